This design comes from an exercise in tuning for small area, a short achievable clock period and few clock cycles per item on the open sky130 flow, not from production work. In this exercise RTL edits were held to simulation tests only and were not proved equivalent to the original. Order is by start time. A run may have started before the one above it ended, and the first run may already hold edits. Not every run is shown, and edits may drop behaviour that the tests do not exercise. No activity file was given, so power comes from the tool's default toggle rates.

<file path="design.v">
module vm_fpu (
    input  wire        clk,
    input  wire        rst,
    input  wire        in_valid,
    output wire        in_ready,
    input  wire [7:0]  in_op,
    input  wire [63:0] in_a,
    input  wire [63:0] in_b,
    output reg         out_valid,
    output reg  [63:0] out_result
);
    localparam [7:0] OP_ADD = 8'h42, OP_SUB = 8'h46, OP_MUL = 8'h4A, OP_DIV = 8'h4E;
    localparam [63:0] QNAN = 64'h7FF8000000000000;
    localparam [2:0] S_IDLE = 3'd0, S_ADD = 3'd1, S_MUL = 3'd2, S_DPREP = 3'd3,
                     S_DIV = 3'd4, S_NORM = 3'd5, S_ROUND = 3'd6;
    reg  [2:0]   state;
    reg  [5:0]   count;
    reg          sa, sb;         
    reg  signed [13:0] ea, eb;   
    reg  [52:0]  ma, mb;         
    reg          rsign;          
    reg  [105:0] prod;           
    reg  [105:0] mcand;          
    reg  [52:0]  mplier;         
    reg  [53:0]  rem;            
    reg  [56:0]  quo;            
    reg  [127:0]        nval;    
    reg  signed [13:0]  nexp;    
    reg                 nsticky;
    reg  [63:0]         rsig;    
    reg  signed [13:0]  rexp;    
    reg                 rsticky;
    assign in_ready = (state == S_IDLE);
    wire accept = in_valid && in_ready;
    wire        a_s    = in_a[63];
    wire [10:0] a_e    = in_a[62:52];
    wire [51:0] a_f    = in_a[51:0];
    wire        b_s    = in_b[63] ^ (in_op == OP_SUB);
    wire [10:0] b_e    = in_b[62:52];
    wire [51:0] b_f    = in_b[51:0];
    wire a_nan  = (a_e == 11'h7FF) && (a_f != 52'd0);
    wire b_nan  = (b_e == 11'h7FF) && (b_f != 52'd0);
    wire a_inf  = (a_e == 11'h7FF) && (a_f == 52'd0);
    wire b_inf  = (b_e == 11'h7FF) && (b_f == 52'd0);
    wire a_zero = (in_a[62:0] == 63'd0);
    wire b_zero = (in_b[62:0] == 63'd0);
    wire [52:0] a_m  = {a_e != 11'd0, a_f};
    wire [52:0] b_m  = {b_e != 11'd0, b_f};
    wire signed [13:0] a_ex = (a_e == 11'd0) ? 14'sd1 : $signed({3'b000, a_e});
    wire signed [13:0] b_ex = (b_e == 11'd0) ? 14'sd1 : $signed({3'b000, b_e});
    wire        ps   = a_s ^ b_s;    
    wire [63:0] INF_P = 64'h7FF0000000000000;
    reg        special;
    reg [63:0] special_res;
    always @(*) begin
        special     = 1'b1;
        special_res = QNAN;
        case (in_op)
            OP_ADD, OP_SUB: begin
                if (a_nan || b_nan)                  special_res = QNAN;
                else if (a_inf && b_inf && a_s != b_s) special_res = QNAN;
                else if (a_inf)                      special_res = {a_s, INF_P[62:0]};
                else if (b_inf)                      special_res = {b_s, INF_P[62:0]};
                else                                 special = 1'b0;
            end
            OP_MUL: begin
                if (a_nan || b_nan)                  special_res = QNAN;
                else if ((a_inf && b_zero) || (a_zero && b_inf)) special_res = QNAN;
                else if (a_inf || b_inf)             special_res = {ps, INF_P[62:0]};
                else if (a_zero || b_zero)           special_res = {ps, 63'd0};
                else                                 special = 1'b0;
            end
            default: begin  
                if (a_nan || b_nan)                  special_res = QNAN;
                else if ((a_inf && b_inf) || (a_zero && b_zero)) special_res = QNAN;
                else if (a_inf || b_zero)            special_res = {ps, INF_P[62:0]};
                else if (a_zero || b_inf)            special_res = {ps, 63'd0};
                else                                 special = 1'b0;
            end
        endcase
    end
    wire        a_ge    = {ea, ma} >= {eb, mb};
    wire        xs      = a_ge ? sa : sb;
    wire        ys      = a_ge ? sb : sa;
    wire signed [13:0] xe = a_ge ? ea : eb;
    wire signed [13:0] ye = a_ge ? eb : ea;
    wire [52:0] xm      = a_ge ? ma : mb;
    wire [52:0] ym      = a_ge ? mb : ma;
    wire [13:0] ediff   = xe - ye;
    wire [63:0] xw      = {1'b0, xm, 10'd0};
    wire [63:0] yw      = {1'b0, ym, 10'd0};
    wire [63:0] yw_sh   = (ediff > 14'd63) ? 64'd0 : (yw >> ediff[5:0]);
    wire [63:0] yw_lost = (ediff > 14'd63) ? yw : (yw & ~({64{1'b1}} << ediff[5:0]));
    wire [63:0] yw_al   = {yw_sh[63:1], yw_sh[0] | (yw_lost != 64'd0)};
    wire [63:0] asum    = (xs == ys) ? xw + yw_al : xw - yw_al;
    wire [105:0] prod_next = mplier[0] ? prod + mcand : prod;
    function [69:0] norm64(input [63:0] v);    
        reg [63:0] t;
        reg [5:0]  c;
        begin
            t = v;
            c[5] = (t[63:32] == 32'd0); if (c[5]) t = t << 32;
            c[4] = (t[63:48] == 16'd0); if (c[4]) t = t << 16;
            c[3] = (t[63:56] == 8'd0);  if (c[3]) t = t << 8;
            c[2] = (t[63:60] == 4'd0);  if (c[2]) t = t << 4;
            c[1] = (t[63:62] == 2'd0);  if (c[1]) t = t << 2;
            c[0] = (t[63] == 1'b0);     if (c[0]) t = t << 1;
            norm64 = {c, t};
        end
    endfunction
    wire [69:0] na  = norm64({ma, 11'd0});
    wire [69:0] nb  = norm64({mb, 11'd0});
    wire [5:0]  lza = na[69:64];
    wire [5:0]  lzb = nb[69:64];
    wire [54:0] rem_diff = {1'b0, rem} - {2'b00, mb};
    wire        q_bit    = !rem_diff[54];
    wire [53:0] rem_sub  = q_bit ? rem_diff[53:0] : rem;
    wire         nz6 = (nval[127:64] == 64'd0);
    wire [127:0] ns6 = nz6 ? {nval[63:0], 64'd0} : nval;
    wire         nz5 = (ns6[127:96] == 32'd0);
    wire [127:0] ns5 = nz5 ? {ns6[95:0], 32'd0} : ns6;
    wire         nz4 = (ns5[127:112] == 16'd0);
    wire [127:0] ns4 = nz4 ? {ns5[111:0], 16'd0} : ns5;
    wire         nz3 = (ns4[127:120] == 8'd0);
    wire [127:0] ns3 = nz3 ? {ns4[119:0], 8'd0} : ns4;
    wire         nz2 = (ns3[127:124] == 4'd0);
    wire [127:0] ns2 = nz2 ? {ns3[123:0], 4'd0} : ns3;
    wire         nz1 = (ns2[127:126] == 2'd0);
    wire [127:0] ns1 = nz1 ? {ns2[125:0], 2'd0} : ns2;
    wire         nz0 = !ns1[127];
    wire [127:0] nshift = nz0 ? {ns1[126:0], 1'b0} : ns1;
    wire [6:0]   nlz = {nz6, nz5, nz4, nz3, nz2, nz1, nz0};
    wire               r_zero  = (rsig == 64'd0);
    wire               r_ovf   = (rexp >= 14'sd2047);
    wire               r_sub   = (rexp <= 14'sd0);
    wire signed [13:0] r_shamt = 14'sd1 - rexp;
    wire               r_far   = r_shamt > 14'sd63;
    wire [63:0]        r_shd   = r_far ? 64'd0 : (rsig >> r_shamt[5:0]);
    wire [63:0]        r_lostm = r_far ? 64'hFFFFFFFFFFFFFFFF : ~({64{1'b1}} << r_shamt[5:0]);
    wire               r_lost  = (rsig & r_lostm) != 64'd0;
    wire [63:0]        r_sig   = r_sub ? r_shd : rsig;
    wire               r_stk   = rsticky | (r_sub & r_lost) | (r_sig[9:0] != 10'd0);
    wire [10:0]        r_fld   = r_sub ? 11'd0 : rexp[10:0];
    wire               r_inc   = r_sig[10] & (r_stk | r_sig[11]);
    wire [62:0]        r_mag   = {r_fld, r_sig[62:11]} + {62'd0, r_inc};
    wire [63:0]        r_res   = r_zero ? {rsign, 63'd0} :
                                 r_ovf  ? {rsign, INF_P[62:0]} :
                                          {rsign, r_mag};
    reg is_add_op;
    always @(posedge clk) begin
        if (rst) begin
            state     <= S_IDLE;
            out_valid <= 1'b0;
            count     <= 6'd0;
        end else begin
            out_valid <= 1'b0;
            case (state)
                S_IDLE: begin
                    if (accept) begin
                        sa <= a_s;
                        sb <= b_s;
                        ea <= a_ex;
                        eb <= b_ex;
                        ma <= a_m;
                        mb <= b_m;
                        rsign <= ps;
                        if (special) begin
                            out_valid  <= 1'b1;
                            out_result <= special_res;
                        end else if (in_op == OP_ADD || in_op == OP_SUB) begin
                            state <= S_ADD;
                        end else if (in_op == OP_MUL) begin
                            state  <= S_MUL;
                            count  <= 6'd52;
                            prod   <= 106'd0;
                            mcand  <= {53'd0, a_m};
                            mplier <= b_m;
                        end else begin
                            state <= S_DPREP;
                        end
                    end
                end
                S_ADD: begin
                    nval    <= {asum, 64'd0};
                    nexp    <= xe + 14'sd1;
                    nsticky <= 1'b0;
                    rsign   <= (asum == 64'd0) ? (xs & ys) : xs;
                    state   <= S_NORM;
                end
                S_MUL: begin
                    prod   <= prod_next;
                    mcand  <= {mcand[104:0], 1'b0};
                    mplier <= {1'b0, mplier[52:1]};
                    count  <= count - 6'd1;
                    if (count == 6'd0) begin
                        nval    <= {prod_next, 22'd0};
                        nexp    <= ea + eb - 14'sd1022;
                        nsticky <= 1'b0;
                        state   <= S_NORM;
                    end
                end
                S_DPREP: begin
                    ma    <= na[63:11];
                    mb    <= nb[63:11];
                    ea    <= ea - $signed({8'd0, lza});
                    eb    <= eb - $signed({8'd0, lzb});
                    rem   <= {1'b0, na[63:11]};
                    quo   <= 57'd0;
                    count <= 6'd56;
                    state <= S_DIV;
                end
                S_DIV: begin
                    quo   <= {quo[55:0], q_bit};
                    rem   <= {rem_sub[52:0], 1'b0};
                    count <= count - 6'd1;
                    if (count == 6'd0) begin
                        nval    <= {quo[55:0], q_bit, 71'd0};
                        nexp    <= ea - eb + 14'sd1023;
                        nsticky <= (rem_sub != 54'd0);
                        state   <= S_NORM;
                    end
                end
                S_NORM: begin
                    rsig    <= nshift[127:64];
                    rsticky <= nsticky | (nshift[63:0] != 64'd0);
                    rexp    <= nexp - $signed({7'd0, nlz});
                    state   <= S_ROUND;
                end
                S_ROUND: begin
                    out_valid  <= 1'b1;
                    out_result <= r_res;
                    state      <= S_IDLE;
                end
                default: state <= S_IDLE;
            endcase
        end
    end
endmodule
</file>
<file path="run.sh">
#!/bin/bash
# synth_recipe.tcl (not shown) runs the flow's synth.tcl, then flattens the netlist and writes it again
# the make line also repeats each setting of config.mk as NAME=value (left out here)
make -C /OpenROAD-flow-scripts/flow DESIGN_CONFIG=/design/flow/config.mk WORK_HOME=/design/flow/orfs CLKGATE_MAP_FILE= SYNTH_SCRIPT=/design/flow/synth_recipe.tcl finish
</file>
<file path="config.mk">
export PLATFORM = sky130hd
export DESIGN_NAME = vm_fpu
export DESIGN_NICKNAME = vm_fpu
export VERILOG_FILES = /design/flow/design.v
export SDC_FILE = /design/flow/constraint.sdc
export NUM_CORES = 4
export LEC_CHECK = 0
export CAP_MARGIN = 20
export CORE_MARGIN = 2
export CORE_UTILIZATION = 40
export SLEW_MARGIN = 20
</file>
<file path="constraint.sdc">
create_clock -name core_clock -period 14.0 [get_ports {clk}]
set_input_delay 2.8000 -clock core_clock [delete_from_list [all_inputs] [get_ports {clk}]]
set_output_delay 2.8000 -clock core_clock [all_outputs]
set_load 0.01 [all_outputs]
</file>
==> impl_metrics.yaml, run 1 <==
global_route:
  grt_pass1_wl_mm: 536.3
  antenna_found_initial: 35
  grt_max_degree: 150
  grt_use_total: 0.3831
  grt_pass1_vias: 71940
  gr-total-overflow: 0
clock_network:
  clkTransAtPathRegs_ps: 60
  cts_hold_buf: 0
  cts.path.max_buffers: 3
  numCtsBuffers: 96
  insertion_delay_ps: 840
  cts_tree: "done"
  cts_sinks: 786
  postCtsSetupBuffers: 0
  cts-root-buf: "clkbuf_16"
  htree_levels: 3
  cts_resized: 0
die:
  top_level_ports: 205
  start_util: 0.4032
  chipWidth_um: 439.6
  core.rowCount: 159
  dieArea_sq_um: 193200
  coreArea_sq_um: 188200
  die_h_um: 439.6
yosys:
  synth_top_area_share: 0.3071
  synth_nets: 9816
  yosys.area.top_type: "edfxtp_1"
  synth.ff_latch_count: 786
  synth.cell_area_sq_um: 75890
  ys_warn_count: 1
  synth.area.top_cells: "edfxtp_1 (31%), nand2_1 (6.8%), ha_1 (6.6%)"
  synth_flop_cell: "edfxtp_1"
  synthCells: 9264
  synth_seq_area_share: 0.3097
  synth_cell_types: 104
  syn_avg_cell_area_sq_um: 8.192
  synth_edf_count: 776
  async_flop_share: 0
critical_path:
  critPathKind: "reg2reg"
  cpMaxStageDelayCell: "nor4_1"
  worstPathRequired_ps: 14500
  r2r_setup_slack_ps: 760
  worst_ep_arrival_time_ps: 13740
  crit_path_max_fanout: 30
  start_kind: "flip-flop"
  reg2reg_depth: 46
  critical_path.most_common_cell: "buf_4"
  r2r-start: "mb[43]$_DFFE_PP_"
  r2r_end: "rsign$_DFFE_PP_"
  cp-end-kind: "flip-flop"
  critPathMaxStageDelay_ps: 670
place:
  numPortBuffers: 204
  place_hpwl_mm: 304.5
  finalWeightedCongestion: 1.062
cells_and_area:
  fin_nets: 9881
  syn2layout_area_growth_pct: 12.45
  drive_gt1_frac: 0.08874
hold_path:
  hold_start: "mplier[32]$_DFFE_PP_"
  min_path_cells: 2
  hold_end: "mplier[31]$_DFFE_PP_"
  hold_class: "reg2reg"
flow_run:
  maxCapViolations: 0
timing:
  rsz0062_at_grt: "false"
  period_minus_slack_ps: 13240
  finalSetupViolCount: 0
  post-route-period-util: 0.9460
  final-max-slew-violation-count: 0
  worstMarginPinSlew_ps: 1337
  maxSlewHeadroom: 0.09948
  setup_tns_ps: 0
  fmax_mhz: 75.50
  fin_skew_ps: 94.52
  finalHoldViolations: 0
  holdWs_ps: 500.1
drt:
  route.detailed.drc: 0
  drtPass1Iterations: 9
  num_vias: 77000
  wl_mm: 383.5
  ant_nets: 0
  wl_per_cell_um: 32.20
  vias_per_cell: 6.464
  drt_iter0_markers: 9814
outcome:
  status: "complete, no violations"
pwr:
  p_seq_frac: 0.229
  power.switching_w: 0.008314
  combPwrFrac: 0.601
  clkPwrFrac: 0.169
  switching_share: 0.5045
  p_leak_nw: 34.05
  ir_drop_mv: 0.1153
  intPower_w: 0.008167
  powerDensity_nw_per_um2: 193.1
-- worst max-delay path, delay by kind of cell, from the launching register on --
family                     cells  cell delay (ps)
AOI/OAI and AO/OA             25             5870
xor gates and xnor gates       1              180
adders and majority gates      2              720
buffers and inverters          7             1740
DFF                            1              650
and+or+nand+nor               11             3760
-- cells in the final DEF, fill, tap and decap left out, types with 123 or more instances in the layout --
cell type,count
a21o_1,186
a21oi_1,874
and3_1,181
buf_4,345
clkdlybuf4s50_1,204
edfxtp_1,776
ha_1,395
inv_1,326
mux2i_1,492
mux4_2,123
nand2_1,1369
nand3_1,147
nor2_1,942
nor3_1,199
nor4_1,140
o21ai_0,691
xnor2_1,202
-- sequential cells by signal, indices dropped and copies added, names as in the netlist, 53 cells and up --
name        count
rem            54
ma             53
out_result     64
prod          106
rsig           64
mcand         106
quo            56
mb             53
mplier         53
nval          106
-- routing by layer --
metal	GRT usage	wire length, um	up-vias
li1	-	-	34330
met1	0.4920	153300	37600
met2	0.6097	173000	4140
met3	0.05946	30660	917
met4	0.2243	26480	14
met5	0.0002481	110	-
-- area by class of cell --
class	instances	area, sq um
inverter	339	1272
timing repair buffer	560	4852
tap	2495	3122
antenna	7	17.52
fill	18770	102900
clock buffer	114	2520
clock inverter	65	947.2
multi-input combinational	7546	49100
sequential	786	23510
-- power groups by stage --
| stage | clock, W | combinational [W] | sequential, W |
|---|---|---|---|
| 5_1_grt | 0.00290 | 0.0104 | 0.00378 |
| 3_3_place_gp | 0 | 0.00961 | 0.00379 |
| 3_5_place_dp | 0 | 0.00959 | 0.00380 |
| 4_1_cts | 0.00282 | 0.00963 | 0.00375 |
| 2_1_floorplan | 0 | 0.00591 | 0.00360 |
| 6_report | 0.00279 | 0.00991 | 0.00378 |
-- per-stage QoR --
| stage | setup WS (ps) | total power, W | std cells | instance area (sq um) | util |
|---|---|---|---|---|---|
| 2_1_floorplan | 1095 | 0.009505 | 9264 | 75900 | - |
| 3_3_place_gp | 1119 | 0.01340 | 11730 | 81830 | 0.4348 |
| 3_5_place_dp | 1180 | 0.01339 | 11730 | 81840 | 0.4349 |
| 4_1_cts | 1111 | 0.01620 | 11910 | 85310 | 0.4533 |
| 5_1_grt | 52.04 | 0.01710 | 11910 | 85320 | 0.4534 |
| 6_report | 755.4 | 0.01648 | 11910 | 85330 | 0.4534 |
-- worst max-delay path by stage --
stage                                start                endpoint  depth (start not counted)
after floorplan                   in_op[0]  mcand[0]$_SDFFCE_PP0P_                          7
after global placement    mb[42]$_DFFE_PP_         rsign$_DFFE_PP_                         45
after detailed placement  mb[42]$_DFFE_PP_         rsign$_DFFE_PP_                         45
after CTS                  eb[9]$_DFFE_PP_         rsign$_DFFE_PP_                         46
after global routing      eb[10]$_DFFE_PP_         rsign$_DFFE_PP_                         47
final                     mb[43]$_DFFE_PP_         rsign$_DFFE_PP_                         46
-- cell usage after synthesis, drive strengths merged, types with 81 or more instances --
cell type / n
nand4: 111
a211oi: 81
a21oi: 879
nor3: 203
xnor2: 207
mux2i: 492
ha: 399
xor2: 104
mux4: 123
nand2: 1375
clkbuf: 456
a31oi: 86
inv: 332
buf: 137
nand3: 148
edfxtp: 776
o21ai: 708
a21o: 187
nor4: 147
nor2: 951
and3: 182
-- cells by family after synthesis --
kind of cell,share of synthesized area
AND/OR/NAND/NOR,0.2089
AO/OA/AOI/OAI,0.2151
buffers and inverters,0.04786
flip-flops,0.3097
multiplexers,0.1128
adder cells (fa/ha/maj),0.06974
XOR/XNOR,0.03589
Testbench counts, summed over its fixed seeds: cycles 135,695, ops 4,800.
==> run 2: changes to the inputs <==
==> design.v (replaced) <==
module vm_fpu (
    input  wire        clk,
    input  wire        rst,
    input  wire        in_valid,
    output wire        in_ready,
    input  wire [7:0]  in_op,
    input  wire [63:0] in_a,
    input  wire [63:0] in_b,
    output reg         out_valid,
    output reg  [63:0] out_result
);
    localparam [1:0] K_ADD = 2'd0, K_MUL = 2'd1, K_DIV = 2'd2, K_SP = 2'd3;
    localparam [63:0] QNAN = 64'h7FF8000000000000;
    localparam integer DR  = 4;                     
    localparam integer DIT = (56 + DR - 1) / DR;    
    localparam integer NQ  = DR * DIT;              
    reg         va;
    reg  [1:0]  op1;             
    reg  [63:0] a1, b1;
    wire        a_adv;
    assign in_ready = !va || a_adv;
    always @(posedge clk) begin
        if (in_ready) begin
            a1  <= in_a;
            b1  <= in_b;
            op1 <= in_op[3:2];
        end
        if (rst)           va <= 1'b0;
        else if (in_ready) va <= in_valid;
    end
    wire [10:0] ea1   = a1[62:52];
    wire [10:0] eb1   = b1[62:52];
    wire        a_fz  = (a1[51:0] == 52'd0);
    wire        b_fz  = (b1[51:0] == 52'd0);
    wire        a_ez  = (ea1 == 11'd0);
    wire        b_ez  = (eb1 == 11'd0);
    wire        a_em  = &ea1;
    wire        b_em  = &eb1;
    wire        a_nan = a_em & !a_fz;
    wire        b_nan = b_em & !b_fz;
    wire        a_inf = a_em & a_fz;
    wire        b_inf = b_em & b_fz;
    wire        a_zero = a_ez & a_fz;
    wire        b_zero = b_ez & b_fz;
    wire        sa1   = a1[63];
    wire        sb1   = b1[63] ^ (op1 == 2'd1);
    wire        ps1   = a1[63] ^ b1[63];
    wire [10:0] ea1e  = a_ez ? 11'd1 : ea1;
    wire [10:0] eb1e  = b_ez ? 11'd1 : eb1;
    wire [52:0] ma1   = {!a_ez, a1[51:0]};
    wire [52:0] mb1   = {!b_ez, b1[51:0]};
    reg special1, sp_nan1, sp_inf1, sp_sign1;
    always @(*) begin
        special1 = 1'b1;
        sp_nan1  = 1'b0;
        sp_inf1  = 1'b0;
        sp_sign1 = ps1;
        if (!op1[1]) begin
            sp_sign1 = a_inf ? sa1 : sb1;
            if (a_nan || b_nan || (a_inf && b_inf && sa1 != sb1)) sp_nan1 = 1'b1;
            else if (a_inf || b_inf)                              sp_inf1 = 1'b1;
            else                                                  special1 = 1'b0;
        end else if (!op1[0]) begin
            if (a_nan || b_nan || (a_inf && b_zero) || (a_zero && b_inf)) sp_nan1 = 1'b1;
            else if (a_inf || b_inf)                                      sp_inf1 = 1'b1;
            else if (!(a_zero || b_zero))                                 special1 = 1'b0;
        end else begin
            if (a_nan || b_nan || (a_inf && b_inf) || (a_zero && b_zero)) sp_nan1 = 1'b1;
            else if (a_inf || b_zero)                                     sp_inf1 = 1'b1;
            else if (!(a_zero || b_inf))                                  special1 = 1'b0;
        end
    end
    reg         md_busy, md_div, md_norm, md_wait, md_sign;
    reg  [3:0]  md_cnt;
    reg  [52:0] ra, rb;
    reg  signed [12:0] me;
    reg  [57:0] S, C;
    reg  [NQ-1:0] Q, QM;
    reg         mcin;
    wire md_type1 = op1[1] & !special1;
    assign a_adv  = va & (!md_busy | (md_wait & !op1[1]));
    wire a_to_md  = a_adv & md_type1;
    wire a_to_b   = a_adv & !md_type1;
    wire md_iter  = md_busy & !md_norm & !md_wait;
    wire md_last  = md_iter & (md_cnt == (md_div ? DIT - 1 : 6));
    wire        a_ge  = (a1[62:0] >= b1[62:0]);
    wire [10:0] dab   = ea1e - eb1e;
    wire [10:0] dba   = eb1e - ea1e;
    wire [10:0] ediff = a_ge ? dab : dba;
    wire [52:0] xm    = a_ge ? ma1 : mb1;
    wire [52:0] ym    = a_ge ? mb1 : ma1;
    wire        xs    = a_ge ? sa1 : sb1;
    wire        ys    = a_ge ? sb1 : sa1;
    wire [10:0] xe    = a_ge ? ea1e : eb1e;
    wire [5:0]  ash   = (ediff[10:6] != 5'd0) ? 6'd63 : ediff[5:0];
    wire [56:0] yw    = {ym, 4'd0};
    wire [56:0] ysh   = yw >> ash;
    wire        jam   = |(yw & ~({57{1'b1}} << ash));
    wire [56:0] yal   = {ysh[56:1], ysh[0] | jam};
    wire        md_idle = !md_busy;
    wire        it_div  = md_idle ? op1[0] : md_div;
    wire [52:0] mopa    = md_idle ? ma1 : ra;
    wire [52:0] mopb    = md_idle ? mb1 : rb;
    wire [57:0] Sin     = md_idle ? (op1[0] ? {4'd0, ma1, 1'b0} : 58'd0) : S;
    wire [57:0] Cin     = md_idle ? 58'd0 : C;
    wire [NQ-1:0] Qin   = md_idle ? {NQ{1'b0}} : Q;
    wire [NQ-1:0] QMin  = md_idle ? {NQ{1'b1}} : QM;
    wire        cin_in  = md_idle ? 1'b0 : mcin;
    function [123:0] csa62(input [61:0] x, input [61:0] y, input [61:0] z);
        reg [61:0] s, c;
        begin
            s = x ^ y ^ z;
            c = ((x & y) | (x & z) | (y & z));
            csa62 = {s, c[60:0], 1'b0};
        end
    endfunction
    wire [7:0]  mbyte = mopb[7:0];
    wire [61:0] pp0 = mbyte[0] ? {9'd0, mopa}       : 62'd0;
    wire [61:0] pp1 = mbyte[1] ? {8'd0, mopa, 1'd0} : 62'd0;
    wire [61:0] pp2 = mbyte[2] ? {7'd0, mopa, 2'd0} : 62'd0;
    wire [61:0] pp3 = mbyte[3] ? {6'd0, mopa, 3'd0} : 62'd0;
    wire [61:0] pp4 = mbyte[4] ? {5'd0, mopa, 4'd0} : 62'd0;
    wire [61:0] pp5 = mbyte[5] ? {4'd0, mopa, 5'd0} : 62'd0;
    wire [61:0] pp6 = mbyte[6] ? {3'd0, mopa, 6'd0} : 62'd0;
    wire [61:0] pp7 = mbyte[7] ? {2'd0, mopa, 7'd0} : 62'd0;
    wire [61:0] ms0 = {9'd0, Sin[52:0]};
    wire [61:0] mc0 = {9'd0, Cin[52:0]};
    wire [123:0] t1a = csa62(pp0, pp1, pp2);
    wire [123:0] t1b = csa62(pp3, pp4, pp5);
    wire [123:0] t1c = csa62(pp6, pp7, ms0);
    wire [123:0] t2a = csa62(t1a[123:62], t1a[61:0], t1b[123:62]);
    wire [123:0] t2b = csa62(t1b[61:0], t1c[123:62], t1c[61:0]);
    wire [123:0] t3  = csa62(t2a[123:62], t2a[61:0], t2b[123:62]);
    wire [123:0] t4  = csa62(t3[123:62], t3[61:0], t2b[61:0]);
    wire [123:0] t5  = csa62(t4[123:62], t4[61:0], mc0);
    wire [61:0]  mS  = t5[123:62];
    wire [61:0]  mC  = t5[61:0];
    wire [8:0]   lowsum = {1'b0, mS[7:0]} + {1'b0, mC[7:0]} + {8'd0, cin_in};
    wire [57:0] dd  = {3'd0, mopb, 2'd0};
    wire [4:0]  ddt = dd[56:52];
    function [1:0] qsel(input [3:0] a, input [3:0] b);    
        reg [3:0] y;
        begin
            y    = a + b;
            qsel = {!y[3], y[3] & (y != 4'hF)};
        end
    endfunction
    function [1:0] qnext(input [4:0] s, input [4:0] c, input [4:0] dt);
        reg [3:0] ns, nc;
        begin
            ns    = s[4:1] ^ c[4:1] ^ dt[4:1];
            nc    = (s[3:0] & c[3:0]) | (s[3:0] & dt[3:0]) | (c[3:0] & dt[3:0]);
            qnext = qsel(ns, nc);
        end
    endfunction
    wire [58*(DR+1)-1:0] sxv, scv;    
    wire [DR:1] qpv, qnv;
    assign sxv[57:0] = Sin;
    assign scv[57:0] = Cin;
    assign {qpv[1], qnv[1]} = qsel(Sin[56:53], Cin[56:53]);
    genvar gj;
    generate
        for (gj = 1; gj <= DR; gj = gj + 1) begin : g_srt
            wire [57:0] ps = sxv[58*(gj-1) +: 58];
            wire [57:0] pc = scv[58*(gj-1) +: 58];
            wire [57:0] s2 = {ps[56:0], 1'b0};
            wire [57:0] c2 = {pc[56:0], 1'b0};
            wire [57:0] dm = qpv[gj] ? ~dd : (qnv[gj] ? dd : 58'd0);
            assign sxv[58*gj +: 58] = s2 ^ c2 ^ dm;
            assign scv[58*gj +: 58] = {((s2[56:0] & c2[56:0]) | (s2[56:0] & dm[56:0]) | (c2[56:0] & dm[56:0])), qpv[gj]};
            if (gj < DR) begin : g_next
                wire [1:0] cp = qnext(ps[55:51], pc[55:51], ~ddt);
                wire [1:0] cz = qnext(ps[55:51], pc[55:51], 5'd0);
                wire [1:0] cn = qnext(ps[55:51], pc[55:51], ddt);
                assign {qpv[gj+1], qnv[gj+1]} = qpv[gj] ? cp : (qnv[gj] ? cn : cz);
            end
        end
    endgenerate
    wire [57:0] dS = sxv[58*DR +: 58];
    wire [57:0] dC = scv[58*DR +: 58];
    wire [DR-1:0] dP, dN;
    generate
        for (gj = 1; gj <= DR; gj = gj + 1) begin : g_dig
            assign dP[DR-gj] = qpv[gj];
            assign dN[DR-gj] = qnv[gj];
        end
    endgenerate
    wire [DR:0]   dvs  = {1'b0, dP} - {1'b0, dN};
    wire [DR:0]   dvm  = dvs - 1'b1;
    wire          d_ge = (dP >= dN);
    wire          d_gt = (dP > dN);
    wire [NQ-1:0] dQ   = d_ge ? {Qin[NQ-1-DR:0], dvs[DR-1:0]} : {QMin[NQ-1-DR:0], dvs[DR-1:0]};
    wire [NQ-1:0] dQM  = d_gt ? {Qin[NQ-1-DR:0], dvm[DR-1:0]} : {QMin[NQ-1-DR:0], dvm[DR-1:0]};
    wire [57:0] it_S  = it_div ? dS  : {5'd0, mS[60:8]};
    wire [57:0] it_C  = it_div ? dC  : {5'd0, mC[60:8]};
    wire [NQ-1:0] it_Q  = it_div ? dQ : {lowsum[7:0], Qin[NQ-1:8]};
    wire [NQ-1:0] it_QM = dQM;
    wire        ra8 = (ra[52:45] == 8'd0);
    wire        rb8 = (rb[52:45] == 8'd0);
    wire [3:0]  nda = ra[52] ? 4'd0 : (ra8 ? 4'd8 : 4'd1);
    wire [3:0]  ndb = rb[52] ? 4'd0 : (rb8 ? 4'd8 : 4'd1);
    always @(posedge clk) begin
        if (rst) begin
            md_busy <= 1'b0;
            md_norm <= 1'b0;
            md_wait <= 1'b0;
        end else if (a_to_md) begin
            md_busy <= 1'b1;
            md_div  <= op1[0];
            md_sign <= ps1;
            ra      <= ma1;
            me      <= op1[0] ? $signed({2'b0, ea1e}) - $signed({2'b0, eb1e}) + 13'sd1023
                              : $signed({2'b0, ea1e}) + $signed({2'b0, eb1e}) - 13'sd1023;
            if (!a_ez && !b_ez) begin
                md_norm <= 1'b0;
                md_cnt  <= 4'd1;
                rb      <= op1[0] ? mb1 : {8'd0, mb1[52:8]};
                S       <= it_S;
                C       <= it_C;
                Q       <= it_Q;
                QM      <= it_QM;
                mcin    <= lowsum[8];
            end else begin
                md_norm <= 1'b1;
                rb      <= mb1;
            end
        end else if (md_busy) begin
            if (md_wait) begin
                md_wait <= 1'b0;
                md_busy <= 1'b0;
            end else if (md_norm) begin
                if (ra[52] && rb[52]) begin
                    md_norm <= 1'b0;
                    md_cnt  <= 4'd0;
                    S       <= md_div ? {4'd0, ra, 1'b0} : 58'd0;
                    C       <= 58'd0;
                    Q       <= {NQ{1'b0}};
                    QM      <= {NQ{1'b1}};
                    mcin    <= 1'b0;
                end else begin
                    ra <= ra[52] ? ra : (ra8 ? {ra[44:0], 8'd0} : {ra[51:0], 1'b0});
                    rb <= rb[52] ? rb : (rb8 ? {rb[44:0], 8'd0} : {rb[51:0], 1'b0});
                    me <= me - $signed({9'd0, nda})
                             + (md_div ? $signed({9'd0, ndb}) : -$signed({9'd0, ndb}));
                end
            end else begin
                md_cnt <= md_cnt + 4'd1;
                S      <= it_S;
                C      <= it_C;
                Q      <= it_Q;
                QM     <= it_QM;
                mcin   <= lowsum[8];
                if (!md_div) rb <= {8'd0, rb[52:8]};
                if (md_last) begin
                    if (md_div) md_wait <= 1'b1;
                    else        md_busy <= 1'b0;
                end
            end
        end
    end
    reg         v2, inv2, cin2, s2, zs2, st2, spn2, spi2;
    reg  [1:0]  k2;
    reg  [57:0] cx2, cy2;
    reg  signed [12:0] e2;
    always @(posedge clk) begin
        if (rst) v2 <= 1'b0;
        else     v2 <= md_last | a_to_b;
        if (md_last) begin
            k2   <= md_div ? K_DIV : K_MUL;
            cx2  <= md_div ? dS : {mS[57:0]};
            cy2  <= md_div ? dC : {mC[57:0]};
            inv2 <= 1'b0;
            cin2 <= md_div ? 1'b0 : cin_in;
            e2   <= me;
            s2   <= md_sign;
            zs2  <= 1'b0;
            st2  <= (Q[NQ-1:NQ-48] != 48'd0);
            spn2 <= 1'b0;
            spi2 <= 1'b0;
        end else begin
            k2   <= special1 ? K_SP : K_ADD;
            cx2  <= {1'b0, xm, 4'd0};
            cy2  <= {1'b0, yal};
            inv2 <= xs ^ ys;
            cin2 <= xs ^ ys;
            e2   <= $signed({2'b0, xe});
            s2   <= special1 ? sp_sign1 : xs;
            zs2  <= xs & ys;
            st2  <= 1'b0;
            spn2 <= sp_nan1;
            spi2 <= sp_inf1;
        end
    end
    wire [58:0] wsum = {cx2, cin2} + {cy2 ^ {58{inv2}}, cin2};
    wire [57:0] W    = wsum[58:1];
    wire        zW   = (W == 58'd0);
    wire [57:0] dreg = {3'd0, rb, 2'd0};
    wire        negd = ((W ^ dreg) == {(W[56:0] | dreg[56:0]), 1'b0});
    wire [NQ-1:0] Qsel = W[57] ? QM : Q;
    wire        qlow = (NQ > 56) ? (Qsel[NQ-57:0] != 0) : 1'b0;
    wire        isdiv2 = (k2 == K_DIV);
    wire [57:0] V2   = isdiv2 ? {1'b0, Qsel[NQ-1:NQ-56], 1'b0} : W;
    wire        e2pos = !e2[12] && (e2 != 13'sd0);
    wire        e2ge2 = !e2[12] && (e2[11:1] != 11'd0);
    wire [12:0] sidx  = 13'd57 - e2;                            
    wire        sok   = e2pos && (e2 <= 13'sd57);
    wire [56:0] sent  = sok ? (57'd1 << sidx[5:0]) : 57'd0;
    wire [5:0]  lzw;
    vm_fpu_lzc64 u_lzc (.v({W[56:0] | sent, 7'h7F}), .cnt(lzw));
    wire [5:0]  lz    = isdiv2 ? {5'd0, !Qsel[NQ-1] & e2ge2} : lzw;
    wire [12:0] ome   = 13'd1 - e2;
    wire [5:0]  rsat  = (e2 < -13'sd62) ? 6'd63 : ome[5:0];
    reg         dirl;
    reg  [5:0]  amt;
    always @(*) begin
        if (V2[57]) begin
            dirl = 1'b0;
            amt  = e2[12] ? rsat : 6'd1;
        end else if (e2pos) begin
            dirl = 1'b1;
            amt  = lz;
        end else begin
            dirl = 1'b0;
            amt  = rsat;
        end
    end
    reg         v3, dirl3, s3, st3, sp3, spn3, spi3;
    reg  [57:0] V3;
    reg  [5:0]  amt3;
    reg  signed [12:0] e3;
    always @(posedge clk) begin
        if (rst) v3 <= 1'b0;
        else     v3 <= v2;
        V3    <= V2;
        dirl3 <= dirl;
        amt3  <= amt;
        e3    <= e2;
        s3    <= (k2 == K_ADD && zW) ? zs2 : s2;
        st3   <= isdiv2 ? (!(zW | negd) | qlow) : st2;
        sp3   <= (k2 == K_SP);
        spn3  <= spn2;
        spi3  <= spi2;
    end
    function [57:0] rev58(input [57:0] x);
        integer i;
        begin
            for (i = 0; i < 58; i = i + 1) rev58[i] = x[57 - i];
        end
    endfunction
    wire [57:0] T3   = dirl3 ? rev58(V3) : V3;
    wire [57:0] U3   = T3 >> amt3;
    wire        lost = |(T3 & ~({58{1'b1}} << amt3));
    wire [57:0] N3   = dirl3 ? rev58(U3) : U3;
    wire [12:0] ef3  = dirl3 ? e3 - $signed({7'd0, amt3}) : e3 + $signed({7'd0, amt3});
    reg         v4, g4, st4, s4, sp4, spn4, spi4, ovf4;
    reg  [52:0] m4;
    reg  [10:0] ef4;
    always @(posedge clk) begin
        if (rst) v4 <= 1'b0;
        else     v4 <= v3;
        m4   <= N3[56:4];
        g4   <= N3[3];
        st4  <= (N3[2:0] != 3'd0) | st3 | (!dirl3 & lost);
        ef4  <= ef3[10:0];
        ovf4 <= !ef3[12] && (ef3 > 13'sd2046);
        s4   <= s3;
        sp4  <= sp3;
        spn4 <= spn3;
        spi4 <= spi3;
    end
    wire [10:0] expf = m4[52] ? ef4 : 11'd0;
    wire        rnd  = g4 & (st4 | m4[0]);
    wire [62:0] mag  = {expf, m4[51:0]} + {62'd0, rnd};
    wire [63:0] res  = sp4 ? (spn4 ? QNAN : {s4, spi4 ? 11'h7FF : 11'h000, 52'd0}) :
                       (m4[52] & ovf4) ? {s4, 11'h7FF, 52'd0} : {s4, mag};
    always @(posedge clk) begin
        if (rst) out_valid <= 1'b0;
        else     out_valid <= v4;
        out_result <= res;
    end
endmodule
module vm_fpu_lzc64 (
    input  wire [63:0] v,
    output wire [5:0]  cnt
);
    wire [31:0] z1;
    wire [31:0] c1;
    wire [15:0] z2;
    wire [31:0] c2;
    wire [7:0]  z3;
    wire [23:0] c3;
    wire [3:0]  z4;
    wire [15:0] c4;
    wire [1:0]  z5;
    wire [9:0]  c5;
    genvar i;
    generate
        for (i = 0; i < 32; i = i + 1) begin : g1
            assign z1[i] = ~(v[2*i+1] | v[2*i]);
            assign c1[i] = ~v[2*i+1];
        end
        for (i = 0; i < 16; i = i + 1) begin : g2
            assign z2[i] = z1[2*i+1] & z1[2*i];
            assign c2[2*i+1:2*i] = z1[2*i+1] ? {1'b1, c1[2*i]} : {1'b0, c1[2*i+1]};
        end
        for (i = 0; i < 8; i = i + 1) begin : g3
            assign z3[i] = z2[2*i+1] & z2[2*i];
            assign c3[3*i+2:3*i] = z2[2*i+1] ? {1'b1, c2[4*i+1:4*i]} : {1'b0, c2[4*i+3:4*i+2]};
        end
        for (i = 0; i < 4; i = i + 1) begin : g4
            assign z4[i] = z3[2*i+1] & z3[2*i];
            assign c4[4*i+3:4*i] = z3[2*i+1] ? {1'b1, c3[6*i+2:6*i]} : {1'b0, c3[6*i+5:6*i+3]};
        end
        for (i = 0; i < 2; i = i + 1) begin : g5
            assign z5[i] = z4[2*i+1] & z4[2*i];
            assign c5[5*i+4:5*i] = z4[2*i+1] ? {1'b1, c4[8*i+3:8*i]} : {1'b0, c4[8*i+7:8*i+4]};
        end
    endgenerate
    assign cnt = z5[1] ? {1'b1, c5[4:0]} : {1'b0, c5[9:5]};
endmodule
--- a/config.mk
+++ b/config.mk
@@ -8,4 +8,5 @@
 export CAP_MARGIN = 20
 export CORE_MARGIN = 2
 export CORE_UTILIZATION = 40
+export SETUP_SLACK_MARGIN = 5
 export SLEW_MARGIN = 20
==> impl_metrics.yaml, run 2 <==
yosys:
  synth_seq_area_share: 0.2572
  synth_nets: 11380
  synth.ff_latch_count: 846
  synthCells: 10240
  synth_edf_count: 482
  synth_cell_types: 112
  ys_warn_count: 1
  async_flop_share: 0
  synth_top_area_share: 0.1711
  synth_flop_cell: "edfxtp_1"
  synth.most_common_cell: "inv_1"
  synth_common_cells: "inv_1 (1161), nand2_1 (1113), nor2_1 (1084)"
  synth.area.top_cells: "edfxtp_1 (17%), fa_1 (15%), dfxtp_1 (8.6%)"
  syn_avg_cell_area_sq_um: 8.266
  yosys.area.top_type: "edfxtp_1"
  synth.cell_area_sq_um: 84610
cells_and_area:
  reg.largest.list: "a1 x64, b1 x64, out_result x64"
  syn2layout_area_growth_pct: 11.10
  stdcell_count: 13030
  drive_gt1_frac: 0.07897
  layout_commonest_cell: "inv_1"
  fin_nets: 11270
  layout_common_cells: "inv_1 (1156), nand2_1 (1105), nor2_1 (1070), a21oi_1 (806), o21ai_0 (709)"
timing:
  post-route-period-util: 0.6235
  maxSlewHeadroom: 0.2034
  finalHoldViolations: 0
  setup_tns_ps: 0
  fin_skew_ps: 71.66
  final-max-slew-violation-count: 0
  period_minus_slack_ps: 8729
  worstMarginPinSlew_ps: 1195
  rsz0062_at_grt: "false"
  finalSetupViolCount: 0
  fmax_mhz: 114.6
critical_path:
  start_kind: "flip-flop"
  worst_ep_arrival_time_ps: 9320
  critPathMaxStageDelay_ps: 730
  critPathKind: "reg2reg"
  critical_path.most_common_cell: "fa_1"
  cp_num_buf_inv: 8
  worstPathRequired_ps: 14590
  crit_path_max_fanout: 37
  cp-end-kind: "flip-flop"
  cpMaxStageDelayCell: "a31oi_1"
  path_delay_family: "adder cells"
die:
  core.rowCount: 168
  die_h_um: 463.9
  start_util: 0.4029
  top_level_ports: 205
  chipWidth_um: 463.9
  dieArea_sq_um: 215200
  coreArea_sq_um: 210000
place:
  place_hpwl_mm: 305.0
  numPortBuffers: 198
  post-place-cells: 12780
  finalWeightedCongestion: 1.039
clock_network:
  cts_sinks: 846
  clkTransAtPathRegs_ps: 60
  cts_tree: "done"
  cts-root-buf: "clkbuf_16"
  htree_levels: 3
  insertion_delay_ps: 820
  numCtsBuffers: 102
  cts.path.max_buffers: 3
  cts_hold_buf: 0
pwr:
  p_seq_frac: 0.159
  ir_drop_mv: 0.3984
  switching_share: 0.5368
  powerDensity_nw_per_um2: 264.2
  intPower_w: 0.01150
  p_leak_nw: 39.34
  combPwrFrac: 0.724
  power.switching_w: 0.01333
  clkPwrFrac: 0.116
drt:
  num_vias: 81160
  route.detailed.drc: 0
  ant_nets: 0
  vias_per_cell: 6.226
  drtPass1Iterations: 8
  wl_per_cell_um: 30.53
  wl_mm: 397.9
  drt_iter0_markers: 10880
global_route:
  gr-total-overflow: 0
  grt_pass1_vias: 78210
  grt_use_total: 0.3590
  grt_max_degree: 145
  antenna_found_initial: 36
  grt_pass1_wl_mm: 564.9
flow_run:
  maxCapViolations: 0
hold_path:
  hold_class: "reg2reg"
outcome:
  status: "complete, no violations"
[run 2: power by group through the flow]
stage	Clock (W)	Combinational, W	Sequential [W]
after CTS	0.00291	0.0175	0.00395
final	0.00289	0.0180	0.00396
after floorplan	0	0.0106	0.00380
after global placement	0	0.0171	0.00398
after detailed placement	0	0.0172	0.00400
after global routing	0.00301	0.0192	0.00400
[run 2: logic make-up (layout without fill, tap and decap cells)]
| kind of cell | after synthesis | count (layout) | share of synthesized area |
|---|---|---|---|
| compound gates | 2602 | 2602 | 0.1910 |
| xor+xnor | 300 | 300 | 0.03132 |
| fa+ha+maj | 1002 | 1002 | 0.2059 |
| buf+inv | 1867 | 1850 | 0.08511 |
| flops | 846 | 846 | 0.2572 |
| mux | 486 | 486 | 0.06601 |
| other cells | 0 | 10 | 0 |
| simple gates | 3133 | 3133 | 0.1635 |
[run 2: layer usage]
layer  vias up  wire, um  GRT usage
met5         -       176          0
met4        22     29780     0.2162
met2      4897    172600     0.5492
li1      35150         -          -
met1     39990    155700     0.4655
met3      1098     39640    0.07565
[run 2: worst paths after layout]
check	from	endpoint	slack (ps)	depth (start not counted)
worst min register to register	s3$_DFF_P_	s4$_DFF_P_	330	0
worst min-delay path	s3$_DFF_P_	s4$_DFF_P_	330	0
worst max-delay path	md_busy$_SDFF_PP0_	cx2[32]$_DFF_P_	5270	33
worst max register to register	md_busy$_SDFF_PP0_	cx2[32]$_DFF_P_	5270	33
[run 2: repair_timing]
action	4_1_cts	5_1_grt
pin swaps	1	8
setup buffers	13	31
gates resized for setup	35	31
cloned	1	2
endpoints found under the setup margin	337	229
[run 2: final cells by class]
type,count,area (sq um)
Clock buffer,127,2872
Timing Repair Buffer,493,4456
Antenna cell,10,25.02
Sequential cell,846,21780
Inverter,1165,4390
Multi-Input combinational cell,7523,56210
Clock inverter,65,762.0
Tap cell,2805,3510
Fill cell,20740,116000
[run 2: through the flow]
step                hold slack [ps]  instance area [sq um]  utilization  power [W]  setup slack (ps)
floorplan                     309.6                  84630            -    0.01441              5032
global placement              313.0                  89510       0.4263    0.02106              3422
detailed placement            316.0                  89510       0.4263    0.02124              3379
CTS                           331.0                  93460       0.4451    0.02431              5014
global route                  335.1                  93980       0.4475    0.02626              4975
finish                        327.3                  94000       0.4476    0.02484              5271
Testbench counts for the RTL of run 2, summed over its fixed seeds: cycles 23,314, ops 4,800.
==> run 3: changes to the inputs <==
--- a/design.v
+++ b/design.v
@@ -11,12 +11,13 @@
 );
     localparam [1:0] K_ADD = 2'd0, K_MUL = 2'd1, K_DIV = 2'd2, K_SP = 2'd3;
     localparam [63:0] QNAN = 64'h7FF8000000000000;
-    localparam integer DR  = 4;                     
+    localparam integer DR  = 5;                     
     localparam integer DIT = (56 + DR - 1) / DR;    
     localparam integer NQ  = DR * DIT;              
     reg         va;
     reg  [1:0]  op1;             
     reg  [63:0] a1, b1;
+    reg         a1h, b1h, a1fz, b1fz, a1em, b1em;    
     wire        a_adv;
     assign in_ready = !va || a_adv;
     always @(posedge clk) begin
@@ -24,18 +25,24 @@
             a1  <= in_a;
             b1  <= in_b;
             op1 <= in_op[3:2];
+            a1h  <= (in_a[62:52] != 11'd0);
+            b1h  <= (in_b[62:52] != 11'd0);
+            a1fz <= (in_a[51:0] == 52'd0);
+            b1fz <= (in_b[51:0] == 52'd0);
+            a1em <= (&in_a[62:52]);
+            b1em <= (&in_b[62:52]);
         end
         if (rst)           va <= 1'b0;
         else if (in_ready) va <= in_valid;
     end
     wire [10:0] ea1   = a1[62:52];
     wire [10:0] eb1   = b1[62:52];
-    wire        a_fz  = (a1[51:0] == 52'd0);
-    wire        b_fz  = (b1[51:0] == 52'd0);
-    wire        a_ez  = (ea1 == 11'd0);
-    wire        b_ez  = (eb1 == 11'd0);
-    wire        a_em  = &ea1;
-    wire        b_em  = &eb1;
+    wire        a_fz  = a1fz;
+    wire        b_fz  = b1fz;
+    wire        a_ez  = !a1h;
+    wire        b_ez  = !b1h;
+    wire        a_em  = a1em;
+    wire        b_em  = b1em;
     wire        a_nan = a_em & !a_fz;
     wire        b_nan = b_em & !b_fz;
     wire        a_inf = a_em & a_fz;
@@ -45,10 +52,10 @@
     wire        sa1   = a1[63];
     wire        sb1   = b1[63] ^ (op1 == 2'd1);
     wire        ps1   = a1[63] ^ b1[63];
-    wire [10:0] ea1e  = a_ez ? 11'd1 : ea1;
-    wire [10:0] eb1e  = b_ez ? 11'd1 : eb1;
-    wire [52:0] ma1   = {!a_ez, a1[51:0]};
-    wire [52:0] mb1   = {!b_ez, b1[51:0]};
+    wire [10:0] ea1e  = {ea1[10:1], ea1[0] | !a1h};
+    wire [10:0] eb1e  = {eb1[10:1], eb1[0] | !b1h};
+    wire [52:0] ma1   = {a1h, a1[51:0]};
+    wire [52:0] mb1   = {b1h, b1[51:0]};
     reg special1, sp_nan1, sp_inf1, sp_sign1;
     always @(*) begin
         special1 = 1'b1;
@@ -76,13 +83,14 @@
     reg  signed [12:0] me;
     reg  [57:0] S, C;
     reg  [NQ-1:0] Q, QM;
+    reg  [10:0] lo_s, lo_c;      
     reg         mcin;
     wire md_type1 = op1[1] & !special1;
     assign a_adv  = va & (!md_busy | (md_wait & !op1[1]));
     wire a_to_md  = a_adv & md_type1;
     wire a_to_b   = a_adv & !md_type1;
     wire md_iter  = md_busy & !md_norm & !md_wait;
-    wire md_last  = md_iter & (md_cnt == (md_div ? DIT - 1 : 6));
+    wire md_last  = md_iter & (md_cnt == (md_div ? DIT - 1 : 4));
     wire        a_ge  = (a1[62:0] >= b1[62:0]);
     wire [10:0] dab   = ea1e - eb1e;
     wire [10:0] dba   = eb1e - ea1e;
@@ -97,47 +105,49 @@
     wire [56:0] ysh   = yw >> ash;
     wire        jam   = |(yw & ~({57{1'b1}} << ash));
     wire [56:0] yal   = {ysh[56:1], ysh[0] | jam};
-    wire        md_idle = !md_busy;
-    wire        it_div  = md_idle ? op1[0] : md_div;
-    wire [52:0] mopa    = md_idle ? ma1 : ra;
-    wire [52:0] mopb    = md_idle ? mb1 : rb;
-    wire [57:0] Sin     = md_idle ? (op1[0] ? {4'd0, ma1, 1'b0} : 58'd0) : S;
-    wire [57:0] Cin     = md_idle ? 58'd0 : C;
-    wire [NQ-1:0] Qin   = md_idle ? {NQ{1'b0}} : Q;
-    wire [NQ-1:0] QMin  = md_idle ? {NQ{1'b1}} : QM;
-    wire        cin_in  = md_idle ? 1'b0 : mcin;
-    function [123:0] csa62(input [61:0] x, input [61:0] y, input [61:0] z);
-        reg [61:0] s, c;
+    wire        md_idle  = !md_busy;
+    wire        md_first = md_idle | md_norm;    
+    wire        it_div   = md_idle ? op1[0] : md_div;
+    wire [52:0] mopa     = md_idle ? ma1 : ra;
+    wire [52:0] mopb     = md_idle ? mb1 : rb;
+    wire [57:0] Cin      = md_first ? 58'd0 : C;
+    wire [NQ-1:0] Qin    = md_first ? {NQ{1'b0}} : Q;
+    wire [NQ-1:0] QMin   = md_first ? {NQ{1'b1}} : QM;
+    function [129:0] csa65(input [64:0] x, input [64:0] y, input [64:0] z);
+        reg [64:0] s, c;
         begin
             s = x ^ y ^ z;
             c = ((x & y) | (x & z) | (y & z));
-            csa62 = {s, c[60:0], 1'b0};
+            csa65 = {s, c[63:0], 1'b0};
         end
     endfunction
-    wire [7:0]  mbyte = mopb[7:0];
-    wire [61:0] pp0 = mbyte[0] ? {9'd0, mopa}       : 62'd0;
-    wire [61:0] pp1 = mbyte[1] ? {8'd0, mopa, 1'd0} : 62'd0;
-    wire [61:0] pp2 = mbyte[2] ? {7'd0, mopa, 2'd0} : 62'd0;
-    wire [61:0] pp3 = mbyte[3] ? {6'd0, mopa, 3'd0} : 62'd0;
-    wire [61:0] pp4 = mbyte[4] ? {5'd0, mopa, 4'd0} : 62'd0;
-    wire [61:0] pp5 = mbyte[5] ? {4'd0, mopa, 5'd0} : 62'd0;
-    wire [61:0] pp6 = mbyte[6] ? {3'd0, mopa, 6'd0} : 62'd0;
-    wire [61:0] pp7 = mbyte[7] ? {2'd0, mopa, 7'd0} : 62'd0;
-    wire [61:0] ms0 = {9'd0, Sin[52:0]};
-    wire [61:0] mc0 = {9'd0, Cin[52:0]};
-    wire [123:0] t1a = csa62(pp0, pp1, pp2);
-    wire [123:0] t1b = csa62(pp3, pp4, pp5);
-    wire [123:0] t1c = csa62(pp6, pp7, ms0);
-    wire [123:0] t2a = csa62(t1a[123:62], t1a[61:0], t1b[123:62]);
-    wire [123:0] t2b = csa62(t1b[61:0], t1c[123:62], t1c[61:0]);
-    wire [123:0] t3  = csa62(t2a[123:62], t2a[61:0], t2b[123:62]);
-    wire [123:0] t4  = csa62(t3[123:62], t3[61:0], t2b[61:0]);
-    wire [123:0] t5  = csa62(t4[123:62], t4[61:0], mc0);
-    wire [61:0]  mS  = t5[123:62];
-    wire [61:0]  mC  = t5[61:0];
-    wire [8:0]   lowsum = {1'b0, mS[7:0]} + {1'b0, mC[7:0]} + {8'd0, cin_in};
-    wire [57:0] dd  = {3'd0, mopb, 2'd0};
+    wire [10:0] mbits = mopb[10:0];
+    wire [65*11-1:0] ppv;
+    genvar gk;
+    generate
+        for (gk = 0; gk < 11; gk = gk + 1) begin : g_pp
+            assign ppv[65*gk +: 65] = mbits[gk] ? ({12'd0, mopa} << gk) : 65'd0;
+        end
+    endgenerate
+    wire [64:0] ms0 = {12'd0, md_first ? 53'd0 : S[52:0]};
+    wire [64:0] mc0 = {12'd0, md_first ? 53'd0 : C[52:0]};
+    wire [129:0] ta = csa65(ppv[64:0], ppv[129:65], ppv[194:130]);
+    wire [129:0] tb = csa65(ppv[259:195], ppv[324:260], ppv[389:325]);
+    wire [129:0] tc = csa65(ppv[454:390], ppv[519:455], ppv[584:520]);
+    wire [129:0] td = csa65(ppv[649:585], ppv[714:650], ms0);
+    wire [129:0] te = csa65(ta[129:65], ta[64:0], tb[129:65]);
+    wire [129:0] tf = csa65(tb[64:0], tc[129:65], tc[64:0]);
+    wire [129:0] tg = csa65(td[129:65], td[64:0], mc0);
+    wire [129:0] th = csa65(te[129:65], te[64:0], tf[129:65]);
+    wire [129:0] ti = csa65(tf[64:0], tg[129:65], tg[64:0]);
+    wire [129:0] tj = csa65(th[129:65], th[64:0], ti[129:65]);
+    wire [129:0] tk = csa65(tj[129:65], tj[64:0], ti[64:0]);
+    wire [64:0]  mS  = tk[129:65];
+    wire [64:0]  mC  = tk[64:0];
+    wire [11:0]  lowsum = {1'b0, lo_s} + {1'b0, lo_c} + {11'd0, mcin};
+    wire [57:0] dd  = {3'd0, 1'b1, mopb[51:0], 2'd0};
     wire [4:0]  ddt = dd[56:52];
+    wire [57:0] dSin = md_first ? {4'd0, 1'b1, mopa[51:0], 1'b0} : S;
     function [1:0] qsel(input [3:0] a, input [3:0] b);    
         reg [3:0] y;
         begin
@@ -155,9 +165,9 @@
     endfunction
     wire [58*(DR+1)-1:0] sxv, scv;    
     wire [DR:1] qpv, qnv;
-    assign sxv[57:0] = Sin;
+    assign sxv[57:0] = dSin;
     assign scv[57:0] = Cin;
-    assign {qpv[1], qnv[1]} = qsel(Sin[56:53], Cin[56:53]);
+    assign {qpv[1], qnv[1]} = md_first ? 2'b10 : qsel(S[56:53], C[56:53]);
     genvar gj;
     generate
         for (gj = 1; gj <= DR; gj = gj + 1) begin : g_srt
@@ -187,19 +197,37 @@
     endgenerate
     wire [DR:0]   dvs  = {1'b0, dP} - {1'b0, dN};
     wire [DR:0]   dvm  = dvs - 1'b1;
-    wire          d_ge = (dP >= dN);
-    wire          d_gt = (dP > dN);
+    reg           d_ge, d_gt, d_nn;
+    integer       kq;
+    always @(*) begin
+        d_gt = 1'b0;
+        d_nn = 1'b1;
+        for (kq = 1; kq <= DR; kq = kq + 1) begin
+            d_gt = d_gt | (qpv[kq] & d_nn);
+            d_nn = d_nn & !qnv[kq];
+        end
+        d_ge = d_gt | d_nn;
+    end
     wire [NQ-1:0] dQ   = d_ge ? {Qin[NQ-1-DR:0], dvs[DR-1:0]} : {QMin[NQ-1-DR:0], dvs[DR-1:0]};
     wire [NQ-1:0] dQM  = d_gt ? {Qin[NQ-1-DR:0], dvm[DR-1:0]} : {QMin[NQ-1-DR:0], dvm[DR-1:0]};
-    wire [57:0] it_S  = it_div ? dS  : {5'd0, mS[60:8]};
-    wire [57:0] it_C  = it_div ? dC  : {5'd0, mC[60:8]};
-    wire [NQ-1:0] it_Q  = it_div ? dQ : {lowsum[7:0], Qin[NQ-1:8]};
+    wire [57:0] it_S  = it_div ? dS  : {5'd0, mS[63:11]};
+    wire [57:0] it_C  = it_div ? dC  : {5'd0, mC[63:11]};
+    wire [NQ-1:0] it_Q  = it_div ? dQ : {lowsum[10:0], Qin[NQ-1:11]};
     wire [NQ-1:0] it_QM = dQM;
     wire        ra8 = (ra[52:45] == 8'd0);
     wire        rb8 = (rb[52:45] == 8'd0);
     wire [3:0]  nda = ra[52] ? 4'd0 : (ra8 ? 4'd8 : 4'd1);
     wire [3:0]  ndb = rb[52] ? 4'd0 : (rb8 ? 4'd8 : 4'd1);
     always @(posedge clk) begin
+        S    <= it_S;
+        C    <= it_C;
+        Q    <= it_Q;
+        QM   <= it_QM;
+        lo_s <= mS[10:0];
+        lo_c <= mC[10:0];
+        mcin <= !md_first & lowsum[11];
+    end
+    always @(posedge clk) begin
         if (rst) begin
             md_busy <= 1'b0;
             md_norm <= 1'b0;
@@ -211,19 +239,9 @@
             ra      <= ma1;
             me      <= op1[0] ? $signed({2'b0, ea1e}) - $signed({2'b0, eb1e}) + 13'sd1023
                               : $signed({2'b0, ea1e}) + $signed({2'b0, eb1e}) - 13'sd1023;
-            if (!a_ez && !b_ez) begin
-                md_norm <= 1'b0;
-                md_cnt  <= 4'd1;
-                rb      <= op1[0] ? mb1 : {8'd0, mb1[52:8]};
-                S       <= it_S;
-                C       <= it_C;
-                Q       <= it_Q;
-                QM      <= it_QM;
-                mcin    <= lowsum[8];
-            end else begin
-                md_norm <= 1'b1;
-                rb      <= mb1;
-            end
+            md_cnt  <= 4'd1;
+            md_norm <= !(a1h & b1h);
+            rb      <= (op1[0] | !(a1h & b1h)) ? mb1 : {11'd0, mb1[52:11]};
         end else if (md_busy) begin
             if (md_wait) begin
                 md_wait <= 1'b0;
@@ -231,12 +249,8 @@
             end else if (md_norm) begin
                 if (ra[52] && rb[52]) begin
                     md_norm <= 1'b0;
-                    md_cnt  <= 4'd0;
-                    S       <= md_div ? {4'd0, ra, 1'b0} : 58'd0;
-                    C       <= 58'd0;
-                    Q       <= {NQ{1'b0}};
-                    QM      <= {NQ{1'b1}};
-                    mcin    <= 1'b0;
+                    md_cnt  <= 4'd1;
+                    if (!md_div) rb <= {11'd0, rb[52:11]};
                 end else begin
                     ra <= ra[52] ? ra : (ra8 ? {ra[44:0], 8'd0} : {ra[51:0], 1'b0});
                     rb <= rb[52] ? rb : (rb8 ? {rb[44:0], 8'd0} : {rb[51:0], 1'b0});
@@ -245,12 +259,7 @@
                 end
             end else begin
                 md_cnt <= md_cnt + 4'd1;
-                S      <= it_S;
-                C      <= it_C;
-                Q      <= it_Q;
-                QM     <= it_QM;
-                mcin   <= lowsum[8];
-                if (!md_div) rb <= {8'd0, rb[52:8]};
+                if (!md_div) rb <= {11'd0, rb[52:11]};
                 if (md_last) begin
                     if (md_div) md_wait <= 1'b1;
                     else        md_busy <= 1'b0;
@@ -260,27 +269,27 @@
     end
     reg         v2, inv2, cin2, s2, zs2, st2, spn2, spi2;
     reg  [1:0]  k2;
-    reg  [57:0] cx2, cy2;
+    reg  [61:0] cx2, cy2;
     reg  signed [12:0] e2;
     always @(posedge clk) begin
         if (rst) v2 <= 1'b0;
         else     v2 <= md_last | a_to_b;
         if (md_last) begin
             k2   <= md_div ? K_DIV : K_MUL;
-            cx2  <= md_div ? dS : {mS[57:0]};
-            cy2  <= md_div ? dC : {mC[57:0]};
+            cx2  <= md_div ? {dS, 4'd0} : mS[61:0];
+            cy2  <= md_div ? {dC, 4'd0} : mC[61:0];
             inv2 <= 1'b0;
-            cin2 <= md_div ? 1'b0 : cin_in;
+            cin2 <= md_div ? 1'b0 : lowsum[11];
             e2   <= me;
             s2   <= md_sign;
             zs2  <= 1'b0;
-            st2  <= (Q[NQ-1:NQ-48] != 48'd0);
+            st2  <= (Q[NQ-1:NQ-33] != 33'd0) | (lowsum[10:0] != 11'd0);
             spn2 <= 1'b0;
             spi2 <= 1'b0;
         end else begin
             k2   <= special1 ? K_SP : K_ADD;
-            cx2  <= {1'b0, xm, 4'd0};
-            cy2  <= {1'b0, yal};
+            cx2  <= {1'b0, xm, 8'd0};
+            cy2  <= {1'b0, yal, 4'd0};
             inv2 <= xs ^ ys;
             cin2 <= xs ^ ys;
             e2   <= $signed({2'b0, xe});
@@ -291,8 +300,9 @@
             spi2 <= sp_inf1;
         end
     end
-    wire [58:0] wsum = {cx2, cin2} + {cy2 ^ {58{inv2}}, cin2};
-    wire [57:0] W    = wsum[58:1];
+    wire [62:0] wsum = {cx2, cin2} + {cy2 ^ {62{inv2}}, cin2};
+    wire [57:0] W    = wsum[62:5];
+    wire        wlow = (wsum[4:1] != 4'd0);    
     wire        zW   = (W == 58'd0);
     wire [57:0] dreg = {3'd0, rb, 2'd0};
     wire        negd = ((W ^ dreg) == {(W[56:0] | dreg[56:0]), 1'b0});
@@ -336,7 +346,7 @@
         amt3  <= amt;
         e3    <= e2;
         s3    <= (k2 == K_ADD && zW) ? zs2 : s2;
-        st3   <= isdiv2 ? (!(zW | negd) | qlow) : st2;
+        st3   <= isdiv2 ? (!(zW | negd) | qlow) : (st2 | wlow);
         sp3   <= (k2 == K_SP);
         spn3  <= spn2;
         spi3  <= spi2;
@@ -352,22 +362,16 @@
     wire        lost = |(T3 & ~({58{1'b1}} << amt3));
     wire [57:0] N3   = dirl3 ? rev58(U3) : U3;
     wire [12:0] ef3  = dirl3 ? e3 - $signed({7'd0, amt3}) : e3 + $signed({7'd0, amt3});
-    reg         v4, g4, st4, s4, sp4, spn4, spi4, ovf4;
-    reg  [52:0] m4;
-    reg  [10:0] ef4;
-    always @(posedge clk) begin
-        if (rst) v4 <= 1'b0;
-        else     v4 <= v3;
-        m4   <= N3[56:4];
-        g4   <= N3[3];
-        st4  <= (N3[2:0] != 3'd0) | st3 | (!dirl3 & lost);
-        ef4  <= ef3[10:0];
-        ovf4 <= !ef3[12] && (ef3 > 13'sd2046);
-        s4   <= s3;
-        sp4  <= sp3;
-        spn4 <= spn3;
-        spi4 <= spi3;
-    end
+    wire        v4   = v3;
+    wire [52:0] m4   = N3[56:4];
+    wire        g4   = N3[3];
+    wire        st4  = (N3[2:0] != 3'd0) | st3 | (!dirl3 & lost);
+    wire [10:0] ef4  = ef3[10:0];
+    wire        ovf4 = !ef3[12] && (ef3 > 13'sd2046);
+    wire        s4   = s3;
+    wire        sp4  = sp3;
+    wire        spn4 = spn3;
+    wire        spi4 = spi3;
     wire [10:0] expf = m4[52] ? ef4 : 11'd0;
     wire        rnd  = g4 & (st4 | m4[0]);
     wire [62:0] mag  = {expf, m4[51:0]} + {62'd0, rnd};
--- a/config.mk
+++ b/config.mk
@@ -7,6 +7,6 @@
 export LEC_CHECK = 0
 export CAP_MARGIN = 20
 export CORE_MARGIN = 2
-export CORE_UTILIZATION = 40
+export CORE_UTILIZATION = 50
 export SETUP_SLACK_MARGIN = 5
 export SLEW_MARGIN = 20
==> impl_metrics.yaml, run 3 <==
clock_network:
  clkTransAtPathRegs_ps: 70
  cts.path.max_buffers: 3
  cts_tree: "done"
  insertion_delay_ps: 810
  cts_hold_buf: 0
  numCtsBuffers: 94
  cts_sinks: 814
  htree_levels: 3
  cts-root-buf: "clkbuf_16"
timing:
  setup_tns_ps: 0
  final-max-slew-violation-count: 0
  finalSetupViolCount: 0
  period_minus_slack_ps: 9101
  fmax_mhz: 109.9
  worstMarginPinSlew_ps: 1318
  maxSlewHeadroom: 0.1211
  finalHoldViolations: 0
  rsz0062_at_grt: "true"
  post-route-period-util: 0.6501
  fin_skew_ps: 53.44
  holdWs_ps: 331.9
yosys:
  synth_top_area_share: 0.1926
  ys_warn_count: 1
  syn_avg_cell_area_sq_um: 8.451
  synth_cell_types: 120
  synth.ff_latch_count: 814
  synth.area.top_cells: "fa_1 (19%), dfxtp_1 (12%), edfxtp_1 (8.8%)"
  synth_common_cells: "nand2_1 (1477), inv_1 (1221), nor2_1 (987)"
  synth_edf_count: 261
  synth.most_common_cell: "nand2_1"
  async_flop_share: 0
  synth_seq_area_share: 0.2123
  synth.cell_area_sq_um: 89070
  synth_flop_cell: "dfxtp_1"
  synth_nets: 11940
  yosys.area.top_type: "fa_1"
  synthCells: 10540
place:
  place_hpwl_mm: 320.0
  post-place-cells: 12760
  numPortBuffers: 198
  finalWeightedCongestion: 1.093
hold_path:
  hold_start: "spn2$_SDFF_PP0_"
  hold_end: "spn3$_DFF_P_"
  hold_class: "reg2reg"
  min_path_cells: 0
drt:
  wl_per_cell_um: 32.70
  drt_iter0_markers: 11860
  route.detailed.drc: 0
  ant_nets: 0
  num_vias: 85450
  vias_per_cell: 6.548
  drtPass1Iterations: 9
  wl_mm: 426.7
critical_path:
  critPathKind: "reg2reg"
  start_kind: "flip-flop"
  critPathMaxStageDelay_ps: 590
  worstPathRequired_ps: 14630
  reg2reg_depth: 37
  r2r-start: "md_busy$_SDFF_PP0_"
  worst_ep_arrival_time_ps: 9730
  cp-end-kind: "flip-flop"
  crit_path_max_fanout: 30
  r2r_setup_slack_ps: 4900
  cpMaxStageDelayCell: "fa_1"
  r2r_end: "cx2[38]$_DFF_P_"
cells_and_area:
  fin_util: 0.5668
  syn2layout_area_growth_pct: 12.31
  layout_commonest_cell: "nand2_1"
  drive_gt1_frac: 0.1084
  fin_nets: 12010
  stdcell_count: 13050
  reg.largest.list: "a1 x64, b1 x64, out_result x64"
  layout_common_cells: "nand2_1 (1470), inv_1 (1207), nor2_1 (979), fa_1 (838), dfxtp_1 (542)"
die:
  top_level_ports: 205
  core.rowCount: 154
  dieArea_sq_um: 181500
  chipWidth_um: 426.1
  coreArea_sq_um: 176500
  die_h_um: 426.1
  start_util: 0.5047
global_route:
  grt_pass1_vias: 81230
  grt_pass1_wl_mm: 595.2
  grt_max_degree: 112
  gr-total-overflow: 0
  grt_use_total: 0.4582
  antenna_found_initial: 35
outcome:
  status: "complete, no violations"
flow_run:
  maxCapViolations: 0
[run 3: cell types whose count changed in the layout (fill, tap and decap cells not counted), moves of 45 or more]
cell	delta
a21oi_1	-320
dfxtp_1	+187
inv_1	+51
and2_1	+45
a211oi_1	-68
nor2_1	-91
mux2i_1	+194
edfxtp_1	-221
a221oi_1	-49
nand2_1	+365
buf_4	+121
o21ai_0	-207
fa_1	+193
nand3_1	-92
[run 3: per-stage QoR]
step                      setup WS [ps]  instance area [sq um]
after floorplan                    5017                  89120
after global placement             2253                  94300
after detailed placement           2108                  94310
after CTS                          4996                  98980
after global routing               4706                  99990
final                              4899                 100000
[run 3: area by class of cell]
class / count / area [sq um]
Clock buffer: 121 / 2556
Multi-Input combinational cell: 7840 / 64160
Sequential cell: 814 / 18930
Antenna cell: 20 / 50.05
Timing Repair Buffer: 635 / 6025
Tap cell: 2340 / 2928
Fill cell: 16080 / 76460
Clock inverter: 49 / 726.9
Inverter: 1231 / 4656
[run 3: worst max-delay path by stage]
| stage | endpoint | slack (ps) | from |
|---|---|---|---|
| finish | cx2[38]$_DFF_P_ | 4900 | md_busy$_SDFF_PP0_ |
| global route | cx2[57]$_DFF_P_ | 4710 | md_busy$_SDFF_PP0_ |
| CTS | cx2[18]$_DFF_P_ | 5000 | C[53]$_SDFF_PP0_ |
| detailed placement | cx2[39]$_DFF_P_ | 2110 | md_busy$_SDFF_PP0_ |
| global placement | cy2[16]$_DFF_P_ | 2250 | md_busy$_SDFF_PP0_ |
| floorplan | QM[4]$_DFF_P_ | 5020 | C[55]$_SDFF_PP0_ |
[run 3: logic make-up after synthesis]
kind of cell	after synthesis	synth area share
and+or+nand+nor	3375	0.1663
AOI/OAI and AO/OA	2074	0.1491
buffers and inverters	1889	0.08328
adders and majority gates	1261	0.2493
DFF	814	0.2123
muxes	802	0.1071
xor gates and xnor gates	325	0.03267
[run 3: timing repair]
| action | CTS | global route |
|---|---|---|
| endpoints found under the hold margin | 0 | 0 |
| cloned | 15 | 8 |
| setup endpoints to repair | 347 | 219 |
| setup buffers | 41 | 37 |
| pin swaps | 22 | 52 |
| resized for setup | 125 | 118 |
[run 3: per-layer routing]
metal	GRT usage	vias up	wire [um]
met2	0.6524	6186	175800
li1	-	35920	-
met5	0	-	239
met4	0.2978	32	34080
met1	0.5945	41910	159900
met3	0.1498	1404	56690
[run 3: worst max-delay path: cells and delay by family, from the launching register on]
family / cells / cell delay [ps]
compound gates: 12 / 2790
xor+xnor: 2 / 310
fa+ha+maj: 6 / 2440
buf+inv: 10 / 1520
flops: 1 / 490
mux: 3 / 620
simple gates: 4 / 680
Testbench counts for the RTL of run 3, summed over its fixed seeds: cycles 18,966, ops 4,800.
Power of run 3 is not shown: default switching activity piles up to over one toggle a cycle in this logic, so the estimate is an artifact.
==> run 4: changes to the inputs <==
--- a/design.v
+++ b/design.v
@@ -189,27 +189,36 @@
     wire [57:0] dS = sxv[58*DR +: 58];
     wire [57:0] dC = scv[58*DR +: 58];
     wire [DR-1:0] dP, dN;
+    function [2*NQ-1:0] otf(input [NQ-1:0] q, input [NQ-1:0] qm, input [DR-1:0] p, input [DR-1:0] n);
+        reg [DR:0] v, vm;
+        reg        gt, nn, ge;
+        integer    k;
+        begin
+            v  = {1'b0, p} - {1'b0, n};
+            vm = v - 1'b1;
+            gt = 1'b0;
+            nn = 1'b1;
+            for (k = DR - 1; k >= 0; k = k - 1) begin
+                gt = gt | (p[k] & nn);
+                nn = nn & !n[k];
+            end
+            ge  = gt | nn;        
+            otf = {(ge ? q[NQ-1-DR:0] : qm[NQ-1-DR:0]), v[DR-1:0],
+                   (gt ? q[NQ-1-DR:0] : qm[NQ-1-DR:0]), vm[DR-1:0]};
+        end
+    endfunction
     generate
         for (gj = 1; gj <= DR; gj = gj + 1) begin : g_dig
             assign dP[DR-gj] = qpv[gj];
             assign dN[DR-gj] = qnv[gj];
         end
     endgenerate
-    wire [DR:0]   dvs  = {1'b0, dP} - {1'b0, dN};
-    wire [DR:0]   dvm  = dvs - 1'b1;
-    reg           d_ge, d_gt, d_nn;
-    integer       kq;
-    always @(*) begin
-        d_gt = 1'b0;
-        d_nn = 1'b1;
-        for (kq = 1; kq <= DR; kq = kq + 1) begin
-            d_gt = d_gt | (qpv[kq] & d_nn);
-            d_nn = d_nn & !qnv[kq];
-        end
-        d_ge = d_gt | d_nn;
-    end
-    wire [NQ-1:0] dQ   = d_ge ? {Qin[NQ-1-DR:0], dvs[DR-1:0]} : {QMin[NQ-1-DR:0], dvs[DR-1:0]};
-    wire [NQ-1:0] dQM  = d_gt ? {Qin[NQ-1-DR:0], dvm[DR-1:0]} : {QMin[NQ-1-DR:0], dvm[DR-1:0]};
+    reg  [DR-1:0] pd_p, pd_n;
+    wire [DR-1:0] pe_p = md_first ? {DR{1'b0}} : pd_p;
+    wire [DR-1:0] pe_n = md_first ? {DR{1'b0}} : pd_n;
+    wire [2*NQ-1:0] otf_md = otf(Qin, QMin, pe_p, pe_n);
+    wire [NQ-1:0] dQ   = otf_md[2*NQ-1:NQ];
+    wire [NQ-1:0] dQM  = otf_md[NQ-1:0];
     wire [57:0] it_S  = it_div ? dS  : {5'd0, mS[63:11]};
     wire [57:0] it_C  = it_div ? dC  : {5'd0, mC[63:11]};
     wire [NQ-1:0] it_Q  = it_div ? dQ : {lowsum[10:0], Qin[NQ-1:11]};
@@ -223,6 +232,8 @@
         C    <= it_C;
         Q    <= it_Q;
         QM   <= it_QM;
+        pd_p <= dP;
+        pd_n <= dN;
         lo_s <= mS[10:0];
         lo_c <= mC[10:0];
         mcin <= !md_first & lowsum[11];
@@ -306,7 +317,8 @@
     wire        zW   = (W == 58'd0);
     wire [57:0] dreg = {3'd0, rb, 2'd0};
     wire        negd = ((W ^ dreg) == {(W[56:0] | dreg[56:0]), 1'b0});
-    wire [NQ-1:0] Qsel = W[57] ? QM : Q;
+    wire [2*NQ-1:0] otf_l2 = otf(Q, QM, pd_p, pd_n);
+    wire [NQ-1:0] Qsel = W[57] ? otf_l2[NQ-1:0] : otf_l2[2*NQ-1:NQ];
     wire        qlow = (NQ > 56) ? (Qsel[NQ-57:0] != 0) : 1'b0;
     wire        isdiv2 = (k2 == K_DIV);
     wire [57:0] V2   = isdiv2 ? {1'b0, Qsel[NQ-1:NQ-56], 1'b0} : W;
--- a/config.mk
+++ b/config.mk
@@ -5,6 +5,7 @@
 export SDC_FILE = /design/flow/constraint.sdc
 export NUM_CORES = 4
 export LEC_CHECK = 0
+export ABC_AREA = 1
 export CAP_MARGIN = 20
 export CORE_MARGIN = 2
 export CORE_UTILIZATION = 50
==> impl_metrics.yaml, run 4 <==
yosys:
  synth_top_area_share: 0.1932
  synth_cell_types: 74
  synth_edf_count: 261
  synth.ff_latch_count: 819
  synth.most_common_cell: "nand2_1"
  synth.area.top_cells: "fa_1 (19%), nand2_1 (15%), dfxtp_1 (13%)"
  async_flop_share: 0
  synth.cell_area_sq_um: 88900
  synth_nets: 14270
  syn_avg_cell_area_sq_um: 6.908
  synth_seq_area_share: 0.2138
  synth_common_cells: "nand2_1 (3476), inv_1 (2097), o21ai_0 (1149)"
  ys_warn_count: 1
  synth_flop_cell: "dfxtp_1"
  yosys.area.top_type: "fa_1"
  synthCells: 12870
cells_and_area:
  drive_gt1_frac: 0.04887
  multiInputGateArea_sq_um: 60130
  layout_commonest_cell: "nand2_1"
  layout_common_cells: "nand2_1 (3465), inv_1 (2085), o21ai_0 (1113), nor2_1 (1047), fa_1 (849)"
  reg.largest.list: "a1 x64, b1 x64, out_result x64"
  syn2layout_area_growth_pct: 9.833
  fillers: 17400
  fin_nets: 14230
  regArea_sq_um: 19030
drt:
  route.detailed.drc: 0
  met2_length_mm: 173.4
  met3WireLength_mm: 54.16
  wl_per_cell_um: 27.65
  top_layer: "met5"
  drtPass1Iterations: 9
  wl_mm: 422.0
  met1Wirelength_mm: 154.0
  num_vias: 92050
  ant_nets: 0
  drt_iter0_markers: 14090
  vias_per_cell: 6.030
critical_path:
  start_kind: "flip-flop"
  r2r-start: "md_busy$_SDFF_PP0_"
  worst_ep_arrival_time_ps: 9380
  timing.critical_path.from: "md_busy$_SDFF_PP0_"
  critPathMaxStageDelay_ps: 600
  critical_path.most_common_cell: "o21ai_1"
  critPathKind: "reg2reg"
  r2r_end: "cy2[33]$_DFF_P_"
  worstPathRequired_ps: 14600
  cp-end-kind: "flip-flop"
  r2r_setup_slack_ps: 5220
  cpMaxStageDelayCell: "fa_1"
  crit_path_max_fanout: 56
  reg2reg_depth: 37
  cp-endpoint: "cy2[33]$_DFF_P_"
clock_network:
  numCtsBuffers: 96
  cts.path.max_buffers: 3
  htree_levels: 3
  cts_hold_buf: 0
  cts-root-buf: "clkbuf_16"
  clkTransAtPathRegs_ps: 70
  cts_tree: "done"
  insertion_delay_ps: 800
  cts_sinks: 819
global_route:
  grt_pass1_vias: 87540
  gr-total-overflow: 0
  antenna_found_initial: 21
  grt_max_degree: 120
  grt_pass1_wl_mm: 598.1
  grt_use_total: 0.4554
timing:
  worstMarginPinSlew_ps: 1289
  fin_skew_ps: 73.69
  maxSlewHeadroom: 0.1313
  post-route-period-util: 0.6269
  rsz0062_at_grt: "true"
  finalHoldViolations: 0
  period_minus_slack_ps: 8777
  setup_tns_ps: 0
  fmax_mhz: 113.9
  finalSetupViolCount: 0
  final-max-slew-violation-count: 0
die:
  top_level_ports: 205
  chipWidth_um: 425.7
  start_util: 0.5037
  core.rowCount: 154
  die_h_um: 425.7
  coreArea_sq_um: 176500
  dieArea_sq_um: 181200
place:
  place_hpwl_mm: 337.8
  finalWeightedCongestion: 1.154
  numPortBuffers: 198
flow_run:
  maxCapViolations: 0
hold_path:
  hold_class: "reg2reg"
outcome:
  status: "complete, no violations"
-- run 4: cell families after synthesis --
group	after synthesis	share of synthesized area
and+or+nand+nor	5707	0.2634
buffers and inverters	2705	0.1172
AOI/OAI and AO/OA	2184	0.1360
adders and majority gates	1259	0.2496
DFF	819	0.2138
xor gates and xnor gates	179	0.01780
muxes	16	0.002125
-- run 4: worst min-delay path by stage --
stage / to / from / cells after the start
2_1_floorplan: spi3$_DFF_P_ / spi2$_SDFF_PP0_ / 0
3_3_place_gp: spi3$_DFF_P_ / spi2$_SDFF_PP0_ / 0
3_5_place_dp: spn3$_DFF_P_ / spn2$_SDFF_PP0_ / 0
4_1_cts: spn3$_DFF_P_ / spn2$_SDFF_PP0_ / 0
5_1_grt: spn3$_DFF_P_ / spn2$_SDFF_PP0_ / 0
6_report: spn3$_DFF_P_ / spn2$_SDFF_PP0_ / 0
-- run 4: critical path, delay by kind of cell (launching register included) --
family | cells | cell delay [ps]
compound gates | 8 | 1570
simple gates | 11 | 1420
xor+xnor | 2 | 450
flops | 1 | 490
buf+inv | 8 | 1270
fa+ha+maj | 8 | 3330
-- run 4: what timing repair did --
item | in CTS | in global routing
pin swaps | 7 | 23
resized for setup | 53 | 69
setup buffers | 10 | 22
endpoints found under the setup margin | 227 | 215
cloned | 2 | 3
-- run 4: routing by layer --
metal	up-vias	global-route usage
met5	-	0
met4	12	0.3491
met3	1390	0.1307
met2	6309	0.6590
met1	43580	0.5722
li1	40760	-
-- run 4: layout make-up --
cell class                 count  area share
multi-input combinational   9347      0.6158
sequential                   819      0.1949
inverter                    2129     0.08217
timing repair buffer         437     0.04157
tap                         2340     0.02998
clock buffer                 110     0.02609
clock inverter                71    0.009277
antenna                       11   0.0002819
-- run 4: stage by stage --
stage / utilization / hold slack [ps] / std cells / setup slack, ps / instance area (sq um)
floorplan: - / 309.6 / 12870 / 5798 / 88900
global placement: 0.5283 / 312.2 / 15030 / 3449 / 93240
detailed placement: 0.5284 / 316.1 / 15030 / 3397 / 93270
CTS: 0.5500 / 327.8 / 15230 / 5001 / 97070
global route: 0.5531 / 329.4 / 15250 / 4937 / 97620
finish: 0.5532 / 326.7 / 15260 / 5223 / 97650
Testbench counts for the RTL of run 4, summed over its fixed seeds: cycles 18,966, ops 4,800.
Power of run 4 is left out for the same reason.
==> run 5: changes to the inputs <==
--- a/design.v
+++ b/design.v
@@ -12,7 +12,7 @@
     localparam [1:0] K_ADD = 2'd0, K_MUL = 2'd1, K_DIV = 2'd2, K_SP = 2'd3;
     localparam [63:0] QNAN = 64'h7FF8000000000000;
     localparam integer DR  = 5;                     
-    localparam integer DIT = (56 + DR - 1) / DR;    
+    localparam integer DIT = (55 + DR - 1) / DR;    
     localparam integer NQ  = DR * DIT;              
     reg         va;
     reg  [1:0]  op1;             
@@ -77,7 +77,7 @@
             else if (!(a_zero || b_inf))                                  special1 = 1'b0;
         end
     end
-    reg         md_busy, md_div, md_norm, md_wait, md_sign;
+    reg         md_busy, md_div, md_norm, md_sign;
     reg  [3:0]  md_cnt;
     reg  [52:0] ra, rb;
     reg  signed [12:0] me;
@@ -86,10 +86,10 @@
     reg  [10:0] lo_s, lo_c;      
     reg         mcin;
     wire md_type1 = op1[1] & !special1;
-    assign a_adv  = va & (!md_busy | (md_wait & !op1[1]));
+    assign a_adv  = va & !md_busy;
     wire a_to_md  = a_adv & md_type1;
     wire a_to_b   = a_adv & !md_type1;
-    wire md_iter  = md_busy & !md_norm & !md_wait;
+    wire md_iter  = md_busy & !md_norm;
     wire md_last  = md_iter & (md_cnt == (md_div ? DIT - 1 : 4));
     wire        a_ge  = (a1[62:0] >= b1[62:0]);
     wire [10:0] dab   = ea1e - eb1e;
@@ -242,7 +242,6 @@
         if (rst) begin
             md_busy <= 1'b0;
             md_norm <= 1'b0;
-            md_wait <= 1'b0;
         end else if (a_to_md) begin
             md_busy <= 1'b1;
             md_div  <= op1[0];
@@ -254,10 +253,7 @@
             md_norm <= !(a1h & b1h);
             rb      <= (op1[0] | !(a1h & b1h)) ? mb1 : {11'd0, mb1[52:11]};
         end else if (md_busy) begin
-            if (md_wait) begin
-                md_wait <= 1'b0;
-                md_busy <= 1'b0;
-            end else if (md_norm) begin
+            if (md_norm) begin
                 if (ra[52] && rb[52]) begin
                     md_norm <= 1'b0;
                     md_cnt  <= 4'd1;
@@ -271,10 +267,7 @@
             end else begin
                 md_cnt <= md_cnt + 4'd1;
                 if (!md_div) rb <= {11'd0, rb[52:11]};
-                if (md_last) begin
-                    if (md_div) md_wait <= 1'b1;
-                    else        md_busy <= 1'b0;
-                end
+                if (md_last) md_busy <= 1'b0;
             end
         end
     end
@@ -319,9 +312,9 @@
     wire        negd = ((W ^ dreg) == {(W[56:0] | dreg[56:0]), 1'b0});
     wire [2*NQ-1:0] otf_l2 = otf(Q, QM, pd_p, pd_n);
     wire [NQ-1:0] Qsel = W[57] ? otf_l2[NQ-1:0] : otf_l2[2*NQ-1:NQ];
-    wire        qlow = (NQ > 56) ? (Qsel[NQ-57:0] != 0) : 1'b0;
+    wire        qlow = (NQ > 55) ? (Qsel[NQ-56:0] != 0) : 1'b0;
     wire        isdiv2 = (k2 == K_DIV);
-    wire [57:0] V2   = isdiv2 ? {1'b0, Qsel[NQ-1:NQ-56], 1'b0} : W;
+    wire [57:0] V2   = isdiv2 ? {1'b0, Qsel[NQ-1:NQ-55], 2'b00} : W;
     wire        e2pos = !e2[12] && (e2 != 13'sd0);
     wire        e2ge2 = !e2[12] && (e2[11:1] != 11'd0);
     wire [12:0] sidx  = 13'd57 - e2;                            
==> impl_metrics.yaml, run 5 <==
yosys:
  synth_flop_cell: "dfxtp_1"
  ys_warn_count: 1
  synth_simple_gate_area_frac: 0.2595
  synth_compound_area_frac: 0.1416
  synthCells: 12680
  synth_nets: 14080
  synth.cell_area_sq_um: 88860
  synth_comb_area_leader: "simple AND/OR/NAND/NOR gates"
  synth.most_common_cell: "nand2_1"
  syn_avg_cell_area_sq_um: 7.007
  synth.area.top_cells: "fa_1 (19%), nand2_1 (14%), dfxtp_1 (12%)"
  synth_edf_count: 261
  synth_mux_area_frac: 0.0005773
  synth_seq_area_share: 0.2114
  synth.ff_latch_count: 808
  async_flop_share: 0
  synth_cell_types: 74
  synth-xor-area-share: 0.01999
  synthAdderAreaFrac: 0.2498
  yosys.area.top_type: "fa_1"
  synth_common_cells: "nand2_1 (3333), inv_1 (2057), o21ai_0 (1040)"
  synth_top_area_share: 0.1933
clock_network:
  cts_hold_buf: 0
  cts_tree: "done"
  clkTransAtPathRegs_ps: 60
  cts.path.max_buffers: 3
  htree_levels: 3
  numCtsBuffers: 95
  cts_sinks: 808
  insertion_delay_ps: 800
  cts-root-buf: "clkbuf_16"
die:
  start_util: 0.5040
  dieArea_sq_um: 181100
  coreArea_sq_um: 176300
  core.rowCount: 154
  die_h_um: 425.6
  top_level_ports: 205
  chipWidth_um: 425.6
cells_and_area:
  drive_gt1_frac: 0.06168
  layout_commonest_cell: "nand2_1"
  layout_common_cells: "nand2_1 (3323), inv_1 (2046), nor2_1 (1026), o21ai_0 (1003), fa_1 (852)"
  fillers: 17170
  syn2layout_area_growth_pct: 9.593
  reg.largest.list: "a1 x64, b1 x64, out_result x64"
  fin_nets: 14050
timing:
  finalSetupViolCount: 0
  setup_tns_ps: 0
  finalHoldViolations: 0
  final-max-slew-violation-count: 0
  fin_skew_ps: 88.10
  post-route-period-util: 0.6239
  period_minus_slack_ps: 8735
  worstMarginPinSlew_ps: 1303
  fmax_mhz: 114.5
  maxSlewHeadroom: 0.1220
  rsz0062_at_grt: "false"
critical_path:
  worstPathRequired_ps: 14650
  cp-end-kind: "flip-flop"
  r2r_setup_slack_ps: 5270
  critPathKind: "reg2reg"
  cpMaxStageDelayCell: "fa_1"
  path_delay_family: "adder cells"
  start_kind: "flip-flop"
  critPathMaxStageDelay_ps: 550
  cp_num_buf_inv: 10
  worst_ep_arrival_time_ps: 9380
  crit_path_max_fanout: 48
global_route:
  grt_pass1_vias: 87080
  grt_pass1_wl_mm: 596.0
  antenna_found_initial: 23
  gr-total-overflow: 0
  grt_use_total: 0.4525
  grt_max_degree: 192
hold_path:
  hold_class: "reg2reg"
drt:
  ant_nets: 0
  drtPass1Iterations: 9
  route.detailed.drc: 0
  wl_mm: 417.9
  vias_per_cell: 6.065
  drt_iter0_markers: 13500
  num_vias: 91480
  wl_per_cell_um: 27.70
place:
  numPortBuffers: 198
  finalWeightedCongestion: 1.129
  place_hpwl_mm: 334.0
outcome:
  status: "complete, no violations"
flow_run:
  maxCapViolations: 0
[run 5: changes by cell type in the layout (fill, tap and decap cells not counted), sizes merged, moves of 12 or more]
cell / change
a21oi: -54
a22oi: +23
and2: -12
clkinv: -17
inv: -23
nand2: -111
nand3: -36
o211ai: +33
o21ai: -28
o31ai: +12
or2: +37
xor2: +12
[run 5: layout make-up]
type / count / area, sq um / share of cell area
timing repair buffer: 430 / 3990 / 0.04097
inverter: 2091 / 7871 / 0.08083
clock inverter: 56 / 693.2 / 0.007118
clock buffer: 117 / 2626 / 0.02697
multi-input combinational: 9224 / 60420 / 0.6205
antenna: 17 / 42.54 / 0.0004368
sequential: 808 / 18810 / 0.1931
tap: 2340 / 2928 / 0.03007
[run 5: cell families after synthesis]
group	Yosys count
buffers and inverters	2654
and+or+nand+nor	5565
AOI/OAI and AO/OA	2188
DFF	808
adders and majority gates	1259
xor gates and xnor gates	202
muxes	5
[run 5: path summary, 6_finish.rpt]
check	start	endpoint	depth (start not counted)
min reg2reg	spn2$_SDFF_PP0_	spn3$_DFF_P_	0
max reg2reg	md_busy$_SDFF_PP0_	cx2[20]$_DFF_P_	37
max	md_busy$_SDFF_PP0_	cx2[20]$_DFF_P_	37
min	spn2$_SDFF_PP0_	spn3$_DFF_P_	0
[run 5: repair_timing]
action	CTS	global route
cloned	3	5
setup buffers	14	26
pin swaps	7	24
resized for setup	73	57
setup endpoints to repair	228	217
[run 5: stage by stage]
step | cell area (sq um) | instances | hold WS [ps] | utilization | setup slack, ps
2_1_floorplan | 88860 | 12680 | 309.6 | - | 5950
6_report | 97380 | 15080 | 330.1 | 0.5523 | 5265
3_5_place_dp | 92970 | 14850 | 323.3 | 0.5273 | 2958
4_1_cts | 96790 | 15040 | 335.4 | 0.5490 | 5018
3_3_place_gp | 92960 | 14840 | 313.5 | 0.5272 | 2666
5_1_grt | 97340 | 15070 | 333.0 | 0.5521 | 4971
[run 5: layer usage]
| metal | part of all wire | vias up | GRT usage |
|---|---|---|---|
| met5 | 0.00034 | - | 0.0002646 |
| met4 | 0.088 | 22 | 0.3209 |
| met1 | 0.37 | 43560 | 0.5798 |
| li1 | - | 40280 | - |
| met2 | 0.41 | 6290 | 0.6461 |
| met3 | 0.13 | 1323 | 0.1397 |
Testbench counts for the RTL of run 5, summed over its fixed seeds: cycles 17,890, ops 4,800.
Power of run 5 is left out for the same reason.
==> run 6: changes to the inputs <==
--- a/design.v
+++ b/design.v
@@ -18,10 +18,9 @@
     reg  [1:0]  op1;             
     reg  [63:0] a1, b1;
     reg         a1h, b1h, a1fz, b1fz, a1em, b1em;    
-    wire        a_adv;
-    assign in_ready = !va || a_adv;
+    reg  [2:0]  b1cz;            
     always @(posedge clk) begin
-        if (in_ready) begin
+        begin
             a1  <= in_a;
             b1  <= in_b;
             op1 <= in_op[3:2];
@@ -30,10 +29,11 @@
             a1fz <= (in_a[51:0] == 52'd0);
             b1fz <= (in_b[51:0] == 52'd0);
             a1em <= (&in_a[62:52]);
+            b1cz <= {(in_b[32:22] == 11'd0), (in_b[21:11] == 11'd0), (in_b[10:0] == 11'd0)};
             b1em <= (&in_b[62:52]);
         end
-        if (rst)           va <= 1'b0;
-        else if (in_ready) va <= in_valid;
+        if (rst) va <= 1'b0;
+        else     va <= in_valid & in_ready;
     end
     wire [10:0] ea1   = a1[62:52];
     wire [10:0] eb1   = b1[62:52];
@@ -86,11 +86,11 @@
     reg  [10:0] lo_s, lo_c;      
     reg         mcin;
     wire md_type1 = op1[1] & !special1;
-    assign a_adv  = va & !md_busy;
-    wire a_to_md  = a_adv & md_type1;
-    wire a_to_b   = a_adv & !md_type1;
+    wire a_to_md  = va & md_type1;
+    wire a_to_b   = va & !md_type1;
     wire md_iter  = md_busy & !md_norm;
     wire md_last  = md_iter & (md_cnt == (md_div ? DIT - 1 : 4));
+    assign in_ready = !(va & md_type1) & (!md_busy | md_last);
     wire        a_ge  = (a1[62:0] >= b1[62:0]);
     wire [10:0] dab   = ea1e - eb1e;
     wire [10:0] dba   = eb1e - ea1e;
@@ -121,7 +121,13 @@
             csa65 = {s, c[63:0], 1'b0};
         end
     endfunction
-    wire [10:0] mbits = mopb[10:0];
+    wire [1:0]  mz    = !b1cz[0] ? 2'd0 : !b1cz[1] ? 2'd1 : !b1cz[2] ? 2'd2 : 2'd3;
+    wire [54:0] rbx   = {2'd0, rb};
+    wire [10:0] mbits = md_idle ? ((mz == 2'd0) ? mb1[10:0]  : (mz == 2'd1) ? mb1[21:11] :
+                                   (mz == 2'd2) ? mb1[32:22] : mb1[43:33])
+                                : ((md_cnt[2:0] == 3'd0) ? rbx[10:0]  : (md_cnt[2:0] == 3'd1) ? rbx[21:11] :
+                                   (md_cnt[2:0] == 3'd2) ? rbx[32:22] : (md_cnt[2:0] == 3'd3) ? rbx[43:33] :
+                                   rbx[54:44]);
     wire [65*11-1:0] ppv;
     genvar gk;
     generate
@@ -221,7 +227,7 @@
     wire [NQ-1:0] dQM  = otf_md[NQ-1:0];
     wire [57:0] it_S  = it_div ? dS  : {5'd0, mS[63:11]};
     wire [57:0] it_C  = it_div ? dC  : {5'd0, mC[63:11]};
-    wire [NQ-1:0] it_Q  = it_div ? dQ : {lowsum[10:0], Qin[NQ-1:11]};
+    wire [NQ-1:0] it_Q  = it_div ? dQ : {(md_first ? 11'd0 : lowsum[10:0]), Qin[NQ-1:11]};
     wire [NQ-1:0] it_QM = dQM;
     wire        ra8 = (ra[52:45] == 8'd0);
     wire        rb8 = (rb[52:45] == 8'd0);
@@ -249,15 +255,14 @@
             ra      <= ma1;
             me      <= op1[0] ? $signed({2'b0, ea1e}) - $signed({2'b0, eb1e}) + 13'sd1023
                               : $signed({2'b0, ea1e}) + $signed({2'b0, eb1e}) - 13'sd1023;
-            md_cnt  <= 4'd1;
+            md_cnt  <= !(a1h & b1h) ? 4'd0 : op1[0] ? 4'd1 : 4'd1 + {2'd0, mz};
             md_norm <= !(a1h & b1h);
-            rb      <= (op1[0] | !(a1h & b1h)) ? mb1 : {11'd0, mb1[52:11]};
+            rb      <= mb1;
         end else if (md_busy) begin
             if (md_norm) begin
                 if (ra[52] && rb[52]) begin
                     md_norm <= 1'b0;
                     md_cnt  <= 4'd1;
-                    if (!md_div) rb <= {11'd0, rb[52:11]};
                 end else begin
                     ra <= ra[52] ? ra : (ra8 ? {ra[44:0], 8'd0} : {ra[51:0], 1'b0});
                     rb <= rb[52] ? rb : (rb8 ? {rb[44:0], 8'd0} : {rb[51:0], 1'b0});
@@ -266,7 +271,6 @@
                 end
             end else begin
                 md_cnt <= md_cnt + 4'd1;
-                if (!md_div) rb <= {11'd0, rb[52:11]};
                 if (md_last) md_busy <= 1'b0;
             end
         end
==> impl_metrics.yaml, run 6 <==
outcome:
  status: "complete, no violations"
global_route:
  grt_pass1_vias: 85390
  antenna_found_initial: 45
  gr-total-overflow: 0
  grt_use_total: 0.4704
  grt_max_degree: 106
  grt_pass1_wl_mm: 595.9
yosys:
  synth.cell_area_sq_um: 86640
  synthCells: 12650
  synth_top_area_share: 0.1983
  synth_cell_types: 75
  ys_warn_count: 1
  async_flop_share: 0
  synth.most_common_cell: "nand2_1"
  synth_edf_count: 125
  synth_seq_area_share: 0.2018
  syn_avg_cell_area_sq_um: 6.848
  synth_nets: 14060
  synth.area.top_cells: "fa_1 (20%), dfxtp_1 (16%), nand2_1 (14%)"
  synth.ff_latch_count: 811
  synth_flop_cell: "dfxtp_1"
  yosys.area.top_type: "fa_1"
  synth_common_cells: "nand2_1 (3294), inv_1 (2128), o21ai_0 (1116)"
cells_and_area:
  multiInputGateArea_sq_um: 59310
  reg.largest.list: "a1 x64, b1 x64, out_result x64"
  layout_commonest_cell: "nand2_1"
  syn2layout_area_growth_pct: 9.627
  layout_common_cells: "nand2_1 (3288), inv_1 (2121), o21ai_0 (1046), nor2_1 (1021), fa_1 (851)"
  fillers: 16920
  fin_nets: 14040
  drive_gt1_frac: 0.04760
  regArea_sq_um: 17510
clock_network:
  clkTransAtPathRegs_ps: 70
  cts_sinks: 811
  cts.path.max_buffers: 3
  cts_tree: "done"
  htree_levels: 3
  cts_hold_buf: 0
  numCtsBuffers: 96
  cts-root-buf: "clkbuf_16"
  insertion_delay_ps: 810
drt:
  wl_mm: 422.6
  num_vias: 91280
  wl_per_cell_um: 28.10
  drt_iter0_markers: 13530
  route.detailed.drc: 0
  vias_per_cell: 6.068
  drtPass1Iterations: 9
  ant_nets: 0
critical_path:
  start_kind: "flip-flop"
  cp-end-kind: "flip-flop"
  critPathKind: "reg2reg"
  worst_ep_arrival_time_ps: 9350
  critical_path.most_common_cell: "fa_1"
  r2r-start: "md_busy$_SDFF_PP0_"
  timing.critical_path.from: "md_busy$_SDFF_PP0_"
  worstPathRequired_ps: 14650
  cpMaxStageDelayCell: "fa_1"
  crit_path_max_fanout: 58
  critPathMaxStageDelay_ps: 610
timing:
  fmax_mhz: 114.9
  worstMarginPinSlew_ps: 1339
  finalHoldViolations: 0
  finalSetupViolCount: 0
  final-max-slew-violation-count: 0
  maxSlewHeadroom: 0.09799
  post-route-period-util: 0.6216
  fin_skew_ps: 53.07
  period_minus_slack_ps: 8703
  setup_tns_ps: 0
  rsz0062_at_grt: "false"
die:
  chipWidth_um: 420.3
  top_level_ports: 205
  dieArea_sq_um: 176600
  start_util: 0.5039
  coreArea_sq_um: 171900
  die_h_um: 420.3
  core.rowCount: 152
hold_path:
  hold_start: "spi2$_SDFF_PP0_"
  hold_class: "reg2reg"
place:
  finalWeightedCongestion: 1.119
  place_hpwl_mm: 338.7
  numPortBuffers: 198
flow_run:
  maxCapViolations: 0
[run 6: logic make-up (layout without fill, tap and decap cells)]
group | Yosys count | after routing | synth area share
other | 0 | 21 | 0
multiplexers | 13 | 13 | 0.001531
XOR/XNOR | 195 | 195 | 0.01971
AO/OA/AOI/OAI | 2098 | 2098 | 0.1329
buffers and inverters | 2694 | 2750 | 0.1202
adder cells (fa/ha/maj) | 1267 | 1267 | 0.2573
flip-flops | 811 | 811 | 0.2018
AND/OR/NAND/NOR | 5574 | 5577 | 0.2665
[run 6: cell type report]
class	count	area share
inverter	2166	0.08622
tap	2310	0.03043
sequential	811	0.1843
clock inverter	54	0.006402
antenna	21	0.0005533
timing repair inverter	1	0.0001186
multi-input combinational	9150	0.6245
clock buffer	124	0.02853
timing repair buffer	405	0.03898
[run 6: worst max-delay path, delay by kind of cell, from the launching register on]
family	cells	cell delay, ps
buffers and inverters	10	1560
adders and majority gates	9	4130
AOI/OAI and AO/OA	9	1450
and+or+nand+nor	8	890
DFF	1	410
[run 6: layer usage]
layer,track usage,vias to the layer above,share of wire
li1,-,39960,-
met1,0.5971,43180,0.37
met2,0.6654,6682,0.40
met3,0.1533,1418,0.14
met4,0.3466,36,0.090
met5,0,-,0.00058
[run 6: stage by stage]
stage	util	area (sq um)	hold WS [ps]	instances	setup WS, ps
5_1_grt	0.5522	94930	340.3	15020	4963
4_1_cts	0.5499	94540	328.4	15000	4978
3_3_place_gp	0.5285	90870	317.7	14810	3339
2_1_floorplan	-	86640	309.6	12650	5954
6_report	0.5525	94980	328.5	15040	5297
3_5_place_dp	0.5287	90890	314.3	14810	3262
[run 6: what timing repair did]
item	4_1_cts	5_1_grt
setup buffers	9	16
endpoints found under the setup margin	226	207
pin swaps	2	20
cloned	3	3
gates resized for setup	48	54
[run 6: path summary, 6_finish.rpt]
path                            cells after the start         endpoint  slack, ps
worst min-delay path                                0     spi3$_DFF_P_        330
worst max-delay path                               36  cx2[37]$_DFF_P_       5300
worst min register to register                      0     spi3$_DFF_P_        330
worst max register to register                     36  cx2[37]$_DFF_P_       5300
Testbench counts for the RTL of run 6, summed over its fixed seeds: cycles 17,392, ops 4,800.
Power of run 6 is left out for the same reason.
==> run 7: changes to the inputs <==
--- a/config.mk
+++ b/config.mk
@@ -8,6 +8,6 @@
 export ABC_AREA = 1
 export CAP_MARGIN = 20
 export CORE_MARGIN = 2
-export CORE_UTILIZATION = 50
+export CORE_UTILIZATION = 40
 export SETUP_SLACK_MARGIN = 5
 export SLEW_MARGIN = 20
==> impl_metrics.yaml, run 7 <==
die:
  dieArea_sq_um: 220300
  top_level_ports: 205
  coreArea_sq_um: 215000
  die_h_um: 469.4
  start_util: 0.4029
  core.rowCount: 170
  chipWidth_um: 469.4
global_route:
  grt_pass1_vias: 81590
  grt_use_total: 0.3344
  grt_max_degree: 109
  gr-total-overflow: 0
  antenna_found_initial: 31
  grt_pass1_wl_mm: 546.1
critical_path:
  reg2reg_depth: 39
  critPathKind: "reg2reg"
  start_kind: "flip-flop"
  critPathMaxStageDelay_ps: 620
  worstPathRequired_ps: 14680
  critical_path.most_common_cell: "fa_1"
  cpMaxStageDelayCell: "fa_1"
  crit_path_max_fanout: 55
  cp-end-kind: "flip-flop"
  timing.critical_path.from: "md_busy$_SDFF_PP0_"
  worst_ep_arrival_time_ps: 9390
  r2r_setup_slack_ps: 5290
  r2r-start: "md_busy$_SDFF_PP0_"
drt:
  route.detailed.drc: 0
  wl_per_cell_um: 24.40
  wl_mm: 378.9
  num_vias: 85990
  ant_nets: 0
  vias_per_cell: 5.538
  drtPass1Iterations: 6
  drt_iter0_markers: 10410
yosys:
  async_flop_share: 0
  synth_top_area_share: 0.1983
  synthCells: 12650
  synth.most_common_cell: "nand2_1"
  synth_nets: 14060
  synth.ff_latch_count: 811
  synth_flop_cell: "dfxtp_1"
  synth_edf_count: 125
  synth_seq_area_share: 0.2018
  syn_avg_cell_area_sq_um: 6.848
  ys_warn_count: 1
  synth.area.top_cells: "fa_1 (20%), dfxtp_1 (16%), nand2_1 (14%)"
  yosys.area.top_type: "fa_1"
  synth.cell_area_sq_um: 86640
  synth_cell_types: 75
  synth_common_cells: "nand2_1 (3294), inv_1 (2128), o21ai_0 (1116)"
timing:
  finalSetupViolCount: 0
  worstMarginPinSlew_ps: 1352
  fmax_mhz: 114.8
  final-max-slew-violation-count: 0
  post-route-period-util: 0.6223
  fin_skew_ps: 99.99
  setup_tns_ps: 0
  maxSlewHeadroom: 0.08884
  finalHoldViolations: 0
  rsz0062_at_grt: "false"
  period_minus_slack_ps: 8713
  holdWs_ps: 331.4
cells_and_area:
  multiInputGateArea_sq_um: 59160
  layout_common_cells: "nand2_1 (3286), inv_1 (2120), o21ai_0 (1085), nor2_1 (1019), fa_1 (856)"
  fillers: 22840
  layout_commonest_cell: "nand2_1"
  drive_gt1_frac: 0.04203
  syn2layout_area_growth_pct: 9.940
  fin_nets: 14010
  regArea_sq_um: 17500
  fin_area_sq_um: 95250
  reg.largest.list: "a1 x64, b1 x64, out_result x64"
place:
  place_hpwl_mm: 308.2
  dpl_cell_area_sq_um: 91350
  numPortBuffers: 198
  finalWeightedCongestion: 1.071
clock_network:
  cts.path.max_buffers: 3
  cts-root-buf: "clkbuf_16"
  insertion_delay_ps: 830
  cts_hold_buf: 0
  cts_tree: "done"
  clkTransAtPathRegs_ps: 70
  htree_levels: 3
  numCtsBuffers: 98
  cts_sinks: 811
hold_path:
  min_path_cells: 0
  hold_start: "spi2$_SDFF_PP0_"
  hold_class: "reg2reg"
flow_run:
  maxCapViolations: 0
outcome:
  status: "complete, no violations"
-- run 7: cell counts after synthesis --
No cell type changed its count.
-- run 7: per-stage QoR --
stage,setup WS [ps],cells,utilization
finish,5287,15530,0.4429
global route,5010,15520,0.4429
CTS,5006,15510,0.4419
detailed placement,3233,15320,0.4248
global placement,3291,15320,0.4248
floorplan,5954,12650,-
-- run 7: cell families after synthesis --
group | share of synthesized area
fa+ha+maj | 0.2573
compound gates | 0.1329
buf+inv | 0.1202
xor+xnor | 0.01971
flops | 0.2018
mux | 0.001531
simple gates | 0.2665
-- run 7: area by class of cell --
cell class,count,area share
diodes,7,0.0001839
clock buffers,131,0.02974
repair inverters,1,0.00009195
repair buffers,373,0.03628
multi-input cells,9151,0.6211
flip-flops and latches,811,0.1837
clock inverters,49,0.005898
well taps,2838,0.03728
inverters,2166,0.08570
-- run 7: path summary, 6_finish.rpt --
check / to
hold / removal: spi3$_DFF_P_
setup reg to reg: cy2[19]$_DFF_P_
setup / recovery: cy2[19]$_DFF_P_
hold reg to reg: spi3$_DFF_P_
-- run 7: critical path: cells and delay by family, from the launching register on --
kind / cells / cell delay (ps)
and+or+nand+nor: 11 / 1350
AOI/OAI and AO/OA: 9 / 1290
DFF: 1 / 520
buffers and inverters: 8 / 1310
adders and majority gates: 7 / 3110
xor gates and xnor gates: 4 / 830
-- run 7: what timing repair did --
item / 4_1_cts / 5_1_grt
setup buffers: 3 / 12
endpoints found under the setup margin: 227 / 212
resized for setup: 41 / 24
pin swaps: 4 / 8
gates cloned: 6 / 1
-- run 7: per-layer routing --
metal	routed length (um)	GRT usage	vias to the layer above	share of wire
met3	38750	0.07957	1050	0.10
met2	163900	0.5160	4407	0.43
met1	146200	0.4177	40680	0.39
li1	-	-	39840	-
met5	148	0	-	0.00039
met4	29980	0.2181	22	0.079
Power of run 7 is not shown: the default activity estimate is doubtful for this run.
==> run 8: changes to the inputs <==
--- a/design.v
+++ b/design.v
@@ -108,7 +108,7 @@
     wire        md_idle  = !md_busy;
     wire        md_first = md_idle | md_norm;    
     wire        it_div   = md_idle ? op1[0] : md_div;
-    wire [52:0] mopa     = md_idle ? ma1 : ra;
+    wire [52:0] mopa     = ra;           
     wire [52:0] mopb     = md_idle ? mb1 : rb;
     wire [57:0] Cin      = md_first ? 58'd0 : C;
     wire [NQ-1:0] Qin    = md_first ? {NQ{1'b0}} : Q;
@@ -244,6 +244,13 @@
         lo_c <= mC[10:0];
         mcin <= !md_first & lowsum[11];
     end
+    wire md_idle_next = !a_to_md & (!md_busy | md_last);
+    always @(posedge clk) begin
+        if (md_idle_next)
+            ra <= {(in_a[62:52] != 11'd0), in_a[51:0]};
+        else if (md_busy & md_norm & !(ra[52] && rb[52]) & !ra[52])
+            ra <= ra8 ? {ra[44:0], 8'd0} : {ra[51:0], 1'b0};
+    end
     always @(posedge clk) begin
         if (rst) begin
             md_busy <= 1'b0;
@@ -252,7 +259,6 @@
             md_busy <= 1'b1;
             md_div  <= op1[0];
             md_sign <= ps1;
-            ra      <= ma1;
             me      <= op1[0] ? $signed({2'b0, ea1e}) - $signed({2'b0, eb1e}) + 13'sd1023
                               : $signed({2'b0, ea1e}) + $signed({2'b0, eb1e}) - 13'sd1023;
             md_cnt  <= !(a1h & b1h) ? 4'd0 : op1[0] ? 4'd1 : 4'd1 + {2'd0, mz};
@@ -264,7 +270,6 @@
                     md_norm <= 1'b0;
                     md_cnt  <= 4'd1;
                 end else begin
-                    ra <= ra[52] ? ra : (ra8 ? {ra[44:0], 8'd0} : {ra[51:0], 1'b0});
                     rb <= rb[52] ? rb : (rb8 ? {rb[44:0], 8'd0} : {rb[51:0], 1'b0});
                     me <= me - $signed({9'd0, nda})
                              + (md_div ? $signed({9'd0, ndb}) : -$signed({9'd0, ndb}));
--- a/config.mk
+++ b/config.mk
@@ -8,6 +8,6 @@
 export ABC_AREA = 1
 export CAP_MARGIN = 20
 export CORE_MARGIN = 2
-export CORE_UTILIZATION = 40
+export CORE_UTILIZATION = 50
 export SETUP_SLACK_MARGIN = 5
 export SLEW_MARGIN = 20
==> impl_metrics.yaml, run 8 <==
critical_path:
  start_kind: "flip-flop"
  critPathMaxStageDelay_ps: 590
  worstPathRequired_ps: 14690
  cpMaxStageDelayCell: "fa_1"
  cp-end-kind: "flip-flop"
  crit_path_max_fanout: 28
  worst_ep_arrival_time_ps: 9410
  critPathKind: "reg2reg"
timing:
  final-max-slew-violation-count: 0
  layout_setup_ws_ps: 5275
  fin_skew_ps: 67.70
  maxSlewHeadroom: 0.1553
  rsz0062_at_grt: "true"
  fmax_mhz: 114.6
  finalSetupViolCount: 0
  period_minus_slack_ps: 8725
  setup_tns_ps: 0
  finalHoldViolations: 0
  post-route-period-util: 0.6232
  worstMarginPinSlew_ps: 1267
global_route:
  antenna_found_initial: 24
  grt_pass1_vias: 84430
  grt_max_degree: 112
  grt_pass1_wl_mm: 571.9
  grt_use_total: 0.4508
  gr-total-overflow: 0
die:
  coreArea_sq_um: 169800
  chipWidth_um: 418.1
  top_level_ports: 205
  die_h_um: 418.1
  core.rowCount: 151
  start_util: 0.5047
  dieArea_sq_um: 174800
place:
  pre_cts_slack_ps: 2638
  numPortBuffers: 198
  place_hpwl_mm: 317.4
  finalWeightedCongestion: 1.091
yosys:
  synth.most_common_cell: "nand2_1"
  synth_cell_types: 74
  synth_common_cells: "nand2_1 (3295), inv_1 (1868), nor2_1 (1068)"
  synth.cell_area_sq_um: 85730
  async_flop_share: 0
  synth_nets: 13730
  synthCells: 12320
  synth.ff_latch_count: 811
  yosys.area.top_type: "fa_1"
  ys_warn_count: 1
  synth.area.top_cells: "fa_1 (20%), dfxtp_1 (16%), nand2_1 (14%)"
  synth_edf_count: 125
  synth_seq_area_share: 0.2040
  synth_flop_cell: "dfxtp_1"
  synth_top_area_share: 0.2004
  syn_avg_cell_area_sq_um: 6.957
drt:
  wl_mm: 402.9
  ant_nets: 0
  vias_per_cell: 6.039
  route.detailed.drc: 0
  num_vias: 87640
  drtPass1Iterations: 9
  wl_per_cell_um: 27.77
  drt_iter0_markers: 11100
cells_and_area:
  fillers: 16620
  fin_nets: 13600
  drive_gt1_frac: 0.04440
  layout_commonest_cell: "nand2_1"
  layout_common_cells: "nand2_1 (3285), inv_1 (1861), nor2_1 (1061), o21ai_0 (934), fa_1 (856)"
  reg.largest.list: "a1 x64, b1 x64, out_result x64"
  syn2layout_area_growth_pct: 8.687
clock_network:
  insertion_delay_ps: 820
  cts-root-buf: "clkbuf_16"
  cts.path.max_buffers: 3
  clkTransAtPathRegs_ps: 70
  htree_levels: 3
  cts_sinks: 811
  cts_tree: "done"
  numCtsBuffers: 96
hold_path:
  hold_class: "reg2reg"
outcome:
  status: "complete, no violations"
flow_run:
  maxCapViolations: 0
run 8: layout make-up:
class                      count  area, sq um  share of cell area
tap                         2218         2775             0.02978
multi-input combinational   9049        59080              0.6341
clock buffer                 124         2683             0.02879
inverter                    1910         7266             0.07798
clock inverter                57        758.2            0.008138
timing repair buffer         322         3029             0.03251
timing repair inverter         3        38.79           0.0004163
sequential                   811        17500              0.1879
antenna                       17        42.54           0.0004566
run 8: layer usage:
layer	up-vias	global-route usage	wire length, um
met4	8	0.3896	44530
met5	-	0.004446	148
met1	41680	0.5248	140000
met3	1482	0.1134	44330
li1	38790	-	-
met2	5681	0.6932	173900
run 8: timing repair:
action / CTS / global route
cloned: 3 / 5
hold buffers: 0 / 0
setup buffers: 23 / 6
resized for setup: 31 / 52
pin swaps: 6 / 7
setup endpoints to repair: 229 / 202
run 8: cell families (layout without fill, tap and decap cells):
group | after synthesis | after routing | share of synthesized area
compound gates | 2026 | 2026 | 0.1340
flops | 811 | 811 | 0.2040
xor+xnor | 201 | 201 | 0.02054
buf+inv | 2466 | 2416 | 0.1129
mux | 10 | 10 | 0.001197
other cells | 0 | 17 | 0
fa+ha+maj | 1267 | 1267 | 0.2601
simple gates | 5542 | 5545 | 0.2673
run 8: path summary, 6_finish.rpt:
| kind | cells after the start | to | slack, ps | from |
|---|---|---|---|---|
| setup / recovery | 40 | cx2[17]$_DFF_P_ | 5280 | md_norm$_SDFFE_PP0N_ |
| setup reg to reg | 40 | cx2[17]$_DFF_P_ | 5280 | md_norm$_SDFFE_PP0N_ |
| hold reg to reg | 0 | spi3$_DFF_P_ | 340 | spi2$_SDFF_PP0_ |
| hold / removal | 0 | spi3$_DFF_P_ | 340 | spi2$_SDFF_PP0_ |
run 8: critical path: cells and delay by family, from the launching register on:
family | cells | cell delay [ps]
adder cells (fa/ha/maj) | 9 | 4000
buffers and inverters | 11 | 1500
flip-flops | 1 | 400
AO/OA/AOI/OAI | 9 | 1390
AND/OR/NAND/NOR | 11 | 1230
run 8: metrics by stage:
step | hold WS, ps | utilization | instance area, sq um | cells
after global routing | 353.5 | 0.5484 | 93140 | 14500
after floorplan | 309.6 | - | 85730 | 12320
after global placement | 316.2 | 0.5236 | 88930 | 14280
after detailed placement | 328.8 | 0.5237 | 88960 | 14280
after CTS | 343.4 | 0.5462 | 92780 | 14480
final | 340.8 | 0.5486 | 93170 | 14510
Testbench counts for the RTL of run 8, summed over its fixed seeds: cycles 17,392, ops 4,800.
Power of run 8 is left out: the tool's default activity adds up to more than one toggle a clock period on the data nets, which glitch-free logic cannot reach.
==> run 9: changes to the inputs <==
--- a/config.mk
+++ b/config.mk
@@ -8,6 +8,7 @@
 export ABC_AREA = 1
 export CAP_MARGIN = 20
 export CORE_MARGIN = 2
-export CORE_UTILIZATION = 50
+export CORE_UTILIZATION = 40
+export CTS_BUF_LIST = sky130_fd_sc_hd__clkbuf_4 sky130_fd_sc_hd__clkbuf_8
 export SETUP_SLACK_MARGIN = 5
 export SLEW_MARGIN = 20
==> impl_metrics.yaml, run 9 <==
outcome:
  status: "complete, no violations"
global_route:
  gr-total-overflow: 0
  antenna_found_initial: 31
  grt_pass1_wl_mm: 604.3
  grt_max_degree: 117
  grt_use_total: 0.3850
  grt_pass1_vias: 84550
critical_path:
  critPathMaxStageDelay_ps: 610
  cp-end-kind: "flip-flop"
  critPathKind: "reg2reg"
  start_kind: "flip-flop"
  worstPathRequired_ps: 14850
  worst_ep_arrival_time_ps: 9470
  crit_path_max_fanout: 46
  r2r_setup_slack_ps: 5370
  critical_path.most_common_cell: "fa_1"
  cpMaxStageDelayCell: "fa_1"
timing:
  post-route-period-util: 0.6161
  finalHoldViolations: 0
  holdWs_ps: 328.7
  final-max-slew-violation-count: 0
  worstMarginPinSlew_ps: 1229
  maxSlewHeadroom: 0.1776
  finalSetupViolCount: 0
  rsz0062_at_grt: "true"
  fin_skew_ps: 79.76
  setup_tns_ps: 0
  fmax_mhz: 115.9
  period_minus_slack_ps: 8626
yosys:
  synth.ff_latch_count: 811
  async_flop_share: 0
  ys_warn_count: 1
  yosys.area.top_type: "fa_1"
  synth_common_cells: "nand2_1 (3295), inv_1 (1868), nor2_1 (1068)"
  synth.area.top_cells: "fa_1 (20%), dfxtp_1 (16%), nand2_1 (14%)"
  synth_cell_types: 74
  synth_seq_area_share: 0.2040
  synth_top_area_share: 0.2004
  synth.most_common_cell: "nand2_1"
  synth.cell_area_sq_um: 85730
  synthCells: 12320
  synth_flop_cell: "dfxtp_1"
  syn_avg_cell_area_sq_um: 6.957
  synth_nets: 13730
  synth_edf_count: 125
clock_network:
  htree_levels: 4
  cts_hold_buf: 0
  cts.path.max_buffers: 3
  insertion_delay_ps: 1010
  cts_tree: "done"
  numCtsBuffers: 159
  cts-root-buf: "clkbuf_8"
  clkTransAtPathRegs_ps: 70
  cts_sinks: 811
drt:
  vias_per_cell: 5.656
  route.detailed.drc: 0
  drtPass1Iterations: 8
  ant_nets: 0
  wl_per_cell_um: 28.07
  wl_mm: 428.2
  num_vias: 86280
  drt_iter0_markers: 9373
cells_and_area:
  fillers: 22250
  fin_nets: 13690
  syn2layout_area_growth_pct: 10.19
  reg.largest.list: "a1 x64, b1 x64, out_result x64"
  layout_common_cells: "nand2_1 (3285), inv_1 (1860), nor2_1 (1061), o21ai_0 (934), fa_1 (856)"
  layout_commonest_cell: "nand2_1"
  drive_gt1_frac: 0.05581
die:
  dieArea_sq_um: 218000
  die_h_um: 466.9
  start_util: 0.4034
  top_level_ports: 205
  chipWidth_um: 466.9
  coreArea_sq_um: 212500
  core.rowCount: 169
place:
  finalWeightedCongestion: 1.077
  numPortBuffers: 198
  place_hpwl_mm: 346.4
hold_path:
  hold_class: "reg2reg"
flow_run:
  maxCapViolations: 0
==> run 9: cell counts after synthesis <==
Identical to the previous run, type by type.
==> run 9: layout make-up <==
| type | instances | area (sq um) | area share |
|---|---|---|---|
| multi-input cells | 9051 | 59090 | 0.6255 |
| clock inverters | 69 | 897.1 | 0.009497 |
| clock buffers | 228 | 2882 | 0.03050 |
| repair inverters | 2 | 17.52 | 0.0001854 |
| diodes | 16 | 40.04 | 0.0004239 |
| flip-flops and latches | 811 | 17500 | 0.1853 |
| well taps | 2821 | 3530 | 0.03737 |
| inverters | 1910 | 7248 | 0.07673 |
| repair buffers | 347 | 3257 | 0.03448 |
==> run 9: worst max-delay path: cells and delay by family, from the launching register on <==
family / cells / cell delay, ps
compound gates: 8 / 1360
fa+ha+maj: 9 / 3950
buf+inv: 9 / 1070
flops: 1 / 410
simple gates: 12 / 1540
==> run 9: per-stage QoR <==
| step | setup slack, ps | cell area, sq um | utilization | instances |
|---|---|---|---|---|
| 6_report | 5374 | 94460 | 0.4445 | 15260 |
| 4_1_cts | 5000 | 94090 | 0.4427 | 15220 |
| 3_3_place_gp | 2786 | 89910 | 0.4231 | 14900 |
| 2_1_floorplan | 6096 | 85730 | - | 12320 |
| 3_5_place_dp | 2670 | 89920 | 0.4231 | 14900 |
| 5_1_grt | 4968 | 94440 | 0.4444 | 15240 |
==> run 9: layer usage <==
layer	part of all wire	routed length, um	track usage
met1	0.38	163400	0.4697
met2	0.45	192300	0.6128
met3	0.085	36390	0.07446
met4	0.084	36050	0.2657
met5	0.00020	86	0
==> run 9: cell families (layout without fill, tap and decap cells) <==
logic type / count (synthesis) / in the layout / synth area share
simple gates: 5542 / 5547 / 0.2673
flops: 811 / 811 / 0.2040
other cells: 0 / 16 / 0
fa+ha+maj: 1267 / 1267 / 0.2601
mux: 10 / 10 / 0.001197
compound gates: 2026 / 2026 / 0.1340
buf+inv: 2466 / 2556 / 0.1129
xor+xnor: 201 / 201 / 0.02054
==> run 9: worst paths after layout <==
kind / to / depth (start not counted) / startpoint
worst min register to register: spn3$_DFF_P_ / 0 / spn2$_SDFF_PP0_
worst max-delay path: cy2[30]$_DFF_P_ / 38 / md_norm$_SDFFE_PP0N_
worst min-delay path: spn3$_DFF_P_ / 0 / spn2$_SDFF_PP0_
worst max register to register: cy2[30]$_DFF_P_ / 38 / md_norm$_SDFFE_PP0N_
==> run 9: what timing repair did <==
item | in CTS | in global routing
resized for setup | 33 | 43
cloned | 4 | 3
endpoints found under the setup margin | 228 | 211
setup buffers | 19 | 13
pin swaps | 5 | 5
Power of run 9 is left out for the same reason.
==> run 10: changes to the inputs <==
--- a/design.v
+++ b/design.v
@@ -19,18 +19,25 @@
     reg  [63:0] a1, b1;
     reg         a1h, b1h, a1fz, b1fz, a1em, b1em;    
     reg  [2:0]  b1cz;            
+    wire [2:0]  iacz  = {(in_a[32:22] == 11'd0), (in_a[21:11] == 11'd0), (in_a[10:0] == 11'd0)};
+    wire [2:0]  ibcz  = {(in_b[32:22] == 11'd0), (in_b[21:11] == 11'd0), (in_b[10:0] == 11'd0)};
+    wire [1:0]  iza   = !iacz[0] ? 2'd0 : !iacz[1] ? 2'd1 : !iacz[2] ? 2'd2 : 2'd3;
+    wire [1:0]  izb   = !ibcz[0] ? 2'd0 : !ibcz[1] ? 2'd1 : !ibcz[2] ? 2'd2 : 2'd3;
+    wire        iswap = (in_op[3:2] == 2'd2) && (iza > izb);
+    wire [63:0] ia    = iswap ? in_b : in_a;
+    wire [63:0] ib    = iswap ? in_a : in_b;
     always @(posedge clk) begin
         begin
-            a1  <= in_a;
-            b1  <= in_b;
+            a1  <= ia;
+            b1  <= ib;
             op1 <= in_op[3:2];
-            a1h  <= (in_a[62:52] != 11'd0);
-            b1h  <= (in_b[62:52] != 11'd0);
-            a1fz <= (in_a[51:0] == 52'd0);
-            b1fz <= (in_b[51:0] == 52'd0);
-            a1em <= (&in_a[62:52]);
-            b1cz <= {(in_b[32:22] == 11'd0), (in_b[21:11] == 11'd0), (in_b[10:0] == 11'd0)};
-            b1em <= (&in_b[62:52]);
+            a1h  <= (ia[62:52] != 11'd0);
+            b1h  <= (ib[62:52] != 11'd0);
+            a1fz <= (ia[51:0] == 52'd0);
+            b1fz <= (ib[51:0] == 52'd0);
+            a1em <= (&ia[62:52]);
+            b1cz <= iswap ? iacz : ibcz;
+            b1em <= (&ib[62:52]);
         end
         if (rst) va <= 1'b0;
         else     va <= in_valid & in_ready;
@@ -247,7 +254,7 @@
     wire md_idle_next = !a_to_md & (!md_busy | md_last);
     always @(posedge clk) begin
         if (md_idle_next)
-            ra <= {(in_a[62:52] != 11'd0), in_a[51:0]};
+            ra <= {(ia[62:52] != 11'd0), ia[51:0]};
         else if (md_busy & md_norm & !(ra[52] && rb[52]) & !ra[52])
             ra <= ra8 ? {ra[44:0], 8'd0} : {ra[51:0], 1'b0};
     end
--- a/config.mk
+++ b/config.mk
@@ -9,6 +9,5 @@
 export CAP_MARGIN = 20
 export CORE_MARGIN = 2
 export CORE_UTILIZATION = 40
-export CTS_BUF_LIST = sky130_fd_sc_hd__clkbuf_4 sky130_fd_sc_hd__clkbuf_8
 export SETUP_SLACK_MARGIN = 5
 export SLEW_MARGIN = 20
==> impl_metrics.yaml, run 10 <==
drt:
  route.detailed.drc: 0
  drtPass1Iterations: 7
  wl_mm: 423.6
  drt_iter0_markers: 11100
  num_vias: 87920
  wl_per_cell_um: 27.14
  ant_nets: 0
  vias_per_cell: 5.633
yosys:
  synth.most_common_cell: "nand2_1"
  synth_common_cells: "nand2_1 (3401), inv_1 (2006), o21ai_0 (1063)"
  async_flop_share: 0
  syn_avg_cell_area_sq_um: 6.888
  synth_cell_types: 72
  ys_warn_count: 1
  synth_top_area_share: 0.1967
  synth.ff_latch_count: 811
  synth_nets: 14090
  yosys.area.top_type: "fa_1"
  synth_seq_area_share: 0.2002
  synth_edf_count: 125
  synth.cell_area_sq_um: 87340
  synthCells: 12680
  synth.area.top_cells: "fa_1 (20%), dfxtp_1 (16%), nand2_1 (15%)"
  synth_flop_cell: "dfxtp_1"
critical_path:
  crit_path_max_fanout: 22
  r2r_setup_slack_ps: 5310
  worstPathRequired_ps: 14670
  reg2reg_depth: 38
  worst_ep_arrival_time_ps: 9370
  critical_path.most_common_cell: "fa_1"
  critPathKind: "reg2reg"
  cp-endpoint: "cy2[27]$_DFF_P_"
  critPathMaxStageDelay_ps: 630
  cp.depth: 38
  cpMaxStageDelayCell: "fa_1"
  cp_num_buf_inv: 10
  path_delay_family: "adder cells"
  r2r-start: "md_norm$_SDFFE_PP0N_"
  r2r_end: "cy2[27]$_DFF_P_"
  timing.critical_path.from: "md_norm$_SDFFE_PP0N_"
  start_kind: "flip-flop"
  cp-end-kind: "flip-flop"
place:
  finalWeightedCongestion: 1.095
  numPortBuffers: 198
  place_hpwl_mm: 343.2
cells_and_area:
  fillers: 22830
  reg.largest.list: "a1 x64, b1 x64, out_result x64"
  layout_commonest_cell: "nand2_1"
  syn2layout_area_growth_pct: 10.39
  drive_gt1_frac: 0.04888
  layout_common_cells: "nand2_1 (3395), inv_1 (1998), o21ai_0 (1031), nor2_1 (1005), fa_1 (849)"
  fin_nets: 14050
global_route:
  grt_max_degree: 112
  antenna_found_initial: 47
  grt_pass1_vias: 82850
  grt_use_total: 0.3733
  grt_pass1_wl_mm: 597.9
  gr-total-overflow: 0
clock_network:
  cts_sinks: 811
  cts_tree: "done"
  clkTransAtPathRegs_ps: 60
  numCtsBuffers: 100
  cts.path.max_buffers: 3
  insertion_delay_ps: 840
  cts-root-buf: "clkbuf_16"
  htree_levels: 3
  cts_hold_buf: 0
hold_path:
  hold_class: "reg2reg"
  hold_start: "spn2$_SDFF_PP0_"
die:
  dieArea_sq_um: 222100
  coreArea_sq_um: 217200
  top_level_ports: 205
  chipWidth_um: 471.3
  die_h_um: 471.3
  start_util: 0.4022
  core.rowCount: 171
timing:
  rsz0062_at_grt: "true"
  setup_tns_ps: 0
  finalSetupViolCount: 0
  worstMarginPinSlew_ps: 1304
  finalHoldViolations: 0
  fin_skew_ps: 75.96
  maxSlewHeadroom: 0.1218
  final-max-slew-violation-count: 0
  post-route-period-util: 0.6210
  holdWs_ps: 330.4
  fmax_mhz: 115.0
  period_minus_slack_ps: 8693
flow_run:
  maxCapViolations: 0
outcome:
  status: "complete, no violations"
==> run 10: changes by cell type in the layout (fill, tap and decap cells not counted), sizes merged, moves of 22 or more <==
cell / delta
nand2: +106
clkbuf: -100
o21ai: +107
nand3: -25
mux2i: +22
nor2: -43
inv: +155
buf: +50
==> run 10: what timing repair did <==
| item | CTS | global route |
|---|---|---|
| resized for setup | 45 | 59 |
| setup buffers | 9 | 17 |
| hold endpoints to repair | 0 | 0 |
| endpoints found under the setup margin | 229 | 203 |
| cloned | 6 | 3 |
| pin swaps | 8 | 15 |
==> run 10: how the worst min path moves through the flow <==
stage	slack [ps]	end	cells after the start
after detailed placement	310	spn3$_DFF_P_	0
after global placement	310	spi3$_DFF_P_	0
after CTS	330	spn3$_DFF_P_	0
after global routing	340	spn3$_DFF_P_	0
final	330	spn3$_DFF_P_	0
after floorplan	310	spi3$_DFF_P_	0
==> run 10: cell families after synthesis <==
family                   Yosys count  share of synthesized area
adder cells (fa/ha/maj)         1269                     0.2555
XOR/XNOR                         211                    0.02142
multiplexers                      32                   0.003696
buffers and inverters           2605                     0.1158
AO/OA/AOI/OAI                   2154                     0.1380
AND/OR/NAND/NOR                 5599                     0.2654
flip-flops                       811                     0.2002
==> run 10: through the flow <==
step | cells | util | area [sq um] | worst slack [ps]
final | 15610 | 0.4440 | 96420 | 5307
after global routing | 15590 | 0.4438 | 96370 | 4975
after CTS | 15560 | 0.4416 | 95890 | 4994
after detailed placement | 15360 | 0.4241 | 92100 | 3007
after global placement | 15360 | 0.4240 | 92080 | 3096
after floorplan | 12680 | - | 87340 | 5761
==> run 10: worst reg2reg max path: cells and delay by family, from the launching register on <==
kind	cells	cell delay, ps
AOI/OAI and AO/OA	8	1470
buffers and inverters	10	1130
adders and majority gates	9	4140
DFF	1	340
and+or+nand+nor	11	1550
==> run 10: layer usage <==
metal | track usage | share of wire | up-vias
met3 | 0.08962 | 0.10 | 1008
li1 | - | - | 40120
met4 | 0.2639 | 0.085 | 24
met1 | 0.4799 | 0.39 | 41900
met2 | 0.5485 | 0.42 | 4870
met5 | 0.005408 | 0.00078 | -
==> run 10: final cells by class <==
class / instances / area [sq um] / share of cell area
Inverter: 2058 / 7791 / 0.08081
Clock inverter: 58 / 658.1 / 0.006826
Tap cell: 2854 / 3571 / 0.03704
Timing Repair Buffer: 400 / 3701 / 0.03838
Clock buffer: 126 / 2798 / 0.02902
Antenna cell: 30 / 75.07 / 0.0007786
Multi-Input combinational cell: 9267 / 60290 / 0.6253
Sequential cell: 811 / 17500 / 0.1815
Timing Repair inverter: 4 / 35.03 / 0.0003633
Testbench counts for the RTL of run 10, summed over its fixed seeds: cycles 16,928, ops 4,800.
Power of run 10 is left out for the same reason.

[what the ideal ports hide]
Ports are ideal in the flow. The routed layouts listed here were re-timed in OpenROAD.
Step 1 sets driving cells, clkbuf_16 on the clock port and buf_2 on the other inputs (assumed; they add their load-dependent delay and slew).
Step 2 moves the port delays by t, midway between the first and last clock arrival at a register: inputs arrive t later, outputs are due t later. That takes back most of the time a late clock gives input paths.
a / b / c = ideal / step 1 / step 2; a / b = the first two.
run	t, ns	setup WS [ns]	clock arrival spread, ns	pins driven straight from the clock port
run 1	0.889	0.755 / 0.755 / 0.755	0.099 / 0.098	1
run 2	0.871	5.271 / 5.271 / 5.271	0.075 / 0.075	1
run 3	0.869	4.899 / 4.899 / 4.899	0.057 / 0.057	1
run 4	0.864	5.223 / 5.223 / 5.223	0.075 / 0.076	1
run 5	0.857	5.265 / 5.265 / 5.265	0.090 / 0.090	1
run 6	0.875	5.297 / 5.297 / 5.297	0.056 / 0.056	1
run 7	0.881	5.287 / 5.287 / 5.287	0.105 / 0.106	1
run 8	0.876	5.275 / 5.275 / 5.275	0.067 / 0.068	1
run 9	1.050	5.374 / 5.374 / 5.374	0.080 / 0.080	1
run 10	0.893	5.307 / 5.307 / 5.307	0.078 / 0.078	1
After both steps every run listed still meets setup and hold.
